Context: an optimization exercise on an open-source flow, tuned for small area. The choices shown serve that exercise and are no tape-out recipe.
RTL that was checked went through simulation tests only; none was proved equivalent to the original.
Order is by start time. A run may have started before the one above it ended, and the first run may already hold edits.
The series may have gaps, and a smaller design here may also do less where the tests do not look.
No functional check of the RTL was part of runs 2 to 7.
Power is estimated from default activity; no workload was simulated.

$ cat flow/config.mk
export PLATFORM = sky130hd
export DESIGN_NAME = bcs
export DESIGN_NICKNAME = bcs
export VERILOG_FILES = /design/flow/design.v
export SDC_FILE = /design/flow/constraint.sdc
export NUM_CORES = 4
export LEC_CHECK = 0
export CAP_MARGIN = 20
export CORE_MARGIN = 2
export CORE_UTILIZATION = 40
export PLACE_DENSITY = 0.6
export SLEW_MARGIN = 20
$ cat flow/constraint.sdc
create_clock -name core_clock -period 6.0 [get_ports {clk}]
set_input_delay 1.2000 -clock core_clock [delete_from_list [all_inputs] [get_ports {clk}]]
set_output_delay 1.2000 -clock core_clock [all_outputs]
set_load 0.01 [all_outputs]
$ cat flow/design.v
module bcs (
    input  wire       clk,
    input  wire       rst,           
    input  wire       we,
    input  wire [4:0] addr,
    input  wire [7:0] wdata,
    output reg  [7:0] rdata,
    input  wire       push_valid,
    input  wire [7:0] push_data,
    output wire       push_ready,
    output wire       pop_valid,
    output wire [7:0] pop_data,
    input  wire       pop_ready
);
    localparam [2:0] PH_IDLE     = 3'd0,
                     PH_LEN_LO   = 3'd1,
                     PH_LEN_HI   = 3'd2,
                     PH_FLAG     = 3'd3,
                     PH_PAYLOAD  = 3'd4,
                     PH_CHECKSUM = 3'd5;
    reg        ovfchk;
    reg [7:0]  flag;
    reg [7:0]  namelen;
    reg [7:0]  htype;
    reg [31:0] plen;
    reg [15:0] hdlen;
    reg [15:0] hparam1;
    reg [15:0] hparam2;
    reg [7:0]  name [0:9];
    reg [1:0]  errcode;
    reg [7:0]  chk;
    reg [15:0] blen;
    reg [2:0]  phase;
    reg        op_enc;       
    reg        op_hblk;      
    reg [7:0]  outbuf;
    reg        outvld;
    reg        done;
    reg [4:0]   cnt;
    reg [135:0] sd;
    wire [31:0] remain = {sd[26:0], cnt};
    wire [7:0]  w_flag = sd[39:32];
    wire busy  = (phase != PH_IDLE) || outvld;
    wire inrdy = (phase == PH_PAYLOAD) && op_enc && !outvld;
    wire [7:0] status = {phase, outvld, inrdy, (errcode != 2'd0), done, busy};
    assign push_ready = inrdy;
    assign pop_valid  = outvld;
    assign pop_data   = outbuf;
    reg [7:0] packed_hdr [0:16];
    integer k;
    always @(*) begin
        packed_hdr[0] = htype;
        for (k = 0; k < 10; k = k + 1)
            packed_hdr[1 + k] = (k < namelen) ? name[k] : 8'h20;
        packed_hdr[11] = hdlen[7:0];
        packed_hdr[12] = hdlen[15:8];
        packed_hdr[13] = hparam1[7:0];
        packed_hdr[14] = hparam1[15:8];
        packed_hdr[15] = hparam2[7:0];
        packed_hdr[16] = hparam2[15:8];
    end
    reg [135:0] hdr_load;
    always @(*) begin
        hdr_load[7:0]     = packed_hdr[1];
        hdr_load[135:128] = packed_hdr[0];
        for (k = 1; k < 16; k = k + 1)
            hdr_load[8*k +: 8] = packed_hdr[17 - k];
    end
    wire [7:0] slot_lo  = sd[{cnt[3:0], 3'b000} +: 8];
    wire [7:0] hdr_byte = (cnt[4] && cnt[0]) ? sd[135:128] : slot_lo;
    wire [3:0] name_sel = addr[3:0] - 4'h2;
    always @(*) begin
        case (addr)
            5'h01: rdata = status;
            5'h02: rdata = {6'b0, errcode};
            5'h03: rdata = {7'b0, ovfchk};
            5'h04: rdata = flag;
            5'h05: rdata = namelen;
            5'h06: rdata = htype;
            5'h08: rdata = plen[7:0];
            5'h09: rdata = plen[15:8];
            5'h0A: rdata = plen[23:16];
            5'h0B: rdata = plen[31:24];
            5'h0C: rdata = hdlen[7:0];
            5'h0D: rdata = hdlen[15:8];
            5'h0E: rdata = hparam1[7:0];
            5'h0F: rdata = hparam1[15:8];
            5'h10: rdata = hparam2[7:0];
            5'h11: rdata = hparam2[15:8];
            5'h12: rdata = name[0];
            5'h13: rdata = name[1];
            5'h14: rdata = name[2];
            5'h15: rdata = name[3];
            5'h16: rdata = name[4];
            5'h17: rdata = name[5];
            5'h18: rdata = name[6];
            5'h19: rdata = name[7];
            5'h1A: rdata = name[8];
            5'h1B: rdata = name[9];
            5'h1C: rdata = chk;
            5'h1D: rdata = blen[7:0];
            5'h1E: rdata = blen[15:8];
            default: rdata = 8'h00;
        endcase
    end
    wire cmd_wr    = we && (addr == 5'h00);
    wire cmd_legal = (wdata[7:4] == 4'h0) && (wdata[3:0] <= 4'h4);
    wire plen_ovf  = ovfchk && ((plen[31:16] != 16'h0) || (plen[15:1] == 15'h7FFF));
    wire [15:0] plen_plus2 = plen[15:0] + 16'd2;
    wire pop_fire  = pop_ready && outvld;
    wire push_fire = push_valid && inrdy;
    wire accept    = cmd_wr && !busy && cmd_legal;
    wire acc_enc   = accept && (wdata[2:0] == 3'd1) && !plen_ovf;
    wire acc_hdr   = accept && (wdata[2:0] == 3'd2);
    wire acc_hblk  = accept && (wdata[2:0] == 3'd3);
    wire acc_clr   = accept && (wdata[2:0] == 3'd4);
    wire [7:0] rmask = {8{rst}};
    function [7:0] wval(input [7:0] d, input [7:0] m, input [7:0] rv);
        wval = (d & ~m) | (rv & m);
    endfunction
    wire wr = we || rst;
    wire [7:0] wd0 = wval(wdata, rmask, 8'h00);
    always @(posedge clk) begin
        if (wr && (rst || addr == 5'h03)) ovfchk        <= wd0[0];
        if (wr && (rst || addr == 5'h04)) flag          <= wd0;
        if (wr && (rst || addr == 5'h05)) namelen       <= wval(wdata, rmask, 8'd5);
        if (wr && (rst || addr == 5'h06)) htype         <= wd0;
        if (wr && (rst || addr == 5'h08)) plen[7:0]     <= wd0;
        if (wr && (rst || addr == 5'h09)) plen[15:8]    <= wd0;
        if (wr && (rst || addr == 5'h0A)) plen[23:16]   <= wd0;
        if (wr && (rst || addr == 5'h0B)) plen[31:24]   <= wd0;
        if (wr && (rst || addr == 5'h0C)) hdlen[7:0]    <= wd0;
        if (wr && (rst || addr == 5'h0D)) hdlen[15:8]   <= wd0;
        if (wr && (rst || addr == 5'h0E)) hparam1[7:0]  <= wd0;
        if (wr && (rst || addr == 5'h0F)) hparam1[15:8] <= wd0;
        if (wr && (rst || addr == 5'h10)) hparam2[7:0]  <= wd0;
        if (wr && (rst || addr == 5'h11)) hparam2[15:8] <= wd0;
        if (wr && (rst || addr == 5'h12)) name[0]       <= wval(wdata, rmask, 8'h48);
        if (wr && (rst || addr == 5'h13)) name[1]       <= wval(wdata, rmask, 8'h45);
        if (wr && (rst || addr == 5'h14)) name[2]       <= wval(wdata, rmask, 8'h4C);
        if (wr && (rst || addr == 5'h15)) name[3]       <= wval(wdata, rmask, 8'h4C);
        if (wr && (rst || addr == 5'h16)) name[4]       <= wval(wdata, rmask, 8'h4F);
        if (wr && (rst || addr == 5'h17)) name[5]       <= wd0;
        if (wr && (rst || addr == 5'h18)) name[6]       <= wd0;
        if (wr && (rst || addr == 5'h19)) name[7]       <= wd0;
        if (wr && (rst || addr == 5'h1A)) name[8]       <= wd0;
        if (wr && (rst || addr == 5'h1B)) name[9]       <= wd0;
    end
    wire step_hdr  = !outvld && (phase == PH_PAYLOAD) && !op_enc;
    wire step_enc  = (phase == PH_PAYLOAD) && push_fire;
    wire cnt_last  = (cnt == 5'd1) && (!op_enc || (sd[26:0] == 27'h0));
    wire [31:0] remain_dec = remain - 32'd1;
    always @(posedge clk) begin
        if (acc_enc) begin
            {sd[26:0], cnt} <= plen;
            sd[39:32]       <= flag;
        end else if (acc_hdr || acc_hblk) begin
            sd  <= hdr_load;
            cnt <= 5'd17;
        end else if (step_hdr || step_enc) begin
            {sd[26:0], cnt} <= remain_dec;
        end
    end
    always @(posedge clk) begin
        if (!outvld) begin
            case (phase)
                PH_LEN_LO:   outbuf <= blen[7:0];
                PH_LEN_HI:   outbuf <= blen[15:8];
                PH_FLAG:     outbuf <= op_enc ? w_flag : 8'h00;
                PH_PAYLOAD:  outbuf <= op_enc ? push_data : hdr_byte;
                PH_CHECKSUM: outbuf <= chk;
                default: ;
            endcase
        end
    end
    always @(posedge clk) begin
        if (acc_enc || acc_hdr || acc_hblk) begin
            op_enc  <= acc_enc;
            op_hblk <= acc_hblk;
        end
    end
    always @(posedge clk) begin
        if (rst) begin
            errcode <= 2'd0;
            chk     <= 8'h00;
            blen    <= 16'h0;
            phase   <= PH_IDLE;
            outvld  <= 1'b0;
            done    <= 1'b0;
        end else begin
            if (pop_fire)
                outvld <= 1'b0;
            if (cmd_wr) begin
                if (busy)
                    errcode <= 2'd2;
                else if (!cmd_legal)
                    errcode <= 2'd1;
                else if (wdata[2:0] == 3'd1 && plen_ovf)
                    errcode <= 2'd3;
                else if (wdata[2:0] == 3'd4)
                    errcode <= 2'd0;
            end
            if (acc_enc || acc_hdr || acc_hblk || acc_clr)
                done <= 1'b0;
            if (acc_enc || acc_hdr || acc_hblk)
                chk <= 8'h00;
            if (acc_enc)
                blen <= plen_plus2;
            if (acc_hblk)
                blen <= 16'd19;
            if (acc_enc || acc_hblk)
                phase <= PH_LEN_LO;
            if (acc_hdr)
                phase <= PH_PAYLOAD;
            if (!outvld) begin
                case (phase)
                    PH_LEN_LO: begin
                        outvld <= 1'b1;
                        phase  <= PH_LEN_HI;
                    end
                    PH_LEN_HI: begin
                        outvld <= 1'b1;
                        phase  <= PH_FLAG;
                    end
                    PH_FLAG: begin
                        outvld <= 1'b1;
                        if (op_enc) begin
                            chk <= chk ^ w_flag;
                            if (remain == 32'h0)
                                phase <= PH_CHECKSUM;
                            else
                                phase <= PH_PAYLOAD;
                        end else begin
                            phase <= PH_PAYLOAD;
                        end
                    end
                    PH_PAYLOAD: begin
                        if (!op_enc || push_valid) begin
                            outvld <= 1'b1;
                            chk    <= chk ^ (op_enc ? push_data : hdr_byte);
                            if (cnt_last) begin
                                if (op_enc || op_hblk) begin
                                    phase <= PH_CHECKSUM;
                                end else begin
                                    phase <= PH_IDLE;
                                    done  <= 1'b1;
                                end
                            end
                        end
                    end
                    PH_CHECKSUM: begin
                        outvld <= 1'b1;
                        phase  <= PH_IDLE;
                        done   <= 1'b1;
                    end
                    default: ;
                endcase
            end
        end
    end
endmodule
$ cat flow/run.sh
#!/bin/bash
# synth_recipe.tcl (not shown) runs the flow's synth.tcl, then flattens the netlist and writes it again
# the make line also repeats each setting of config.mk as NAME=value (left out here)
make -C /OpenROAD-flow-scripts/flow DESIGN_CONFIG=/design/flow/config.mk WORK_HOME=/design/flow/orfs CLKGATE_MAP_FILE= SYNTH_SCRIPT=/design/flow/synth_recipe.tcl finish
==> impl_metrics.csv, run 1 <==
group,metric,value,unit
layout,nets,1475,
timing,finalClockSkew,0.0206,ns
critical_path,reg2reg_from,"phase[1]$_SDFF_PP0_",
hold_path,hold_path_startpoint,"htype[4]$_DFFE_PP_",
die,die_y,212,µm
global_route,grt_pass1_wl,98600,µm
global_route,antenna_found_initial,7,
placement,io_buffers,43,
timing,final_max_slew_viol_count,0,
timing,rsz0062_at_grt,"no",
die,start_util,40.3,%
routing,via_per_inst,6.45,
synth,syn_inst,1381,
synth,synth_cell_types,76,
timing,setup_viol,0,
global_route,grt_overflow_total,0,
timing,slew_headroom,27.2,%
routing,drtPass1Iterations,6,
placement,place_congestion,1.08,
clock_network,clkLatencyLatePin,0.57,ns
synth,seq_area_frac_synth,61.9,%
power,p_leak,6.65,nW
routing,wl_per_cell,34.3,µm
synth,synth_edf_count,336,
timing,fin_crit,5.70,ns
die,rows,76,
global_route,grt_pass1_vias,12486,
synth,synth_commonest_cells,"edfxtp_1, nand2_1, nor2_1",
clock_network,clock-sinks,367,
critical_path,critPathKind,"in2out",
layout,fillers,3841,
die,dieArea,0.0449,mm²
die,core_area,0.0429,mm²
placement,place_ws,0.384,ns
global_route,grt_max_degree,99,
synth,async_flop_share,0,%
run_status,status,"no timing/DRC/antenna violations",
flow_run,drv_cap,0,
synth,ys_seq_elements,367,
synth,syn_area,0.0173,mm²
die,pin_count,44,
critical_path,regToRegSetupSlack,2.27,ns
timing,timing.fmax,175,MHz
synth,synth_top_area_share,58.3,%
die,die_x,212,µm
layout,drive_above_1_share,10.9,%
routing,drc_errors,0,
synth,syn_avg_cell_area,12.5,µm²
clock_network,postCtsHoldBufs,0,
layout,area_delta_synth_final,15.3,%
critical_path,crit_fanout,12,
synth,yosysMostFrequentCell,"edfxtp_1",
clock_network,numCtsBuffers,41,
placement,dpl-instance-area,0.0186,mm²
timing,worstMarginPinSlew,1.08,ns
power,power,6.78,mW
clock_network,cts_tree,"done",
clock_network,path_clk_slew,0.06,ns
hold_path,min_delay_path_depth,0,
synth,ys_warn_count,3,
timing,hold_violations,0,
routing,vias,13299,
hold_path,holdPathEnd,"sd[132]$_DFFE_PP_",
critical_path,rr_worst_depth,6,
critical_path,timing.critical_path.from_type,"primary input",
critical_path,critPathArrivalTime,4.50,ns
clock_network,ctsResizeCount,0,
critical_path,endpoint_kind,"primary output",
routing,dr.first_iter.drc_count,2272,
synth,synth.area.top_cells,"edfxtp_1, a22oi_1, dfxtp_1",
power,power_density,340,mW/mm²
synth,ys.flop_type,"edfxtp_1",
placement,hpwl,53700,µm
clock_network,cts_root_buf,"clkbuf_16",
synth,synth_top_area_cell,"edfxtp_1",
timing,min_period_over_period,95.1,%
clock_network,htree_levels,2,
power,ir_drop,0.186,mV
clock_network,clockBufferDepth,3,
routing,detail-route-antenna-nets,0,
timing,setup_tns,0,ns
global_route,track_usage,31.9,%
clock_network,cts_setup_buffers,0,
routing,wl,70800,µm
critical_path,required,4.80,ns
critical_path,r2r-end,"sd[9]$_DFFE_PP_",
timing,fin_ws,0.295,ns
layout,design_area,0.0199,mm²
synth,synth.net_count,1411,
hold_path,min_path_type,"reg2reg",
-- final cells by class --
type	count	area, µm²	area share [%]
Sequential cell	367	10700	53.7
Tap cell	585	732	3.67
Clock buffer	53	1110	5.58
Clock inverter	19	256	1.29
Timing Repair Buffer	95	828	4.15
Antenna cell	2	5.00	0.0251
Multi-Input combinational cell	920	6220	31.2
Inverter	20	75.1	0.376
-- sequential cells by signal (all words and copies together) (netlist names), 16 cells and up --
register / cells
hparam1: 16
hparam2: 16
blen: 16
name: 80
hdlen: 16
plen: 32
sd: 136
-- worst max-delay path: stages --
cell and delay, ns:
clkdlybuf4s50_1 0.77, nand2b_1 0.44, nor2_1 0.29, buf_4 0.21, a22oi_1 0.16, nand3_1 0.22, a2111oi_0 0.51, nand4_1 0.18
clkdlybuf4s50_1 0.51
-- worst max-delay path by stage --
stage               cells after the start               end     from
global placement                        7          rdata[0]  addr[4]
global route                            9          rdata[3]  addr[4]
CTS                                     9          rdata[3]  addr[4]
floorplan                               7  sd[20]$_DFFE_PP_  addr[2]
finish                                  9          rdata[3]  addr[4]
detailed placement                      9          rdata[3]  addr[4]
-- logic make-up after synthesis --
family | Yosys count | share of synthesized area [%]
flip-flops | 367 | 61.9
buffers and inverters | 94 | 2.22
multiplexers | 71 | 4.72
AND/OR/NAND/NOR | 470 | 14.3
XOR/XNOR | 47 | 2.38
adder cells (fa/ha/maj) | 4 | 0.289
AO/OA/AOI/OAI | 328 | 14.1
-- placed cells by master (no fill, tap or decap), types with 14 or more instances in the layout --
cell type          n
o21ai_0           44
nand2_1          108
nor2b_1           50
a22oi_1           89
and2_1            30
buf_4             51
clkdlybuf4s50_1   42
nand4_1           19
or3_1             20
a221oi_1          14
a21oi_1           29
a21o_1            22
a211oi_1          16
mux2i_1           58
clkbuf_16         42
edfxtp_1         336
nand3_1           28
inv_1             20
xor2_1            19
nor2_1            93
dfxtp_1           31
xnor2_1           28
nor3_1            26
-- layer usage --
metal  vias up  global-route usage [%]  part of all wire, %
met3       161                    6.47                   11
li1       5530                       -                    -
met5         -                       0                0.040
met1      6643                    45.7                   41
met4         4                    15.6                  5.3
met2       961                    46.3                   43
-- where the power goes --
group	internal, mW	switching, mW	total (mW)	leakage [nW]
clock network	1.57	1.02	2.59	0.668
registers	3.03	0.275	3.31	3.42
logic	0.336	0.546	0.882	2.56
-- stage by stage --
stage,hold slack (ns),cells,util [%]
floorplan,0.426,1381,-
global placement,0.489,1987,43.3
detailed placement,0.506,1987,43.3
CTS,0.521,2059,46.5
global route,0.538,2059,46.5
finish,0.536,2061,46.5
==> run 2, diff against run 1 <==
--- a/flow/design.v
+++ b/flow/design.v
@@ -108,3 +108,10 @@
     wire plen_ovf  = ovfchk && ((plen[31:16] != 16'h0) || (plen[15:1] == 15'h7FFF));
-    wire [15:0] plen_plus2 = plen[15:0] + 16'd2;
+    wire [15:0] pc;
+    assign pc[0] = 1'b0;
+    assign pc[1] = 1'b1;
+    genvar gj;
+    generate for (gj = 2; gj < 16; gj = gj + 1) begin : g_pc
+        assign pc[gj] = pc[gj-1] & plen[gj-1];
+    end endgenerate
+    wire [15:0] plen_plus2 = plen[15:0] ^ pc;
     wire pop_fire  = pop_ready && outvld;
@@ -151,3 +158,9 @@
     wire cnt_last  = (cnt == 5'd1) && (!op_enc || (sd[26:0] == 27'h0));
-    wire [31:0] remain_dec = remain - 32'd1;
+    wire [31:0] rz;      
+    assign rz[0] = 1'b1;
+    genvar gi;
+    generate for (gi = 1; gi < 32; gi = gi + 1) begin : g_rz
+        assign rz[gi] = rz[gi-1] & ~remain[gi-1];
+    end endgenerate
+    wire [31:0] remain_dec = remain ^ rz;
     always @(posedge clk) begin
@@ -163,13 +176,15 @@
     end
-    always @(posedge clk) begin
-        if (!outvld) begin
-            case (phase)
-                PH_LEN_LO:   outbuf <= blen[7:0];
-                PH_LEN_HI:   outbuf <= blen[15:8];
-                PH_FLAG:     outbuf <= op_enc ? w_flag : 8'h00;
-                PH_PAYLOAD:  outbuf <= op_enc ? push_data : hdr_byte;
-                PH_CHECKSUM: outbuf <= chk;
-                default: ;
-            endcase
-        end
+    reg [7:0] emit_byte;
+    always @(*) begin
+        case (phase)
+            PH_LEN_LO:   emit_byte = blen[7:0];
+            PH_LEN_HI:   emit_byte = blen[15:8];
+            PH_FLAG:     emit_byte = op_enc ? w_flag : 8'h00;
+            PH_PAYLOAD:  emit_byte = op_enc ? push_data : hdr_byte;
+            default:     emit_byte = chk;
+        endcase
+    end
+    always @(posedge clk) begin
+        if (!outvld)
+            outbuf <= emit_byte;
     end
@@ -227,3 +242,3 @@
                         if (op_enc) begin
-                            chk <= chk ^ w_flag;
+                            chk <= chk ^ emit_byte;
                             if (remain == 32'h0)
@@ -239,3 +254,3 @@
                             outvld <= 1'b1;
-                            chk    <= chk ^ (op_enc ? push_data : hdr_byte);
+                            chk    <= chk ^ emit_byte;
                             if (cnt_last) begin
==> flow/flow/run.sh (new file) <==
#!/bin/bash
# Layout flow: the standard flow (standard synthesis, floorplan, power
# grid, placement, CTS, routing), with two layout choices passed to the ORFS
# scripts through their environment variables:
#  - port buffers use the smallest buffer cell (buf_1) instead of the
#    default pick (clkdlybuf4s50_1); every port is still buffered;
#  - CTS clusters the registers onto clkbuf_8 leaf buffers and inserts no
#    dummy loads.
set -euo pipefail
export BUFFER_PORTS_ARGS="-buffer_cell sky130_fd_sc_hd__buf_1"
export CTS_ARGS="-sink_clustering_enable -repair_clock_nets -sink_clustering_size 16 -sink_clustering_max_diameter 50 -buf_list sky130_fd_sc_hd__clkbuf_8 -dont_use_dummy_load"
bash standard.sh finish > standard_flow.log 2>&1
==> flow/standard.sh (new file) <==
#!/bin/bash
# synth_recipe.tcl (not shown) runs the flow's synth.tcl, then flattens the netlist and writes it again
# the make line also repeats each setting of config.mk as NAME=value (left out here)
make -C /OpenROAD-flow-scripts/flow DESIGN_CONFIG=/design/flow/config.mk WORK_HOME=/design/flow/orfs CLKGATE_MAP_FILE= SYNTH_SCRIPT=/design/flow/synth_recipe.tcl "${@:-finish}"
--- a/flow/config.mk
+++ b/flow/config.mk
@@ -7,6 +7,9 @@
 export LEC_CHECK = 0
-export CAP_MARGIN = 20
+export CAP_MARGIN = 10
 export CORE_MARGIN = 2
-export CORE_UTILIZATION = 40
-export PLACE_DENSITY = 0.6
-export SLEW_MARGIN = 20
+export CORE_UTILIZATION = 60
+export CTS_BUF_LIST = sky130_fd_sc_hd__clkbuf_8
+export CTS_CLUSTER_DIAMETER = 50
+export CTS_CLUSTER_SIZE = 16
+export PLACE_DENSITY = 0.75
+export SLEW_MARGIN = 10
removed: flow/run.sh
==> impl_metrics.csv, run 2 <==
group,metric,value,unit
critical_path,crit_path_max_incr_delay,0.35,ns
timing,final_max_slew_viol_count,0,
critical_path,cp_common_cell,"ha_4",
synth,synth_top_area_share,59.1,%
timing,finalClockSkew,0.0884,ns
global_route,track_usage,41.4,%
clock_network,ctsResizeCount,0,
timing,slew_headroom,23.4,%
synth,ys_seq_elements,367,
critical_path,crit_family,"adder cells",
layout,area_delta_synth_final,8.93,%
die,dieArea,0.0298,mm²
critical_path,critPathKind,"reg2reg",
global_route,grt_max_degree,80,
critical_path,crit_buf_inv,1,
die,die_y,173,µm
routing,wl_per_cell,35.3,µm
clock_network,postCtsHoldBufs,0,
critical_path,endpoint_kind,"flop",
timing,timing.fmax,175,MHz
power,power_density,317,mW/mm²
synth,synth_commonest_cells,"edfxtp_1, nand2_1, a22oi_1",
routing,dr.first_iter.drc_count,2515,
die,core_area,0.0279,mm²
critical_path,crit_fanout,3,
layout,regMostFlops,"sd",
critical_path,crit_slowest_cell,"edfxtp_1",
global_route,grt_busiest_layer,"met2",
timing,setup_tns,0,ns
clock_network,clockBufferDepth,3,
hold_path,min_path_type,"reg2reg",
run_status,status,"no timing/DRC/antenna violations",
global_route,grt_overflow_total,0,
layout,largestRegisters,"sd (136), name (80), plen (32)",
power,ir_drop,0.252,mV
flow_run,drv_cap,0,
timing,worstMarginPinSlew,1.15,ns
clock_network,cts_tree,"done",
global_route,grt_pass1_vias,11853,
layout,largest_reg_flops,136,
synth,ys.flop_type,"edfxtp_1",
clock_network,clkLatencyLatePin,0.58,ns
die,start_util,61.1,%
routing,detail-route-antenna-nets,0,
placement,io_buffers,43,
routing,drtPass1Iterations,8,
routing,vias,12674,
layout,final_common_cell,"edfxtp_1",
synth,syn_inst,1315,
critical_path,rr_worst_depth,33,
critical_path,startpoint,"cnt[1]$_DFFE_PP_",
synth,synth.net_count,1385,
critical_path,crit_cells,33,
timing,setup_viol,0,
synth,syn_area,0.0171,mm²
critical_path,reg2reg_from,"cnt[1]$_DFFE_PP_",
routing,drc_errors,0,
synth,synth_edf_count,336,
critical_path,critPathArrivalTime,5.98,ns
global_route,grt_pass1_wl,86800,µm
timing,rsz0062_at_grt,"no",
layout,nets,1445,
critical_path,endpoint,"sd[26]$_DFFE_PP_",
routing,wl,61900,µm
placement,place_ws,0.298,ns
clock_network,htree_levels,2,
power,p_leak,6.35,nW
synth,synth_cell_types,74,
routing,via_per_inst,7.23,
timing,fin_ws,0.284,ns
layout,drive_above_1_share,13.3,%
timing,min_period_over_period,95.3,%
placement,hpwl,46300,µm
global_route,use_met2,59.9,%
synth,synth.area.top_cells,"edfxtp_1, a22oi_1, dfxtp_1",
placement,place_congestion,1.07,
hold_path,hold_path_startpoint,"hdlen[4]$_DFFE_PP_",
synth,seq_area_frac_synth,62.7,%
power,power,5.91,mW
clock_network,path_clk_slew,0.09,ns
die,pin_count,44,
clock_network,numCtsBuffers,36,
critical_path,required,6.27,ns
die,rows,61,
synth,syn_avg_cell_area,13.0,µm²
clock_network,clock-sinks,367,
synth,ys_warn_count,3,
global_route,grt_use_met3,13.9,%
critical_path,r2r-end,"sd[26]$_DFFE_PP_",
clock_network,cts_root_buf,"clkbuf_8",
critical_path,timing.critical_path.from_type,"flop",
layout,final_util,66.6,%
clock_network,cts_setup_buffers,0,
timing,holdWs,0.463,ns
synth,synth_top_area_cell,"edfxtp_1",
die,die_x,173,µm
timing,hold_violations,0,
global_route,antenna_found_initial,4,
synth,yosysMostFrequentCell,"edfxtp_1",
timing,fin_crit,5.72,ns
global_route,use_met1,57.9,%
synth,async_flop_share,0,%
critical_path,regToRegSetupSlack,0.28,ns
layout,final_cell_mix,"edfxtp_1, nand2_1, a22oi_1",
==> run 2: changes by cell type after synthesis, sizes merged, moves of 15 or more <==
cell    previous run  this run
clkbuf            53        26
buf               21        39
xnor2             28         4
ha                 4        44
xor2              19         0
mux2i             58        21
nor2              95        65
a21oi             29        53
inv               20        47
mux2               5        20
==> run 2: per-stage QoR <==
step / instance area (µm²) / cells
2_1_floorplan: 17500 / 1315
3_3_place_gp: 18100 / 1715
3_5_place_dp: 18100 / 1715
4_1_cts: 18600 / 1751
5_1_grt: 18600 / 1751
6_report: 18600 / 1753
==> run 2: cell type report <==
cell class                      count  area [µm²]
Timing Repair Buffer               87         493
Sequential cell                   367       10700
Fill cell                        2089        9330
Inverter                           47         181
Tap cell                          378         473
Antenna cell                        2        5.00
Clock buffer                       36         495
Multi-Input combinational cell    836        6250
==> run 2: report_power, final <==
part	internal, mW	leakage, nW	switching [mW]
sequential	3.07	3.43	0.241
clock	0.537	0.259	0.807
combinational	0.444	2.67	0.809
total	4.05	6.35	1.86
==> run 2: worst min path at each step <==
stage,to,slack (ns),depth (start not counted)
detailed placement,sd[52]$_DFFE_PP_,0.44,0
finish,sd[52]$_DFFE_PP_,0.46,0
floorplan,sd[48]$_DFFE_PP_,0.42,0
global route,sd[53]$_DFFE_PP_,0.47,0
global placement,sd[53]$_DFFE_PP_,0.44,0
CTS,sd[52]$_DFFE_PP_,0.46,0
==> run 2: metal layers <==
layer  part of all wire (%)  vias up  routed length [µm]
met5                  0.021        -                  13
met4                    5.3        2                3300
met3                     16      186                9710
met2                     43     1125               26300
met1                     36     6179               22500
li1                       -     5182                   -
==> run 2: cells by family (layout without fill, tap and decap cells) <==
group | Yosys count | in the layout | synth area share [%]
simple gates | 402 | 402 | 12.6
flops | 367 | 367 | 62.7
other cells | 0 | 2 | 0
xor+xnor | 4 | 4 | 0.205
compound gates | 327 | 327 | 13.3
fa+ha+maj | 44 | 44 | 3.22
buf+inv | 112 | 170 | 2.99
mux | 59 | 59 | 4.99
==> run 3, diff against run 2 <==
==> flow/run.sh (new file) <==
#!/bin/bash
# synth_recipe.tcl (not shown) runs the flow's synth.tcl, then flattens the netlist and writes it again
# the make line also repeats each setting of config.mk as NAME=value (left out here)
make -C /OpenROAD-flow-scripts/flow DESIGN_CONFIG=/design/flow/config.mk WORK_HOME=/design/flow/orfs CLKGATE_MAP_FILE= SYNTH_SCRIPT=/design/flow/synth_recipe.tcl finish
removed: flow/flow/run.sh
removed: flow/standard.sh
==> impl_metrics.csv, run 3 <==
group,metric,value,unit
synth,synth_top_area_share,59.1,%
routing,wl,61700,µm
synth,synth_edf_count,336,
clock_network,clkLatencyLatePin,0.61,ns
die,pin_count,44,
routing,drtPass1Iterations,6,
synth,synth.area.top_cells,"edfxtp_1, a22oi_1, dfxtp_1",
layout,fillers,2000,
layout,largestRegisters,"sd (136), name (80), plen (32)",
timing,finalClockSkew,0.0555,ns
layout,regArea,0.0107,mm²
global_route,track_usage,41.5,%
layout,drive_above_1_share,15.2,%
layout,final_cells,1788,
layout,final_cell_mix,"edfxtp_1, nand2_1, a22oi_1",
global_route,grt_overflow_total,0,
die,die_x,173,µm
synth,synth_commonest_cells,"edfxtp_1, nand2_1, a22oi_1",
critical_path,required,6.34,ns
die,rows,61,
die,die_y,173,µm
layout,final_common_cell,"edfxtp_1",
routing,vias,12809,
critical_path,crit_slowest_cell,"edfxtp_1",
critical_path,timing.critical_path.from_type,"flop",
clock_network,ctsResizeCount,0,
clock_network,cts_setup_buffers,0,
timing,worstMarginPinSlew,1.11,ns
timing,setup_viol,0,
die,start_util,61.1,%
critical_path,crit_buf_inv,1,
clock_network,path_clk_slew,0.10,ns
run_status,status,"no timing/DRC/antenna violations",
clock_network,clockBufferDepth,3,
power,p_leak,6.68,nW
hold_path,min_path_type,"reg2reg",
global_route,grt_max_degree,79,
synth,async_flop_share,0,%
synth,synth.net_count,1385,
timing,timing.fmax,176,MHz
synth,syn_inst,1315,
timing,min_period_over_period,94.8,%
synth,ys_seq_elements,367,
routing,detail-route-antenna-nets,0,
synth,synth_cell_types,74,
die,dieArea,0.0298,mm²
clock_network,htree_levels,2,
flow_run,drv_cap,0,
layout,final_util,69.0,%
layout,largest_reg_flops,136,
die,core_area,0.0279,mm²
synth,ys.flop_type,"edfxtp_1",
timing,rsz0062_at_grt,"no",
global_route,antenna_found_initial,6,
routing,wl_per_cell,34.5,µm
routing,via_per_inst,7.16,
global_route,grt_pass1_vias,12036,
layout,multi_input_area,0.00624,mm²
placement,io_buffers,43,
layout,nets,1457,
placement,placedCellCount,1728,
critical_path,crit_family,"adder cells",
critical_path,critPathKind,"reg2reg",
placement,place_congestion,1.08,
timing,slew_headroom,25.9,%
timing,final_max_slew_viol_count,0,
synth,seq_area_frac_synth,62.7,%
critical_path,critPathArrivalTime,6.04,ns
critical_path,crit_fanout,3,
power,power_density,332,mW/mm²
placement,hpwl,47200,µm
synth,yosysMostFrequentCell,"edfxtp_1",
global_route,grt_pass1_wl,87700,µm
timing,fin_crit,5.69,ns
layout,regMostFlops,"sd",
timing,hold_violations,0,
critical_path,crit_path_max_incr_delay,0.40,ns
clock_network,clock-sinks,367,
layout,area_delta_synth_final,12.8,%
routing,dr.first_iter.drc_count,2288,
critical_path,cp_common_cell,"ha_4",
synth,syn_avg_cell_area,13.0,µm²
clock_network,numCtsBuffers,35,
clock_network,postCtsHoldBufs,0,
power,ir_drop,0.333,mV
clock_network,cts_tree,"done",
clock_network,cts_root_buf,"clkbuf_8",
critical_path,endpoint_kind,"flop",
routing,drc_errors,0,
synth,syn_area,0.0171,mm²
synth,synth_top_area_cell,"edfxtp_1",
synth,ys_warn_count,3,
==> run 3: cell types whose count changed in the layout (fill, tap and decap cells not counted), moves of 2 or more <==
cell / change
buf_1: -42
inv_1: +3
buf_4: +12
inv_6: +5
clkinv_2: +3
clkinvlp_4: +2
bufinv_16: +5
clkdlybuf4s50_1: +42
clkinv_8: +2
inv_8: +3
==> run 3: path summary, 6_finish.rpt <==
check	startpoint	endpoint	slack, ns	cells after the start
hold / removal	htype[4]$_DFFE_PP_	sd[132]$_DFFE_PP_	0.47	0
setup reg to reg	cnt[0]$_DFFE_PP_	sd[26]$_DFFE_PP_	0.31	33
setup / recovery	cnt[0]$_DFFE_PP_	sd[26]$_DFFE_PP_	0.31	33
hold reg to reg	htype[4]$_DFFE_PP_	sd[132]$_DFFE_PP_	0.47	0
==> run 3: power by group <==
| group | switching (mW) | leakage [nW] | internal, mW | total (mW) |
|---|---|---|---|---|
| Combinational | 0.819 | 2.85 | 0.501 | 1.32 |
| Clock | 0.960 | 0.409 | 0.804 | 1.76 |
| Sequential | 0.251 | 3.43 | 3.07 | 3.32 |
| Total | 2.03 | 6.68 | 4.37 | 6.40 |
==> run 3: cell type report <==
cell class | count | area share, %
multi-input cells | 836 | 32.4
clock buffers | 35 | 2.50
well taps | 378 | 2.45
clock inverters | 24 | 1.61
inverters | 47 | 0.942
repair buffers | 100 | 4.49
diodes | 1 | 0.0130
flip-flops and latches | 367 | 55.6
==> run 3: logic make-up after synthesis <==
group	after synthesis	share of synthesized area, %
mux	59	4.99
simple gates	402	12.6
fa+ha+maj	44	3.22
buf+inv	112	2.99
flops	367	62.7
compound gates	327	13.3
xor+xnor	4	0.205
==> run 3: worst register-to-register path: cells and delay by family, from the launching register on <==
family          cells  cell delay [ns]
buf+inv             1             0.05
fa+ha+maj          30             4.78
flops               1             0.40
xor+xnor            1             0.16
compound gates      1             0.10
==> run 3: through the flow <==
stage / power (mW) / setup TNS (ns) / worst slack [ns] / instance area (µm²) / hold WS, ns
after CTS: 6.32 / 0 / 0.264 / 19300 / 0.465
final: 6.40 / 0 / 0.309 / 19300 / 0.471
after global routing: 6.55 / 0 / 0.169 / 19300 / 0.496
after floorplan: 4.03 / -0.0228 / -0.0228 / 17500 / 0.418
after detailed placement: 4.63 / 0 / 0.277 / 18500 / 0.434
after global placement: 4.60 / 0 / 0.437 / 18500 / 0.434
==> run 3: per-layer routing <==
| metal | part of all wire (%) | up-vias | track usage (%) |
|---|---|---|---|
| li1 | - | 5237 | - |
| met1 | 36 | 6250 | 57.7 |
| met2 | 43 | 1125 | 60.9 |
| met3 | 15 | 191 | 13.6 |
| met4 | 5.0 | 6 | 16.7 |
| met5 | 0.065 | - | 0 |
==> run 4, diff against run 3 <==
==> flow/flow/run.sh (new file) <==
#!/bin/bash
# Layout flow: the standard flow (standard synthesis, floorplan, power
# grid, placement, CTS, routing), with two layout choices passed to the ORFS
# scripts through their environment variables:
#  - port buffers use the smallest buffer cell (buf_1) instead of the
#    default pick (clkdlybuf4s50_1); every port is still buffered;
#  - CTS clusters the registers onto clkbuf_16 leaf buffers and inserts no
#    dummy loads.
set -euo pipefail
export BUFFER_PORTS_ARGS="-buffer_cell sky130_fd_sc_hd__buf_1"
export CTS_ARGS="-sink_clustering_enable -repair_clock_nets -sink_clustering_size 30 -sink_clustering_max_diameter 80 -buf_list sky130_fd_sc_hd__clkbuf_16 -dont_use_dummy_load"
bash standard.sh finish > standard_flow.log 2>&1
==> flow/standard.sh (new file) <==
#!/bin/bash
# synth_recipe.tcl (not shown) runs the flow's synth.tcl, then flattens the netlist and writes it again
# the make line also repeats each setting of config.mk as NAME=value (left out here)
make -C /OpenROAD-flow-scripts/flow DESIGN_CONFIG=/design/flow/config.mk WORK_HOME=/design/flow/orfs CLKGATE_MAP_FILE= SYNTH_SCRIPT=/design/flow/synth_recipe.tcl "${@:-finish}"
--- a/flow/config.mk
+++ b/flow/config.mk
@@ -10,5 +10,2 @@
 export CORE_UTILIZATION = 60
-export CTS_BUF_LIST = sky130_fd_sc_hd__clkbuf_8
-export CTS_CLUSTER_DIAMETER = 50
-export CTS_CLUSTER_SIZE = 16
 export PLACE_DENSITY = 0.75
removed: flow/run.sh
==> impl_metrics.csv, run 4 <==
group,metric,value,unit
power,power.switching,1.81,mW
timing,setup_viol,0,
routing,vias,12668,
critical_path,endpoint_kind,"flop",
synth,synth.area.top_cells,"edfxtp_1, a22oi_1, dfxtp_1",
power,internal_power,4.05,mW
power,p_leak,6.32,nW
synth,syn_area,0.0171,mm²
synth,synth_top_area_cell,"edfxtp_1",
global_route,grt_pass1_vias,11689,
die,die_y,173,µm
global_route,grt_pass1_wl,86400,µm
synth,seq_area_frac_synth,62.7,%
clock_network,clockBufferDepth,3,
critical_path,reg2reg_from,"cnt[1]$_DFFE_PP_",
routing,drc_errors,0,
critical_path,crit_fanout,3,
layout,drive_above_1_share,12.1,%
critical_path,cp_common_cell,"ha_4",
synth,synth_cell_types,74,
clock_network,path_clk_slew,0.11,ns
global_route,grt_overflow_total,0,
power,power_density,316,mW/mm²
clock_network,clkLatencyLatePin,0.55,ns
layout,area_delta_synth_final,8.67,%
layout,design_area,0.0186,mm²
routing,drtPass1Iterations,8,
timing,final_max_slew_viol_count,0,
critical_path,crit_slowest_cell,"edfxtp_1",
power,p_seq_share,56.4,%
clock_network,cts_tree,"done",
die,start_util,61.1,%
power,netSwitchingFraction,30.9,%
synth,synth_top_area_share,59.1,%
timing,setup_tns,0,ns
global_route,antenna_found_initial,5,
timing,fin_crit,5.72,ns
layout,nets,1427,
clock_network,cts_setup_buffers,0,
die,dieArea,0.0298,mm²
clock_network,ctsResizeCount,0,
timing,min_period_over_period,95.4,%
die,die_x,173,µm
synth,syn_inst,1315,
placement,dpl-instance-area,0.0181,mm²
timing,worstMarginPinSlew,1.11,ns
global_route,track_usage,41.1,%
layout,final_util,66.4,%
timing,finalClockSkew,0.0880,ns
placement,io_buffers,43,
critical_path,timing.critical_path.from_type,"flop",
critical_path,required,6.26,ns
die,rows,61,
layout,regMostFlops,"sd",
synth,synth.net_count,1385,
hold_path,hold_path_startpoint,"htype[3]$_DFFE_PP_",
global_route,grt_max_degree,80,
timing,timing.fmax,175,MHz
timing,slew_headroom,26.0,%
synth,ys_warn_count,3,
critical_path,regToRegSetupSlack,0.28,ns
power,p_comb_share,21.3,%
layout,final_cell_mix,"edfxtp_1, nand2_1, a22oi_1",
clock_network,numCtsBuffers,18,
synth,yosysMostFrequentCell,"edfxtp_1",
placement,place_congestion,1.07,
flow_run,drv_cap,0,
timing,hold_violations,0,
critical_path,startpoint,"cnt[1]$_DFFE_PP_",
placement,hpwl,46300,µm
synth,synth_commonest_cells,"edfxtp_1, nand2_1, a22oi_1",
hold_path,min_path_type,"reg2reg",
synth,async_flop_share,0,%
synth,ys_seq_elements,367,
power,ir_drop,0.257,mV
die,core_area,0.0279,mm²
routing,detail-route-antenna-nets,0,
synth,synth_edf_count,336,
synth,ys.flop_type,"edfxtp_1",
routing,wl,61400,µm
layout,final_common_cell,"edfxtp_1",
clock_network,clock-sinks,367,
timing,rsz0062_at_grt,"no",
routing,via_per_inst,7.30,
critical_path,critPathArrivalTime,5.98,ns
critical_path,critPathKind,"reg2reg",
clock_network,cts_root_buf,"clkbuf_16",
clock_network,htree_levels,1,
routing,wl_per_cell,35.4,µm
synth,syn_avg_cell_area,13.0,µm²
run_status,status,"no timing/DRC/antenna violations",
layout,largestRegisters,"sd (136), name (80), plen (32)",
power,p_clk_share,22.3,%
routing,dr.first_iter.drc_count,2697,
timing,holdWs,0.478,ns
critical_path,crit_path_max_incr_delay,0.36,ns
layout,largest_reg_flops,136,
clock_network,postCtsHoldBufs,0,
die,pin_count,44,
==> run 4: cell types whose count changed in the layout (fill, tap and decap cells not counted), moves of 3 or more <==
cell | previous run | this run
bufinv_16 | 5 | 0
buf_4 | 56 | 44
clkdlybuf4s50_1 | 42 | 0
buf_1 | 0 | 42
clkbuf_16 | 0 | 18
clkinv_2 | 3 | 0
inv_8 | 3 | 0
inv_1 | 47 | 44
inv_6 | 5 | 0
clkbuf_8 | 35 | 0
==> run 4: cells by family after synthesis <==
group | Yosys count | synth area share, %
compound gates | 327 | 13.3
simple gates | 402 | 12.6
fa+ha+maj | 44 | 3.22
flops | 367 | 62.7
mux | 59 | 4.99
buf+inv | 112 | 2.99
xor+xnor | 4 | 0.205
==> run 4: layout make-up <==
cell class / instances / area [µm²]
antenna: 2 / 5.00
clock buffer: 18 / 450
fill: 2083 / 9380
inverter: 47 / 181
multi-input combinational: 836 / 6250
sequential: 367 / 10700
tap: 378 / 473
timing repair buffer: 87 / 493
==> run 4: routing by layer <==
layer	track usage, %	up-vias	wire [µm]	part of all wire, %
met4	16.9	2	3480	5.7
met5	0	-	51	0.083
li1	-	5155	-	-
met2	59.4	1103	26200	43
met3	13.1	188	9430	15
met1	58.1	6220	22300	36
==> run 4: worst max-delay path: cells and delay by family, from the launching register on <==
family | cells | cell delay, ns
DFF | 1 | 0.36
buffers and inverters | 1 | 0.09
AOI/OAI and AO/OA | 1 | 0.11
adders and majority gates | 30 | 4.80
xor gates and xnor gates | 1 | 0.15
==> run 4: path summary, 6_finish.rpt <==
| kind | end | depth (start not counted) |
|---|---|---|
| hold reg to reg | sd[131]$_DFFE_PP_ | 0 |
| setup / recovery | sd[26]$_DFFE_PP_ | 33 |
| setup reg to reg | sd[26]$_DFFE_PP_ | 33 |
| hold / removal | sd[131]$_DFFE_PP_ | 0 |
==> run 4: stage by stage <==
| step | setup WS, ns | std cells | power, mW |
|---|---|---|---|
| 2_1_floorplan | -0.0228 | 1315 | 4.03 |
| 3_3_place_gp | 0.432 | 1715 | 4.53 |
| 3_5_place_dp | 0.298 | 1715 | 4.55 |
| 4_1_cts | 0.283 | 1733 | 5.79 |
| 5_1_grt | 0.152 | 1733 | 6.01 |
| 6_report | 0.279 | 1735 | 5.87 |
==> run 4: power groups by stage <==
stage          registers [mW]  logic [mW]  clock network (mW)
2_1_floorplan            3.22       0.812                   0
3_3_place_gp             3.34        1.19                   0
3_5_place_dp             3.35        1.21                   0
4_1_cts                  3.29        1.22                1.29
5_1_grt                  3.32        1.33                1.37
6_report                 3.31        1.25                1.31
==> run 5, diff against run 4 <==
==> flow/flow/run.sh (replaced) <==
#!/bin/bash
# Layout flow: the standard flow (standard synthesis, floorplan, power
# grid, placement, CTS, routing), with two layout choices passed to the ORFS
# scripts through their environment variables:
#  - port buffers use the smallest buffer cell (buf_1) instead of the
#    default pick (clkdlybuf4s50_1); every port is still buffered;
#  - CTS clusters the registers onto clkbuf_8 leaf buffers and inserts no
#    dummy loads.
set -euo pipefail
export BUFFER_PORTS_ARGS="-buffer_cell sky130_fd_sc_hd__buf_1"
export CTS_ARGS="-sink_clustering_enable -repair_clock_nets -sink_clustering_size 16 -sink_clustering_max_diameter 50 -buf_list sky130_fd_sc_hd__clkbuf_8 -dont_use_dummy_load"
bash standard.sh finish > standard_flow.log 2>&1
--- a/flow/config.mk
+++ b/flow/config.mk
@@ -7,3 +7,3 @@
 export LEC_CHECK = 0
-export CAP_MARGIN = 10
+export CAP_MARGIN = 5
 export CORE_MARGIN = 2
@@ -11,2 +11,2 @@
 export PLACE_DENSITY = 0.75
-export SLEW_MARGIN = 10
+export SLEW_MARGIN = 5
==> impl_metrics.csv, run 5 <==
group,metric,value,unit
run_status,status,"no timing/DRC/antenna violations",
placement,placedCellCount,1715,
routing,via_per_inst,7.23,
hold_path,min_delay_path_depth,0,
clock_network,cts_root_buf,"clkbuf_8",
clock_network,postCtsHoldBufs,0,
placement,hpwl,46300,µm
critical_path,critPathKind,"reg2reg",
critical_path,crit_slowest_cell,"edfxtp_1",
critical_path,rr_worst_depth,33,
layout,largest_reg_flops,136,
timing,holdWs,0.463,ns
synth,synth_top_area_share,59.1,%
routing,wl,61900,µm
layout,regMostFlops,"sd",
timing,hold_violations,0,
layout,design_area,0.0186,mm²
flow_run,drv_cap,0,
global_route,grt_max_degree,80,
global_route,antenna_found_initial,4,
clock_network,numCtsBuffers,36,
clock_network,clock-sinks,367,
hold_path,min_path_type,"reg2reg",
critical_path,required,6.27,ns
critical_path,crit_family,"adder cells",
layout,final_common_cell,"edfxtp_1",
critical_path,endpoint_kind,"flop",
critical_path,cp_common_cell,"ha_4",
synth,synth_commonest_cells,"edfxtp_1, nand2_1, a22oi_1",
die,rows,61,
synth,syn_avg_cell_area,13.0,µm²
synth,synth.net_count,1385,
die,die_y,173,µm
synth,synth_edf_count,336,
timing,worstMarginPinSlew,1.15,ns
routing,wl_per_cell,35.3,µm
global_route,grt_overflow_total,0,
critical_path,crit_fanout,3,
power,ir_drop,0.252,mV
global_route,grt_pass1_vias,11853,
global_route,track_usage,41.4,%
timing,timing.fmax,175,MHz
critical_path,critPathArrivalTime,5.98,ns
placement,io_buffers,43,
die,start_util,61.1,%
synth,yosysMostFrequentCell,"edfxtp_1",
routing,drc_errors,0,
die,core_area,0.0279,mm²
timing,rsz0062_at_grt,"no",
routing,detail-route-antenna-nets,0,
routing,vias,12674,
synth,ys_warn_count,3,
clock_network,ctsResizeCount,0,
clock_network,htree_levels,2,
synth,ys.flop_type,"edfxtp_1",
synth,synth_top_area_cell,"edfxtp_1",
synth,synth_cell_types,74,
clock_network,cts_tree,"done",
layout,final_cells,1753,
clock_network,cts_setup_buffers,0,
die,dieArea,0.0298,mm²
critical_path,startpoint,"cnt[1]$_DFFE_PP_",
synth,seq_area_frac_synth,62.7,%
layout,drive_above_1_share,13.3,%
critical_path,reg2reg_from,"cnt[1]$_DFFE_PP_",
power,power_density,317,mW/mm²
placement,dpl-instance-area,0.0181,mm²
critical_path,timing.critical_path.from_type,"flop",
layout,nets,1445,
timing,fin_crit,5.72,ns
synth,ys_seq_elements,367,
synth,synth.area.top_cells,"edfxtp_1, a22oi_1, dfxtp_1",
critical_path,crit_buf_inv,1,
routing,dr.first_iter.drc_count,2515,
timing,finalClockSkew,0.0884,ns
power,p_leak,6.35,nW
timing,min_period_over_period,95.3,%
clock_network,clockBufferDepth,3,
synth,syn_inst,1315,
synth,async_flop_share,0,%
clock_network,path_clk_slew,0.09,ns
die,die_x,173,µm
layout,final_cell_mix,"edfxtp_1, nand2_1, a22oi_1",
critical_path,crit_cells,33,
critical_path,crit_path_max_incr_delay,0.35,ns
timing,setup_viol,0,
global_route,grt_pass1_wl,86800,µm
timing,slew_headroom,23.4,%
timing,final_max_slew_viol_count,0,
synth,syn_area,0.0171,mm²
layout,largestRegisters,"sd (136), name (80), plen (32)",
routing,drtPass1Iterations,8,
placement,place_congestion,1.07,
hold_path,hold_path_startpoint,"hdlen[4]$_DFFE_PP_",
clock_network,clkLatencyLatePin,0.58,ns
layout,area_delta_synth_final,8.93,%
die,pin_count,44,
==> run 5: through the flow <==
| stage | utilization, % | worst slack, ns | setup TNS (ns) | total power [mW] |
|---|---|---|---|---|
| after floorplan | - | -0.0228 | -0.0228 | 4.03 |
| after global placement | 64.8 | 0.432 | 0 | 4.53 |
| after detailed placement | 64.8 | 0.298 | 0 | 4.55 |
| after CTS | 66.6 | 0.286 | 0 | 5.83 |
| after global routing | 66.6 | 0.156 | 0 | 6.06 |
| final | 66.6 | 0.284 | 0 | 5.91 |
==> run 5: cell families (layout without fill, tap and decap cells) <==
family                   after synthesis  in the layout  share of synthesized area (%)
other                                  0              2                              0
flip-flops                           367            367                           62.7
AND/OR/NAND/NOR                      402            402                           12.6
buffers and inverters                112            170                           2.99
XOR/XNOR                               4              4                          0.205
multiplexers                          59             59                           4.99
AO/OA/AOI/OAI                        327            327                           13.3
adder cells (fa/ha/maj)               44             44                           3.22
==> run 5: report_power, final <==
| group | total (mW) | internal, mW | switching (mW) |
|---|---|---|---|
| combinational | 1.25 | 0.444 | 0.809 |
| sequential | 3.31 | 3.07 | 0.241 |
| clock | 1.34 | 0.537 | 0.807 |
| total | 5.91 | 4.05 | 1.86 |
==> run 5: final timing paths <==
check                                   endpoint  slack [ns]
worst max-delay path            sd[26]$_DFFE_PP_        0.28
worst min register to register  sd[52]$_DFFE_PP_        0.46
worst max register to register  sd[26]$_DFFE_PP_        0.28
worst min-delay path            sd[52]$_DFFE_PP_        0.46
==> run 5: per-layer routing <==
| metal | vias to the layer above | global-route usage (%) | wire [µm] |
|---|---|---|---|
| met5 | - | 0 | 13 |
| met4 | 2 | 17.6 | 3300 |
| met2 | 1125 | 59.9 | 26300 |
| li1 | 5182 | - | - |
| met1 | 6179 | 57.9 | 22500 |
| met3 | 186 | 13.9 | 9710 |
==> run 5: layout make-up <==
cell class / count / area (µm²)
diodes: 2 / 5.00
clock buffers: 36 / 495
fillers: 2089 / 9330
inverters: 47 / 181
multi-input cells: 836 / 6250
flip-flops and latches: 367 / 10700
well taps: 378 / 473
repair buffers: 87 / 493
==> run 5: worst register-to-register path: cells and delay by family, from the launching register on <==
| family | cells | cell delay, ns |
|---|---|---|
| fa+ha+maj | 30 | 4.80 |
| xor+xnor | 1 | 0.15 |
| compound gates | 1 | 0.11 |
| flops | 1 | 0.35 |
| buf+inv | 1 | 0.09 |
==> run 6, diff against run 5 <==
==> flow/flow/run.sh (replaced) <==
#!/bin/bash
# Layout flow: the standard flow, with
#  - the standard synthesis unchanged, then its combinational logic mapped
#    again by ABC with an area-oriented script (flow/area.abc); every
#    register instance of the standard synthesis is kept as it is (same
#    name and cell), only the logic between registers and ports is remapped;
#  - port buffers of the smallest buffer cell (buf_1); every port is still
#    buffered;
#  - CTS onto clkbuf_8 leaf buffers without dummy loads.
# Each tool's output goes to its own log file in this folder.
set -euo pipefail
here=$(pwd)
res=$here/orfs/results/$FLOW_PLATFORM/bcs/base
lib=$FLOW_HOME/platforms/sky130hd/lib/sky130_fd_sc_hd__tt_025C_1v80.lib
yosys_bin=$FLOW_HOME/../tools/install/yosys/bin/yosys
[[ -x $yosys_bin ]] || yosys_bin=yosys

export BUFFER_PORTS_ARGS="-buffer_cell sky130_fd_sc_hd__buf_1"
export CTS_ARGS="-sink_clustering_enable -repair_clock_nets -sink_clustering_size 16 -sink_clustering_max_diameter 50 -buf_list sky130_fd_sc_hd__clkbuf_8 -dont_use_dummy_load"

# 1. standard synthesis
bash standard.sh "$res/1_2_yosys.v" > standard_synth.log 2>&1
cp "$res/1_2_yosys.v" "$here/standard_1_2_yosys.v"

# 2. remap the combinational logic; registers stay black boxes
du=""
while read -r c; do [[ -n $c ]] && du="$du -dont_use $c"; done < flow/dont_use.txt
seq_cells=$(grep -oE 'sky130_fd_sc_hd__[a-z0-9_]*(df|dl)[a-z0-9_]*' "$here/standard_1_2_yosys.v" | sort -u | tr '\n' ' ')
cat > resyn.ys <<EOS
read_liberty -ignore_miss_func $lib
setattr -mod -set keep_hierarchy 1 $seq_cells
setattr -mod -set blackbox 1 $seq_cells
read_verilog $here/standard_1_2_yosys.v
hierarchy -top $FLOW_TOP
flatten
hierarchy -top $FLOW_TOP
opt -full
abc -liberty $lib $du -script $here/flow/area.abc
splitnets
opt_clean -purge
hilomap -singleton -hicell sky130_fd_sc_hd__conb_1 HI -locell sky130_fd_sc_hd__conb_1 LO
insbuf -buf sky130_fd_sc_hd__buf_4 A X
stat -liberty $lib
read_liberty -lib -ignore_miss_func -ignore_redef $lib
check -assert
write_verilog -noattr -nohex -nodec $here/resyn_1_2_yosys.v
EOS
"$yosys_bin" -l resyn_yosys.log -q -s resyn.ys > /dev/null 2>&1
cp "$here/resyn_1_2_yosys.v" "$res/1_2_yosys.v"

# 3. the rest of the standard flow on the remapped netlist
bash standard.sh finish > standard_flow.log 2>&1
==> flow/flow/area.abc (new file) <==
strash
&get -n
&syn2
&dch -f
&nf -a -R 1000
&put
mfs2
strash
&get -n
&dch -f
&nf -a -R 1000
&put
topo
stime -c
==> flow/flow/dont_use.txt (new file) <==
sky130_fd_sc_hd__lpflow_bleeder_1
sky130_fd_sc_hd__lpflow_clkbufkapwr_1
sky130_fd_sc_hd__lpflow_clkbufkapwr_16
sky130_fd_sc_hd__lpflow_clkbufkapwr_2
sky130_fd_sc_hd__lpflow_clkbufkapwr_4
sky130_fd_sc_hd__lpflow_clkbufkapwr_8
sky130_fd_sc_hd__lpflow_clkinvkapwr_1
sky130_fd_sc_hd__lpflow_clkinvkapwr_16
sky130_fd_sc_hd__lpflow_clkinvkapwr_2
sky130_fd_sc_hd__lpflow_clkinvkapwr_4
sky130_fd_sc_hd__lpflow_clkinvkapwr_8
sky130_fd_sc_hd__lpflow_decapkapwr_12
sky130_fd_sc_hd__lpflow_decapkapwr_3
sky130_fd_sc_hd__lpflow_decapkapwr_4
sky130_fd_sc_hd__lpflow_decapkapwr_6
sky130_fd_sc_hd__lpflow_decapkapwr_8
sky130_fd_sc_hd__lpflow_inputiso0n_1
sky130_fd_sc_hd__lpflow_inputiso0p_1
sky130_fd_sc_hd__lpflow_inputiso1n_1
sky130_fd_sc_hd__lpflow_inputiso1p_1
sky130_fd_sc_hd__lpflow_inputisolatch_1
sky130_fd_sc_hd__lpflow_isobufsrc_1
sky130_fd_sc_hd__lpflow_isobufsrc_16
sky130_fd_sc_hd__lpflow_isobufsrc_2
sky130_fd_sc_hd__lpflow_isobufsrc_4
sky130_fd_sc_hd__lpflow_isobufsrc_8
sky130_fd_sc_hd__lpflow_isobufsrckapwr_16
sky130_fd_sc_hd__lpflow_lsbuf_lh_hl_isowell_tap_1
sky130_fd_sc_hd__lpflow_lsbuf_lh_hl_isowell_tap_2
sky130_fd_sc_hd__lpflow_lsbuf_lh_hl_isowell_tap_4
sky130_fd_sc_hd__lpflow_lsbuf_lh_isowell_4
sky130_fd_sc_hd__lpflow_lsbuf_lh_isowell_tap_1
sky130_fd_sc_hd__lpflow_lsbuf_lh_isowell_tap_2
sky130_fd_sc_hd__lpflow_lsbuf_lh_isowell_tap_4
sky130_fd_sc_hd__probe_p_8
sky130_fd_sc_hd__probec_p_8
--- a/flow/config.mk
+++ b/flow/config.mk
@@ -7,6 +7,9 @@
 export LEC_CHECK = 0
-export CAP_MARGIN = 5
+export CAP_MARGIN = 10
 export CORE_MARGIN = 2
 export CORE_UTILIZATION = 60
+export CTS_BUF_LIST = sky130_fd_sc_hd__clkbuf_8
+export CTS_CLUSTER_DIAMETER = 50
+export CTS_CLUSTER_SIZE = 16
 export PLACE_DENSITY = 0.75
-export SLEW_MARGIN = 5
+export SLEW_MARGIN = 10
==> impl_metrics.csv, run 6 <==
group,metric,value,unit
layout,drive_above_1_share,6.25,%
hold_path,min_delay_path_depth,0,
hold_path,min_path_type,"reg2reg",
global_route,grt_pass1_vias,11724,
global_route,antenna_found_initial,3,
clock_network,clock-sinks,367,
layout,final_cells,1667,
critical_path,reg2reg_from,"plen[2]$_DFFE_PP_",
critical_path,r2r-end,"sd[20]$_DFFE_PP_",
hold_path,holdPathEnd,"sd[47]$_DFFE_PP_",
timing,slew_headroom,17.3,%
clock_network,path_clk_slew,0.09,ns
critical_path,crit_family,"simple AND/OR/NAND/NOR gates",
clock_network,cts_tree,"done",
routing,detail-route-antenna-nets,0,
layout,largest_reg_flops,136,
clock_network,numCtsBuffers,36,
timing,fin_ws,1.06,ns
global_route,track_usage,44.5,%
power,power_density,348,mW/mm²
layout,largestRegisters,"sd (136), name (80), plen (32)",
critical_path,endpoint_kind,"primary output",
clock_network,cts_root_buf,"clkbuf_8",
routing,vias,12567,
placement,dpl-instance-area,0.0169,mm²
placement,hpwl,46700,µm
clock_network,htree_levels,2,
global_route,grt_overflow_total,0,
timing,timing.fmax,202,MHz
timing,final_max_slew_viol_count,0,
die,core_area,0.0261,mm²
critical_path,startpoint,"addr[4]",
critical_path,timing.critical_path.from_type,"primary input",
layout,final_cell_mix,"edfxtp_1, nor2_1, nand2_1",
die,die_x,167,µm
synth,synth.net_count,1242,
critical_path,path_cells,"buf_1 > clkinv_1 > nand3b_1 > nor2_1 > nand2_1 > o311ai_0 > a221oi_1 > nand4_1 > a2111oi_0 > nand3_1 > buf_1",
layout,area_delta_synth_final,8.53,%
critical_path,cp_common_cell,"buf_1",
placement,place_ws,1.23,ns
clock_network,clockBufferDepth,3,
timing,worstMarginPinSlew,1.23,ns
routing,wl_per_cell,37.3,µm
global_route,grt_pass1_wl,86000,µm
critical_path,crit_slowest_cell,"a2111oi_0",
global_route,grt_busiest_layer,"met2",
routing,dr.first_iter.drc_count,2571,
layout,final_common_cell,"edfxtp_1",
die,rows,59,
hold_path,hold_path_startpoint,"hdlen[15]$_DFFE_PP_",
layout,regMostFlops,"sd",
placement,placedCellCount,1628,
routing,via_per_inst,7.54,
timing,rsz0062_at_grt,"no",
synth,syn_avg_cell_area,13.2,µm²
global_route,use_met1,60.6,%
die,die_y,167,µm
timing,fin_crit,4.94,ns
flow_run,drv_cap,0,
clock_network,postCtsHoldBufs,0,
critical_path,regToRegSetupSlack,1.35,ns
global_route,grt_use_met3,15.0,%
timing,setup_viol,0,
critical_path,rr_worst_depth,15,
clock_network,clkLatencyLatePin,0.58,ns
routing,wl,62100,µm
placement,io_buffers,43,
power,ir_drop,0.219,mV
critical_path,critPathKind,"in2out",
critical_path,required,4.80,ns
die,dieArea,0.0280,mm²
timing,min_period_over_period,82.3,%
placement,place_congestion,1.06,
critical_path,critPathArrivalTime,3.74,ns
timing,hold_violations,0,
synth,syn_inst,1216,
timing,setup_tns,0,ns
synth,syn_area,0.0160,mm²
clock_network,cts_setup_buffers,0,
timing,finalClockSkew,0.0942,ns
layout,nets,1357,
critical_path,crit_fanout,12,
global_route,grt_max_degree,65,
die,start_util,61.3,%
routing,drc_errors,0,
routing,drtPass1Iterations,27,
clock_network,ctsResizeCount,0,
layout,design_area,0.0174,mm²
run_status,status,"no timing/DRC/antenna violations",
power,p_leak,5.63,nW
synth,ys_warn_count,3,
die,pin_count,44,
critical_path,crit_buf_inv,3,
global_route,use_met2,65.3,%
critical_path,crit_path_max_incr_delay,0.42,ns
==> run 6: worst max path at each step <==
stage               cells after the start  slack, ns                to
floorplan                              13       0.37  cnt[0]$_DFFE_PP_
global placement                       12       1.19          rdata[1]
detailed placement                     12       1.23          rdata[1]
CTS                                    12       1.21          rdata[1]
global route                           11       0.78          rdata[0]
finish                                 11       1.06          rdata[0]
==> run 6: where the power goes <==
| part | total (mW) | leakage (nW) | internal, mW | switching (mW) |
|---|---|---|---|---|
| clock network | 1.35 | 0.259 | 0.537 | 0.809 |
| registers | 3.46 | 3.42 | 3.10 | 0.356 |
| logic | 1.24 | 1.95 | 0.418 | 0.826 |
| total | 6.05 | 5.63 | 4.06 | 1.99 |
==> run 6: metrics by stage <==
step	total power [mW]	util, %	hold WS, ns
final	6.05	66.5	0.483
after global placement	4.65	64.6	0.447
after global routing	6.18	66.5	0.488
after detailed placement	4.68	64.6	0.471
after CTS	5.95	66.5	0.478
after floorplan	4.05	-	0.422
==> run 6: layout make-up <==
cell class,instances,area (µm²)
flip-flops and latches,367,10700
fillers,1964,8740
multi-input cells,832,5260
clock buffers,36,495
repair buffers,77,430
well taps,335,419
inverters,17,66.3
diodes,3,7.51
==> run 6: metal layers <==
layer	wire, µm	up-vias	part of all wire [%]
li1	-	5038	-
met1	22200	6111	36
met2	26400	1209	42
met3	9770	209	16
met4	3750	0	6.0
met5	0	-	0
==> run 6: worst register-to-register path, delay by kind of cell (launching register included) <==
| kind | cells | cell delay (ns) |
|---|---|---|
| and+or+nand+nor | 10 | 2.26 |
| DFF | 1 | 0.63 |
| buffers and inverters | 3 | 0.77 |
| AOI/OAI and AO/OA | 2 | 0.72 |
==> run 7, diff against run 6 <==
==> flow/flow/run.sh (replaced) <==
#!/bin/bash
# Layout flow: the standard flow (standard synthesis, floorplan, power
# grid, placement, CTS, routing), with two layout choices passed to the ORFS
# scripts through their environment variables:
#  - port buffers use the smallest buffer cell (buf_1) instead of the
#    default pick (clkdlybuf4s50_1); every port is still buffered;
#  - CTS clusters the registers onto clkbuf_4 leaf buffers and inserts no
#    dummy loads.
set -euo pipefail
export BUFFER_PORTS_ARGS="-buffer_cell sky130_fd_sc_hd__buf_1"
export CTS_ARGS="-sink_clustering_enable -repair_clock_nets -sink_clustering_size 10 -sink_clustering_max_diameter 40 -buf_list sky130_fd_sc_hd__clkbuf_4 -dont_use_dummy_load"
bash standard.sh finish > standard_flow.log 2>&1
removed: flow/flow/area.abc
removed: flow/flow/dont_use.txt
==> impl_metrics.csv, run 7 <==
group,metric,value,unit
run_status,status,"no timing/DRC/antenna violations",
clock_network,htree_levels,2,
timing,setup_viol,0,
global_route,grt_pass1_vias,11889,
die,die_x,173,µm
synth,yosysMostFrequentCell,"edfxtp_1",
layout,final_cell_mix,"edfxtp_1, nand2_1, a22oi_1",
routing,drc_errors,0,
power,p_seq_share,57.7,%
routing,detail-route-antenna-nets,0,
synth,synth_top_area_share,59.1,%
clock_network,cts_setup_buffers,0,
die,die_y,173,µm
clock_network,cts_root_buf,"clkbuf_4",
synth,ys.flop_type,"edfxtp_1",
routing,via_per_inst,7.25,
timing,final_max_slew_viol_count,0,
power,ir_drop,0.189,mV
power,p_comb_share,21.8,%
clock_network,clkLatencyLatePin,0.73,ns
critical_path,cp_common_cell,"ha_4",
synth,syn_inst,1315,
clock_network,numCtsBuffers,50,
layout,nets,1459,
power,p_leak,6.33,nW
layout,regMostFlops,"sd",
synth,synth.area.top_cells,"edfxtp_1, a22oi_1, dfxtp_1",
die,rows,61,
clock_network,clockBufferDepth,3,
synth,async_flop_share,0,%
critical_path,crit_fanout,3,
critical_path,crit_family,"adder cells",
synth,syn_avg_cell_area,13.0,µm²
routing,wl_per_cell,35.0,µm
global_route,grt_overflow_total,0,
power,power.switching,1.85,mW
clock_network,postCtsHoldBufs,0,
layout,final_common_cell,"edfxtp_1",
clock_network,clock-sinks,367,
timing,finalClockSkew,0.0907,ns
placement,io_buffers,43,
power,internal_power,3.89,mW
critical_path,critPathKind,"reg2reg",
layout,drive_above_1_share,14.1,%
power,power_density,311,mW/mm²
placement,place_congestion,1.07,
critical_path,critPathArrivalTime,6.13,ns
routing,wl_met3,9680,µm
power,p_clk_share,20.5,%
routing,dr.first_iter.drc_count,2321,
synth,synth_commonest_cells,"edfxtp_1, nand2_1, a22oi_1",
hold_path,min_path_type,"reg2reg",
timing,rsz0062_at_grt,"no",
timing,slew_headroom,22.4,%
critical_path,endpoint_kind,"flop",
placement,hpwl,46300,µm
routing,drtPass1Iterations,6,
critical_path,timing.critical_path.from_type,"flop",
timing,min_period_over_period,95.3,%
critical_path,crit_slowest_cell,"edfxtp_1",
die,core_area,0.0279,mm²
die,start_util,61.1,%
critical_path,crit_buf_inv,1,
layout,final_util,66.2,%
timing,fin_crit,5.72,ns
global_route,grt_pass1_wl,87100,µm
synth,ys_warn_count,3,
global_route,grt_max_degree,80,
clock_network,path_clk_slew,0.11,ns
routing,wl,61900,µm
power,netSwitchingFraction,32.2,%
die,dieArea,0.0298,mm²
synth,synth_top_area_cell,"edfxtp_1",
synth,ys_seq_elements,367,
synth,synth_edf_count,336,
layout,largest_reg_flops,136,
critical_path,required,6.42,ns
layout,largestRegisters,"sd (136), name (80), plen (32)",
clock_network,ctsResizeCount,0,
timing,timing.fmax,175,MHz
routing,vias,12816,
flow_run,drv_cap,0,
synth,synth.net_count,1385,
clock_network,cts_tree,"done",
synth,seq_area_frac_synth,62.7,%
routing,dr_wl_met2,26300,µm
timing,worstMarginPinSlew,1.16,ns
layout,area_delta_synth_final,8.23,%
die,pin_count,44,
timing,hold_violations,0,
layout,fillers,2107,
synth,syn_area,0.0171,mm²
routing,m1WireLength,22600,µm
global_route,track_usage,41.5,%
synth,synth_cell_types,74,
routing,top_layer_used,"met5",
global_route,antenna_found_initial,3,
timing,holdWs,0.457,ns
critical_path,crit_path_max_incr_delay,0.40,ns
## run 7: cell types whose count changed in the layout (fill, tap and decap cells not counted), sizes merged, moves of 18 or more
cell,change
nand2,+25
ha,+44
a22oi,+33
inv,+46
a21oi,-18
nor2,-34
## run 7: final timing paths
path         slack (ns)               end  depth (start not counted)               start
max                0.28  sd[26]$_DFFE_PP_                         33    cnt[0]$_DFFE_PP_
min                0.46  sd[52]$_DFFE_PP_                          0  hdlen[4]$_DFFE_PP_
max reg2reg        0.28  sd[26]$_DFFE_PP_                         33    cnt[0]$_DFFE_PP_
min reg2reg        0.46  sd[52]$_DFFE_PP_                          0  hdlen[4]$_DFFE_PP_
## run 7: logic make-up after synthesis
group,synth area share (%)
AND/OR/NAND/NOR,12.6
flip-flops,62.7
AO/OA/AOI/OAI,13.3
buffers and inverters,2.99
multiplexers,4.99
adder cells (fa/ha/maj),3.22
XOR/XNOR,0.205
## run 7: through the flow
step | TNS [ns] | setup slack [ns] | power [mW] | cell area (µm²) | cells
floorplan | -0.0228 | -0.0228 | 4.03 | 17500 | 1315
global placement | 0 | 0.432 | 4.53 | 18100 | 1715
detailed placement | 0 | 0.298 | 4.55 | 18100 | 1715
CTS | 0 | 0.272 | 5.67 | 18500 | 1765
global route | 0 | 0.159 | 5.91 | 18500 | 1766
finish | 0 | 0.285 | 5.74 | 18500 | 1767
## run 7: final cells by class
type                       count  area (µm²)  share of cell area (%)
antenna                        2        5.00                  0.0271
clock buffer                  50         375                    2.03
inverter                      47         181                   0.982
multi-input combinational    836        6250                    33.8
sequential                   367       10700                    57.9
tap                          378         473                    2.56
timing repair buffer          87         493                    2.67
## run 7: power by group through the flow
| stage | Combinational (mW) | Sequential, mW | Clock (mW) |
|---|---|---|---|
| final | 1.25 | 3.31 | 1.18 |
| after detailed placement | 1.21 | 3.35 | 0 |
| after global routing | 1.32 | 3.31 | 1.27 |
| after global placement | 1.19 | 3.34 | 0 |
| after floorplan | 0.812 | 3.22 | 0 |
| after CTS | 1.21 | 3.29 | 1.17 |
## run 7: worst reg2reg max path, delay by kind of cell, from the launching register on
| kind | cells | cell delay (ns) |
|---|---|---|
| AO/OA/AOI/OAI | 1 | 0.10 |
| XOR/XNOR | 1 | 0.15 |
| adder cells (fa/ha/maj) | 30 | 4.79 |
| buffers and inverters | 1 | 0.05 |
| flip-flops | 1 | 0.40 |
## run 7: per-layer routing
layer  vias up  global-route usage [%]
met5         -                       0
met4         2                    17.4
met3       203                    14.2
met2      1167                    59.8
met1      6228                    57.9
li1       5216                       -
==> run 8, diff against run 7 <==
--- a/flow/design.v
+++ b/flow/design.v
@@ -40,2 +40,3 @@
     reg [135:0] sd;
+    reg [4:0]   nthr;        
     wire [31:0] remain = {sd[26:0], cnt};
@@ -53,3 +54,3 @@
         for (k = 0; k < 10; k = k + 1)
-            packed_hdr[1 + k] = (k < namelen) ? name[k] : 8'h20;
+            packed_hdr[1 + k] = name[k];
         packed_hdr[11] = hdlen[7:0];
@@ -69,3 +70,6 @@
     wire [7:0] slot_lo  = sd[{cnt[3:0], 3'b000} +: 8];
-    wire [7:0] hdr_byte = (cnt[4] && cnt[0]) ? sd[135:128] : slot_lo;
+    wire [7:0] hdr_raw  = (cnt[4] && cnt[0]) ? sd[135:128] : slot_lo;
+    wire       name_pos = (cnt <= 5'd16) && (cnt >= 5'd7);
+    wire       name_pad = name_pos && (cnt < nthr);
+    wire [7:0] hdr_byte = name_pad ? 8'h20 : hdr_raw;
     wire [3:0] name_sel = addr[3:0] - 4'h2;
@@ -170,4 +174,5 @@
         end else if (acc_hdr || acc_hblk) begin
-            sd  <= hdr_load;
-            cnt <= 5'd17;
+            sd   <= hdr_load;
+            cnt  <= 5'd17;
+            nthr <= (namelen >= 8'd10) ? 5'd7 : 5'd17 - {1'b0, namelen[3:0]};
         end else if (step_hdr || step_enc) begin
==> flow/flow/run.sh (replaced) <==
#!/bin/bash
# Layout flow: the standard flow, with
#  - the standard synthesis unchanged, then its combinational logic mapped
#    again by ABC with an area-oriented script (flow/area.abc); every
#    register instance of the standard synthesis is kept as it is (same
#    name and cell), only the logic between registers and ports is remapped;
#  - port buffers of the smallest buffer cell (buf_1); every port is still
#    buffered;
#  - CTS onto clkbuf_4 leaf buffers without dummy loads.
# Each tool's output goes to its own log file in this folder.
set -euo pipefail
here=$(pwd)
res=$here/orfs/results/$FLOW_PLATFORM/bcs/base
lib=$FLOW_HOME/platforms/sky130hd/lib/sky130_fd_sc_hd__tt_025C_1v80.lib
yosys_bin=$FLOW_HOME/../tools/install/yosys/bin/yosys
[[ -x $yosys_bin ]] || yosys_bin=yosys

export BUFFER_PORTS_ARGS="-buffer_cell sky130_fd_sc_hd__buf_1"
export CTS_ARGS="-sink_clustering_enable -repair_clock_nets -sink_clustering_size 10 -sink_clustering_max_diameter 40 -buf_list sky130_fd_sc_hd__clkbuf_4 -dont_use_dummy_load"

# 1. standard synthesis
bash standard.sh "$res/1_2_yosys.v" > standard_synth.log 2>&1
cp "$res/1_2_yosys.v" "$here/standard_1_2_yosys.v"

# 2. remap the combinational logic; registers stay black boxes
du=""
while read -r c; do [[ -n $c ]] && du="$du -dont_use $c"; done < flow/dont_use.txt
seq_cells=$(grep -oE 'sky130_fd_sc_hd__[a-z0-9_]*(df|dl)[a-z0-9_]*' "$here/standard_1_2_yosys.v" | sort -u | tr '\n' ' ')
cat > resyn.ys <<EOS
read_liberty -ignore_miss_func $lib
setattr -mod -set keep_hierarchy 1 $seq_cells
setattr -mod -set blackbox 1 $seq_cells
read_verilog $here/standard_1_2_yosys.v
hierarchy -top $FLOW_TOP
flatten
hierarchy -top $FLOW_TOP
opt -full
abc -liberty $lib $du -script $here/flow/area.abc
splitnets
opt_clean -purge
hilomap -singleton -hicell sky130_fd_sc_hd__conb_1 HI -locell sky130_fd_sc_hd__conb_1 LO
insbuf -buf sky130_fd_sc_hd__buf_4 A X
stat -liberty $lib
read_liberty -lib -ignore_miss_func -ignore_redef $lib
check -assert
write_verilog -noattr -nohex -nodec $here/resyn_1_2_yosys.v
EOS
"$yosys_bin" -l resyn_yosys.log -q -s resyn.ys > /dev/null 2>&1
cp "$here/resyn_1_2_yosys.v" "$res/1_2_yosys.v"

# 3. the rest of the standard flow on the remapped netlist
bash standard.sh finish > standard_flow.log 2>&1
==> flow/flow/area.abc (new file) <==
strash
&get -n
&syn2
&dch -f
&nf -a -R 1000
&put
mfs2
strash
&get -n
&dch -f
&nf -a -R 1000
&put
mfs2
strash
&get -n
&dch -f
&nf -a -R 1000
&put
mfs2
strash
&get -n
&dch -f
&nf -a -R 1000
&put
mfs2
strash
&get -n
&dch -f
&nf -a -R 1000
&put
topo
stime -c
==> flow/flow/dont_use.txt (new file) <==
sky130_fd_sc_hd__lpflow_bleeder_1
sky130_fd_sc_hd__lpflow_clkbufkapwr_1
sky130_fd_sc_hd__lpflow_clkbufkapwr_16
sky130_fd_sc_hd__lpflow_clkbufkapwr_2
sky130_fd_sc_hd__lpflow_clkbufkapwr_4
sky130_fd_sc_hd__lpflow_clkbufkapwr_8
sky130_fd_sc_hd__lpflow_clkinvkapwr_1
sky130_fd_sc_hd__lpflow_clkinvkapwr_16
sky130_fd_sc_hd__lpflow_clkinvkapwr_2
sky130_fd_sc_hd__lpflow_clkinvkapwr_4
sky130_fd_sc_hd__lpflow_clkinvkapwr_8
sky130_fd_sc_hd__lpflow_decapkapwr_12
sky130_fd_sc_hd__lpflow_decapkapwr_3
sky130_fd_sc_hd__lpflow_decapkapwr_4
sky130_fd_sc_hd__lpflow_decapkapwr_6
sky130_fd_sc_hd__lpflow_decapkapwr_8
sky130_fd_sc_hd__lpflow_inputiso0n_1
sky130_fd_sc_hd__lpflow_inputiso0p_1
sky130_fd_sc_hd__lpflow_inputiso1n_1
sky130_fd_sc_hd__lpflow_inputiso1p_1
sky130_fd_sc_hd__lpflow_inputisolatch_1
sky130_fd_sc_hd__lpflow_isobufsrc_1
sky130_fd_sc_hd__lpflow_isobufsrc_16
sky130_fd_sc_hd__lpflow_isobufsrc_2
sky130_fd_sc_hd__lpflow_isobufsrc_4
sky130_fd_sc_hd__lpflow_isobufsrc_8
sky130_fd_sc_hd__lpflow_isobufsrckapwr_16
sky130_fd_sc_hd__lpflow_lsbuf_lh_hl_isowell_tap_1
sky130_fd_sc_hd__lpflow_lsbuf_lh_hl_isowell_tap_2
sky130_fd_sc_hd__lpflow_lsbuf_lh_hl_isowell_tap_4
sky130_fd_sc_hd__lpflow_lsbuf_lh_isowell_4
sky130_fd_sc_hd__lpflow_lsbuf_lh_isowell_tap_1
sky130_fd_sc_hd__lpflow_lsbuf_lh_isowell_tap_2
sky130_fd_sc_hd__lpflow_lsbuf_lh_isowell_tap_4
sky130_fd_sc_hd__probe_p_8
sky130_fd_sc_hd__probec_p_8
==> impl_metrics.csv, run 8 <==
group,metric,value,unit
layout,largestRegisters,"sd (136), name (80), plen (32)",
critical_path,reg2reg_from,"plen[3]$_DFFE_PP_",
critical_path,startpoint,"addr[4]",
layout,largest_reg_flops,136,
routing,detail-route-antenna-nets,0,
layout,final_cell_mix,"edfxtp_1, nand2_1, nor2_1",
layout,nets,1312,
synth,syn_inst,1143,
timing,fin_crit,5.09,ns
critical_path,endpoint,"rdata[0]",
synth,syn_avg_cell_area,13.6,µm²
layout,final_cells,1623,
timing,slew_headroom,13.9,%
layout,regMostFlops,"sd",
layout,drive_above_1_share,8.57,%
die,die_y,165,µm
die,pin_count,44,
routing,dr.first_iter.drc_count,3100,
timing,min_period_over_period,84.8,%
routing,via_per_inst,7.78,
timing,setup_viol,0,
critical_path,rr_worst_depth,12,
global_route,track_usage,48.1,%
synth,ys_warn_count,3,
clock_network,clkLatencyLatePin,0.74,ns
layout,multi_input_area,0.00471,mm²
die,rows,59,
clock_network,path_clk_slew,0.10,ns
placement,io_buffers,43,
global_route,grt_pass1_vias,11566,
die,dieArea,0.0273,mm²
synth,synth.net_count,1169,
clock_network,clockBufferDepth,3,
clock_network,postCtsHoldBufs,0,
critical_path,regToRegSetupSlack,1.12,ns
synth,syn_area,0.0156,mm²
clock_network,numCtsBuffers,52,
routing,wl,64400,µm
clock_network,cts_tree,"done",
timing,fin_ws,0.913,ns
layout,area_delta_synth_final,8.69,%
critical_path,critPathArrivalTime,3.89,ns
placement,hpwl,47000,µm
routing,drtPass1Iterations,11,
global_route,grt_overflow_total,0,
critical_path,required,4.80,ns
timing,holdWs,0.428,ns
critical_path,r2r-end,"chk[1]$_SDFF_PP0_",
critical_path,endpoint_kind,"primary output",
clock_network,clock-sinks,372,
die,core_area,0.0258,mm²
power,power_density,293,mW/mm²
layout,final_common_cell,"edfxtp_1",
power,ir_drop,0.231,mV
placement,place_congestion,1.05,
run_status,status,"no timing/DRC/antenna violations",
die,start_util,60.6,%
clock_network,cts_root_buf,"clkbuf_4",
placement,place_ws,1.01,ns
timing,worstMarginPinSlew,1.29,ns
layout,fillers,1932,
flow_run,drv_cap,0,
power,p_leak,5.53,nW
timing,timing.fmax,197,MHz
critical_path,crit_fanout,9,
routing,wl_per_cell,39.7,µm
routing,drc_errors,0,
critical_path,critPathKind,"in2out",
clock_network,cts_setup_buffers,0,
power,power,4.97,mW
global_route,grt_pass1_wl,88300,µm
timing,rsz0062_at_grt,"no",
critical_path,timing.critical_path.from_type,"primary input",
timing,hold_violations,0,
global_route,grt_max_degree,75,
global_route,antenna_found_initial,5,
timing,final_max_slew_viol_count,0,
placement,placedCellCount,1567,
hold_path,min_path_type,"reg2reg",
timing,finalClockSkew,0.104,ns
die,die_x,165,µm
routing,vias,12619,
timing,setup_tns,0,ns
layout,regArea,0.0109,mm²
clock_network,ctsResizeCount,0,
clock_network,htree_levels,2,
run 8: area by class of cell:
type                            instances  share of cell area (%)
Tap cell                              335                    2.47
Multi-Input combinational cell        758                    27.8
Clock buffer                           52                    2.30
Inverter                               13                   0.303
Sequential cell                       372                    64.1
Timing Repair Buffer                   89                    3.05
Antenna cell                            4                  0.0590
run 8: worst min-delay path by stage:
stage	slack [ns]	endpoint	cells past startpoint	from
after floorplan	0.43	sd[110]$_DFFE_PP_	0	name[3][6]$_DFFE_PP_
after global placement	0.43	sd[41]$_DFFE_PP_	0	hdlen[9]$_DFFE_PP_
after detailed placement	0.43	sd[57]$_DFFE_PP_	0	name[9][1]$_DFFE_PP_
after CTS	0.43	sd[41]$_DFFE_PP_	0	hdlen[9]$_DFFE_PP_
after global routing	0.44	sd[41]$_DFFE_PP_	0	hdlen[9]$_DFFE_PP_
final	0.43	sd[41]$_DFFE_PP_	0	hdlen[9]$_DFFE_PP_
run 8: critical path, stage by stage:
cell and delay, ns:
buf_1 0.22, or2_0 0.44, nor2_1 0.10, buf_4 0.21, a22o_1 0.25, a221oi_1 0.21, nand4_1 0.14, a2111oi_0 0.43
nand3_1 0.18, a221o_1 0.36, buf_1 0.15
run 8: routing by layer:
layer / vias up / routed length, µm / global-route usage, %
li1: 4910 / - / -
met1: 5995 / 21800 / 65.4
met2: 1434 / 27000 / 67.8
met3: 276 / 11100 / 17.1
met4: 4 / 4490 / 26.5
met5: - / 27 / 0
run 8: stage by stage:
stage	utilization, %	instance area (µm²)
5_1_grt	65.8	16900
3_3_place_gp	64.2	16500
6_report	65.8	17000
4_1_cts	65.8	16900
2_1_floorplan	-	15600
3_5_place_dp	64.3	16600
run 8: where the power goes:
part           switching, mW  internal [mW]
sequential             0.189           3.01
combinational          0.408          0.151
clock                  0.815          0.396
total                   1.41           3.56
==> run 9, diff against run 8 <==
--- a/flow/config.mk
+++ b/flow/config.mk
@@ -9,7 +9,4 @@
 export CORE_MARGIN = 2
-export CORE_UTILIZATION = 60
-export CTS_BUF_LIST = sky130_fd_sc_hd__clkbuf_8
-export CTS_CLUSTER_DIAMETER = 50
-export CTS_CLUSTER_SIZE = 16
-export PLACE_DENSITY = 0.75
+export CORE_UTILIZATION = 70
+export PLACE_DENSITY = 0.85
 export SLEW_MARGIN = 10
==> impl_metrics.csv, run 9 <==
group,metric,value,unit
placement,io_buffers,43,
clock_network,cts_setup_buffers,0,
die,die_y,153,µm
layout,drive_above_1_share,7.34,%
layout,fillers,1323,
timing,finalClockSkew,0.0885,ns
placement,place_congestion,1.11,
clock_network,clockBufferDepth,3,
critical_path,critPathKind,"in2out",
timing,rsz0062_at_grt,"no",
power,p_clk_share,23.3,%
critical_path,endpoint_kind,"primary output",
layout,regMostFlops,"sd",
synth,synth.net_count,1169,
clock_network,cts_root_buf,"clkbuf_4",
critical_path,rr_worst_depth,12,
die,core_area,0.0218,mm²
global_route,grt_pass1_wl,83400,µm
critical_path,reg2reg_from,"plen[2]$_DFFE_PP_",
synth,syn_area,0.0156,mm²
timing,worstMarginPinSlew,1.30,ns
global_route,grt_overflow_total,0,
critical_path,required,4.80,ns
clock_network,ctsResizeCount,0,
timing,fin_crit,5.15,ns
timing,final_max_slew_viol_count,0,
synth,syn_inst,1143,
layout,final_util,76.8,%
global_route,antenna_found_initial,4,
layout,design_area,0.0168,mm²
layout,largestRegisters,"sd (136), name (80), plen (32)",
global_route,grt_pass1_vias,11646,
layout,final_cells,1550,
layout,area_delta_synth_final,7.42,%
power,netSwitchingFraction,28.5,%
die,dieArea,0.0235,mm²
die,pin_count,44,
timing,slew_headroom,12.7,%
timing,hold_violations,0,
routing,wl,59900,µm
synth,syn_avg_cell_area,13.6,µm²
routing,dr.first_iter.drc_count,3415,
routing,via_per_inst,8.20,
clock_network,postCtsHoldBufs,0,
clock_network,path_clk_slew,0.10,ns
global_route,track_usage,51.1,%
routing,vias,12707,
die,rows,54,
hold_path,min_path_type,"reg2reg",
power,p_comb_share,11.1,%
power,ir_drop,0.218,mV
layout,largest_reg_flops,136,
critical_path,crit_fanout,9,
layout,final_common_cell,"edfxtp_1",
layout,nets,1295,
flow_run,drv_cap,0,
clock_network,cts_tree,"done",
clock_network,clkLatencyLatePin,0.72,ns
layout,final_cell_mix,"edfxtp_1, nand2_1, nor2_1",
critical_path,regToRegSetupSlack,1.21,ns
routing,wl_per_cell,38.7,µm
power,p_seq_share,65.5,%
placement,placedCellCount,1501,
timing,setup_viol,0,
clock_network,htree_levels,2,
critical_path,r2r-end,"sd[14]$_DFFE_PP_",
timing,timing.fmax,194,MHz
clock_network,clock-sinks,372,
die,start_util,71.5,%
synth,ys_warn_count,3,
critical_path,startpoint,"addr[4]",
routing,detail-route-antenna-nets,0,
power,p_leak,5.44,nW
placement,hpwl,43500,µm
placement,dpl-instance-area,0.0164,mm²
timing,min_period_over_period,85.9,%
power,power,4.91,mW
critical_path,critPathArrivalTime,3.95,ns
routing,drtPass1Iterations,12,
die,die_x,153,µm
clock_network,numCtsBuffers,46,
global_route,grt_max_degree,59,
timing,setup_tns,0,ns
routing,drc_errors,0,
critical_path,endpoint,"rdata[3]",
power,power_density,293,mW/mm²
power,internal_power,3.51,mW
run_status,status,"no timing/DRC/antenna violations",
critical_path,timing.critical_path.from_type,"primary input",
power,power.switching,1.40,mW
[run 9: cell type report]
type | count | area (µm²) | share of cell area, %
Sequential cell | 372 | 10900 | 64.8
Inverter | 13 | 51.3 | 0.306
Timing Repair Buffer | 78 | 437 | 2.61
Tap cell | 280 | 350 | 2.09
Multi-Input combinational cell | 758 | 4710 | 28.1
Antenna cell | 3 | 7.51 | 0.0448
Clock buffer | 46 | 345 | 2.06
[run 9: power by group through the flow]
stage               combinational (mW)  clock [mW]  sequential (mW)
floorplan                        0.289           0             3.14
global placement                 0.497           0             3.25
detailed placement               0.509           0             3.25
CTS                              0.512        1.10             3.19
global route                     0.570        1.19             3.20
finish                           0.547        1.15             3.21
[run 9: per-stage QoR]
step	setup slack, ns	hold slack, ns
final	0.846	0.466
after global routing	0.648	0.484
after CTS	0.939	0.465
after detailed placement	0.945	0.442
after global placement	1.01	0.447
after floorplan	0.482	0.425
[run 9: worst min-delay path by stage]
stage                                     from                end  slack [ns]  depth (start not counted)
after floorplan           name[3][6]$_DFFE_PP_  sd[110]$_DFFE_PP_        0.43                          0
after global placement    name[6][6]$_DFFE_PP_   sd[86]$_DFFE_PP_        0.45                          0
after detailed placement  name[6][6]$_DFFE_PP_   sd[86]$_DFFE_PP_        0.44                          0
after CTS                 name[6][6]$_DFFE_PP_   sd[86]$_DFFE_PP_        0.47                          0
after global routing        hdlen[6]$_DFFE_PP_   sd[54]$_DFFE_PP_        0.48                          0
final                     name[6][6]$_DFFE_PP_   sd[86]$_DFFE_PP_        0.47                          0
[run 9: routing by layer]
| metal | GRT usage, % | up-vias | wire length, µm |
|---|---|---|---|
| met3 | 21.3 | 342 | 11900 |
| met1 | 69.0 | 5932 | 18900 |
| li1 | - | 4885 | - |
| met4 | 27.6 | 4 | 4700 |
| met2 | 71.1 | 1544 | 24400 |
| met5 | 0 | - | 26 |
[run 9: critical path, cell delays in order]
cell and delay [ns]:
buf_1 0.19, or2_0 0.41, nor2_1 0.32, a222oi_1 0.48, nand4_1 0.14, a221oi_1 0.29
nand3_1 0.12, a221oi_1 0.24, nand3_1 0.11, a221o_1 0.30, buf_1 0.14
==> run 10, diff against run 9 <==
--- a/flow/config.mk
+++ b/flow/config.mk
@@ -9,4 +9,4 @@
 export CORE_MARGIN = 2
-export CORE_UTILIZATION = 70
-export PLACE_DENSITY = 0.85
+export CORE_UTILIZATION = 60
+export PLACE_DENSITY = 0.75
 export SLEW_MARGIN = 10
==> impl_metrics.csv, run 10 <==
group,metric,value,unit
run_status,status,"no timing/DRC/antenna violations",
timing,rsz0062_at_grt,"no",
timing,worstMarginPinSlew,1.29,ns
layout,area_delta_synth_final,8.69,%
power,p_leak,5.53,nW
die,die_x,165,µm
placement,place_congestion,1.05,
clock_network,numCtsBuffers,52,
synth,syn_area,0.0156,mm²
hold_path,hold_path_startpoint,"hdlen[9]$_DFFE_PP_",
die,core_area,0.0258,mm²
hold_path,min_path_type,"reg2reg",
critical_path,required,4.80,ns
clock_network,clock-sinks,372,
placement,io_buffers,43,
critical_path,crit_path_max_incr_delay,0.44,ns
global_route,grt_overflow_total,0,
die,start_util,60.6,%
timing,finalClockSkew,0.104,ns
clock_network,cts_setup_buffers,0,
placement,hpwl,47000,µm
clock_network,path_clk_slew,0.10,ns
placement,placedCellCount,1567,
placement,place_ws,1.01,ns
synth,syn_inst,1143,
critical_path,regToRegSetupSlack,1.12,ns
global_route,track_usage,48.1,%
power,ir_drop,0.231,mV
layout,fillers,1932,
critical_path,timing.critical_path.from_type,"primary input",
global_route,grt_pass1_vias,11566,
global_route,grt_max_degree,75,
flow_run,drv_cap,0,
clock_network,htree_levels,2,
die,pin_count,44,
critical_path,cp_common_cell,"buf_1",
synth,ys_warn_count,3,
layout,regMostFlops,"sd",
die,dieArea,0.0273,mm²
critical_path,critPathArrivalTime,3.89,ns
timing,fin_ws,0.913,ns
layout,final_common_cell,"edfxtp_1",
power,power,4.97,mW
layout,nets,1312,
clock_network,postCtsHoldBufs,0,
global_route,grt_pass1_wl,88300,µm
layout,final_cells,1623,
routing,detail-route-antenna-nets,0,
routing,dr.first_iter.drc_count,3100,
routing,vias,12619,
power,power_density,293,mW/mm²
layout,final_cell_mix,"edfxtp_1, nand2_1, nor2_1",
synth,synth.net_count,1169,
timing,min_period_over_period,84.8,%
layout,drive_above_1_share,8.57,%
clock_network,ctsResizeCount,0,
layout,largest_reg_flops,136,
timing,setup_viol,0,
layout,largestRegisters,"sd (136), name (80), plen (32)",
routing,drtPass1Iterations,11,
clock_network,clockBufferDepth,3,
critical_path,endpoint_kind,"primary output",
routing,wl,64400,µm
timing,final_max_slew_viol_count,0,
critical_path,reg2reg_from,"plen[3]$_DFFE_PP_",
timing,setup_tns,0,ns
critical_path,crit_slowest_cell,"or2_0",
critical_path,crit_family,"compound AO/OA/AOI/OAI gates",
routing,wl_per_cell,39.7,µm
critical_path,critPathKind,"in2out",
clock_network,cts_root_buf,"clkbuf_4",
critical_path,startpoint,"addr[4]",
global_route,antenna_found_initial,5,
clock_network,cts_tree,"done",
routing,drc_errors,0,
clock_network,clkLatencyLatePin,0.74,ns
timing,fin_crit,5.09,ns
routing,via_per_inst,7.78,
timing,slew_headroom,13.9,%
die,die_y,165,µm
synth,syn_avg_cell_area,13.6,µm²
critical_path,crit_fanout,9,
timing,timing.fmax,197,MHz
die,rows,59,
critical_path,path_cells,"buf_1 > or2_0 > nor2_1 > buf_4 > a22o_1 > a221oi_1 > nand4_1 > a2111oi_0 > nand3_1 > a221o_1 > buf_1",
timing,hold_violations,0,
critical_path,crit_buf_inv,3,
[run 10: worst paths after layout]
| kind | endpoint | cells past startpoint |
|---|---|---|
| worst max-delay path | rdata[0] | 11 |
| worst min-delay path | sd[41]$_DFFE_PP_ | 0 |
| worst max register to register | chk[1]$_SDFF_PP0_ | 12 |
| worst min register to register | sd[41]$_DFFE_PP_ | 0 |
[run 10: layer usage]
metal | vias up | wire length (µm) | GRT usage (%)
li1 | 4910 | - | -
met1 | 5995 | 21800 | 65.4
met2 | 1434 | 27000 | 67.8
met3 | 276 | 11100 | 17.1
met4 | 4 | 4490 | 26.5
met5 | - | 27 | 0
[run 10: final cells by class]
class | instances | area (µm²) | share of cell area (%)
Sequential cell | 372 | 10900 | 64.1
Multi-Input combinational cell | 758 | 4710 | 27.8
Timing Repair Buffer | 89 | 517 | 3.05
Tap cell | 335 | 419 | 2.47
Antenna cell | 4 | 10.0 | 0.0590
Clock buffer | 52 | 390 | 2.30
Inverter | 13 | 51.3 | 0.303
[run 10: metrics by stage]
step	hold WS [ns]	instance area (µm²)	utilization (%)
after floorplan	0.425	15600	-
after global placement	0.430	16500	64.2
after detailed placement	0.434	16600	64.3
after CTS	0.428	16900	65.8
after global routing	0.445	16900	65.8
final	0.428	17000	65.8
[run 10: report_power, final]
part	switching [mW]	total [mW]	internal [mW]
clock network	0.815	1.21	0.396
logic	0.408	0.559	0.151
registers	0.189	3.20	3.01
total	1.41	4.97	3.56
==> run 11, diff against run 10 <==
--- a/flow/flow/run.sh
+++ b/flow/flow/run.sh
@@ -18,3 +18,3 @@
 export BUFFER_PORTS_ARGS="-buffer_cell sky130_fd_sc_hd__buf_1"
-export CTS_ARGS="-sink_clustering_enable -repair_clock_nets -sink_clustering_size 10 -sink_clustering_max_diameter 40 -buf_list sky130_fd_sc_hd__clkbuf_4 -dont_use_dummy_load"
+export CTS_ARGS="-sink_clustering_enable -repair_clock_nets -sink_clustering_size 8 -sink_clustering_max_diameter 35 -buf_list sky130_fd_sc_hd__clkbuf_4 -dont_use_dummy_load"
 
--- a/flow/flow/area.abc
+++ b/flow/flow/area.abc
@@ -2,3 +2,3 @@
 &get -n
-&syn2
+&deepsyn -T 60
 &dch -f
--- a/flow/config.mk
+++ b/flow/config.mk
@@ -9,4 +9,4 @@
 export CORE_MARGIN = 2
-export CORE_UTILIZATION = 60
-export PLACE_DENSITY = 0.75
+export CORE_UTILIZATION = 70
+export PLACE_DENSITY = 0.85
 export SLEW_MARGIN = 10
==> impl_metrics.csv, run 11 <==
group,metric,value,unit
placement,io_buffers,43,
layout,final_common_cell,"edfxtp_1",
placement,place_ws,0.626,ns
critical_path,critPathKind,"reg2reg",
synth,syn_avg_cell_area,14.1,µm²
global_route,track_usage,51.0,%
timing,final_max_slew_viol_count,0,
layout,regMostFlops,"sd",
timing,timing.fmax,184,MHz
timing,rsz0062_at_grt,"no",
routing,wl_per_cell,38.3,µm
timing,finalClockSkew,0.105,ns
clock_network,cts_setup_buffers,0,
critical_path,r2r-end,"sd[26]$_DFFE_PP_",
routing,dr.first_iter.drc_count,2834,
timing,setup_tns,0,ns
layout,final_cells,1515,
die,core_area,0.0216,mm²
critical_path,critPathArrivalTime,5.87,ns
timing,setup_viol,0,
synth,syn_area,0.0153,mm²
routing,drtPass1Iterations,12,
hold_path,min_path_type,"reg2reg",
die,start_util,70.6,%
die,pin_count,44,
power,power_density,295,mW/mm²
timing,slew_headroom,21.9,%
routing,drc_errors,0,
critical_path,endpoint_kind,"flop",
die,die_y,152,µm
global_route,grt_pass1_vias,11479,
clock_network,cts_tree,"done",
clock_network,clkLatencyLatePin,0.77,ns
die,die_x,152,µm
hold_path,hold_path_startpoint,"name[8][0]$_DFFE_PP_",
routing,via_per_inst,8.14,
synth,synth.net_count,1110,
placement,place_congestion,1.14,
clock_network,numCtsBuffers,57,
die,dieArea,0.0230,mm²
critical_path,rr_worst_depth,17,
layout,largestRegisters,"sd (136), name (80), plen (32)",
critical_path,reg2reg_from,"cnt[1]$_DFFE_PP_",
clock_network,clockBufferDepth,3,
critical_path,required,6.43,ns
critical_path,timing.critical_path.from_type,"flop",
power,ir_drop,0.252,mV
placement,hpwl,41500,µm
hold_path,min_delay_path_depth,0,
placement,placedCellCount,1452,
run_status,status,"no timing/DRC/antenna violations",
clock_network,path_clk_slew,0.08,ns
power,p_leak,5.42,nW
die,rows,54,
clock_network,cts_root_buf,"clkbuf_4",
hold_path,holdPathEnd,"sd[64]$_DFFE_PP_",
layout,final_cell_mix,"edfxtp_1, nand2_1, nor2_1",
synth,syn_inst,1084,
clock_network,clock-sinks,372,
timing,min_period_over_period,90.8,%
global_route,antenna_found_initial,5,
flow_run,drv_cap,0,
critical_path,regToRegSetupSlack,0.55,ns
timing,fin_crit,5.45,ns
timing,hold_violations,0,
clock_network,postCtsHoldBufs,0,
routing,wl,58000,µm
global_route,grt_max_degree,54,
timing,holdWs,0.448,ns
timing,worstMarginPinSlew,1.17,ns
layout,area_delta_synth_final,8.60,%
clock_network,ctsResizeCount,0,
synth,ys_warn_count,3,
layout,largest_reg_flops,136,
layout,drive_above_1_share,8.79,%
routing,vias,12339,
timing,fin_ws,0.554,ns
global_route,grt_overflow_total,0,
layout,nets,1257,
routing,detail-route-antenna-nets,0,
global_route,grt_pass1_wl,79100,µm
clock_network,htree_levels,2,
critical_path,crit_fanout,11,
[run 11: critical path, cell delays in order, from the launching register on]
cell and delay, ns:
edfxtp_1 0.52, clkinv_1 0.16, nand2_1 0.24, nor3_1 0.50, nand2b_1 0.21, nor4_1 0.34, nand2b_1 0.23, nor3_1 0.33
clkinv_1 0.16, or3_1 0.40, nor2_1 0.18, nand2_1 0.17, nor4_1 0.49, nor2b_1 0.30, nand2_1 0.18, nor4_1 0.52
xnor2_1 0.18, o21ai_0 0.08
[run 11: metal layers]
layer / track usage [%] / vias to the layer above / wire (µm)
met3: 23.7 / 403 / 10600
met5: 0 / - / 14
met4: 33.9 / 2 / 5660
met1: 62.4 / 5638 / 17400
li1: - / 4793 / -
met2: 72.9 / 1503 / 24300
[run 11: metrics by stage]
step	cell area, µm²	total power, mW	utilization (%)
CTS	16600	4.80	76.6
finish	16600	4.89	76.7
detailed placement	16100	3.64	74.6
global route	16600	4.95	76.6
global placement	16100	3.62	74.6
floorplan	15300	3.37	-
[run 11: layout make-up]
class | instances | area, µm²
multi-input combinational | 699 | 4380
timing repair buffer | 88 | 500
sequential | 372 | 10900
clock buffer | 57 | 428
fill | 1324 | 5040
inverter | 13 | 51.3
tap | 280 | 350
antenna | 6 | 15.0
[run 11: worst max path at each step]
stage                      from               end  cells past startpoint
2_1_floorplan           addr[0]  cnt[0]$_DFFE_PP_                      7
3_3_place_gp   cnt[0]$_DFFE_PP_  sd[26]$_DFFE_PP_                     17
3_5_place_dp   cnt[2]$_DFFE_PP_  sd[26]$_DFFE_PP_                     17
4_1_cts        cnt[0]$_DFFE_PP_  sd[26]$_DFFE_PP_                     17
5_1_grt        cnt[1]$_DFFE_PP_  sd[26]$_DFFE_PP_                     17
6_report       cnt[1]$_DFFE_PP_  sd[26]$_DFFE_PP_                     17
[run 11: power by group]
group          switching [mW]  internal (mW)  leakage (nW)
combinational           0.327          0.154          1.68
clock                   0.835          0.433         0.262
sequential              0.156           2.99          3.47
total                    1.32           3.58          5.42
==> run 12, diff against run 11 <==
--- a/flow/flow/run.sh
+++ b/flow/flow/run.sh
@@ -18,3 +18,3 @@
 export BUFFER_PORTS_ARGS="-buffer_cell sky130_fd_sc_hd__buf_1"
-export CTS_ARGS="-sink_clustering_enable -repair_clock_nets -sink_clustering_size 8 -sink_clustering_max_diameter 35 -buf_list sky130_fd_sc_hd__clkbuf_4 -dont_use_dummy_load"
+export CTS_ARGS="-sink_clustering_enable -repair_clock_nets -sink_clustering_size 9 -sink_clustering_max_diameter 38 -buf_list sky130_fd_sc_hd__clkbuf_4 -dont_use_dummy_load"
 
--- a/flow/flow/area.abc
+++ b/flow/flow/area.abc
@@ -2,3 +2,3 @@
 &get -n
-&deepsyn -T 60
+&deepsyn -T 120
 &dch -f
==> impl_metrics.csv, run 12 <==
group,metric,value,unit
layout,nets,1251,
placement,io_buffers,43,
hold_path,min_delay_path_depth,0,
layout,final_util,76.4,%
layout,area_delta_synth_final,8.24,%
critical_path,crit_path_max_incr_delay,0.52,ns
timing,timing.fmax,182,MHz
power,power_density,291,mW/mm²
routing,detail-route-antenna-nets,0,
die,core_area,0.0216,mm²
timing,slew_headroom,19.4,%
hold_path,min_path_type,"reg2reg",
routing,via_per_inst,8.16,
clock_network,clock-sinks,372,
timing,holdWs,0.444,ns
clock_network,numCtsBuffers,51,
synth,syn_area,0.0153,mm²
layout,design_area,0.0165,mm²
critical_path,reg2reg_from,"cnt[1]$_DFFE_PP_",
timing,setup_tns,0,ns
timing,rsz0062_at_grt,"no",
die,pin_count,44,
clock_network,cts_tree,"done",
synth,synth.net_count,1110,
layout,final_common_cell,"edfxtp_1",
synth,syn_avg_cell_area,14.1,µm²
layout,regMostFlops,"sd",
critical_path,critPathArrivalTime,5.90,ns
layout,fillers,1335,
timing,hold_violations,0,
die,die_y,152,µm
power,p_seq_share,65.4,%
routing,vias,12281,
timing,worstMarginPinSlew,1.20,ns
clock_network,clkLatencyLatePin,0.73,ns
critical_path,timing.critical_path.from_type,"flop",
critical_path,critPathKind,"reg2reg",
global_route,grt_pass1_vias,11268,
synth,ys_warn_count,3,
layout,drive_above_1_share,8.34,%
routing,wl_per_cell,38.2,µm
global_route,grt_max_degree,54,
clock_network,clockBufferDepth,3,
power,p_leak,5.39,nW
critical_path,endpoint_kind,"flop",
die,die_x,152,µm
clock_network,cts_root_buf,"clkbuf_4",
power,p_comb_share,9.9,%
power,netSwitchingFraction,26.5,%
timing,final_max_slew_viol_count,0,
power,internal_power,3.53,mW
routing,dr.first_iter.drc_count,2893,
global_route,grt_overflow_total,0,
power,power.switching,1.27,mW
routing,drc_errors,0,
critical_path,required,6.39,ns
timing,setup_viol,0,
global_route,track_usage,50.6,%
critical_path,rr_worst_depth,17,
layout,final_cell_mix,"edfxtp_1, nand2_1, nor2_1",
synth,syn_inst,1084,
clock_network,postCtsHoldBufs,0,
run_status,status,"no timing/DRC/antenna violations",
hold_path,holdPathEnd,"sd[64]$_DFFE_PP_",
clock_network,cts_setup_buffers,0,
die,start_util,70.6,%
clock_network,htree_levels,2,
clock_network,path_clk_slew,0.10,ns
hold_path,hold_path_startpoint,"name[8][0]$_DFFE_PP_",
critical_path,path_cells,"clkinv_1 > nand2_1 > nor3_1 > nand2b_1 > nor4_1 > nand2b_1 > nor3_1 > clkinv_1 > or3_1 > nor2_1 > nand2_1 > nor4_1 > nor2b_1 > nand2_1 > nor4_1 > xnor2_1 > o21ai_0",
critical_path,regToRegSetupSlack,0.49,ns
timing,finalClockSkew,0.106,ns
critical_path,crit_fanout,11,
die,rows,54,
power,power,4.80,mW
layout,largest_reg_flops,136,
layout,largestRegisters,"sd (136), name (80), plen (32)",
clock_network,ctsResizeCount,0,
global_route,grt_pass1_wl,78500,µm
placement,hpwl,41500,µm
placement,dpl-instance-area,0.0161,mm²
die,dieArea,0.0230,mm²
flow_run,drv_cap,0,
timing,fin_crit,5.51,ns
power,ir_drop,0.237,mV
critical_path,crit_slowest_cell,"nor3_1",
global_route,antenna_found_initial,6,
timing,min_period_over_period,91.8,%
routing,drtPass1Iterations,14,
routing,wl,57500,µm
critical_path,r2r-end,"sd[26]$_DFFE_PP_",
placement,place_congestion,1.14,
power,p_clk_share,24.6,%
-- run 12: layer usage --
layer	vias up	wire length [µm]	share of wire, %	track usage (%)
li1	4776	-	-	-
met1	5692	17200	30	62.0
met2	1419	24500	43	73.0
met3	386	10300	18	23.0
met4	8	5410	9.4	32.9
met5	-	93	0.16	0
-- run 12: final cells by class --
type | count | area (µm²) | area share [%]
diodes | 2 | 5.00 | 0.0303
multi-input cells | 699 | 4380 | 26.5
inverters | 13 | 51.3 | 0.310
well taps | 280 | 350 | 2.12
repair buffers | 88 | 500 | 3.03
clock buffers | 51 | 383 | 2.32
flip-flops and latches | 372 | 10900 | 65.7
-- run 12: power groups by stage --
stage | Clock, mW | Sequential, mW | Combinational, mW
2_1_floorplan | 0 | 3.10 | 0.267
3_3_place_gp | 0 | 3.18 | 0.441
6_report | 1.18 | 3.14 | 0.477
4_1_cts | 1.15 | 3.13 | 0.454
5_1_grt | 1.23 | 3.14 | 0.497
3_5_place_dp | 0 | 3.18 | 0.451
-- run 12: worst max path at each step --
| stage | to | start | depth (start not counted) | slack, ns |
|---|---|---|---|---|
| after floorplan | cnt[0]$_DFFE_PP_ | addr[0] | 7 | 1.19 |
| after global placement | sd[26]$_DFFE_PP_ | cnt[0]$_DFFE_PP_ | 17 | 0.89 |
| after detailed placement | sd[26]$_DFFE_PP_ | cnt[2]$_DFFE_PP_ | 17 | 0.63 |
| after CTS | sd[26]$_DFFE_PP_ | cnt[0]$_DFFE_PP_ | 17 | 0.61 |
| after global routing | sd[26]$_DFFE_PP_ | cnt[1]$_DFFE_PP_ | 17 | 0.03 |
| final | sd[26]$_DFFE_PP_ | cnt[1]$_DFFE_PP_ | 17 | 0.49 |
-- run 12: worst max-delay path, delay by kind of cell (launching register included) --
family          cells  cell delay [ns]
simple gates       13             4.11
buf+inv             2             0.33
flops               1             0.51
compound gates      1             0.08
xor+xnor            1             0.18
-- run 12: metrics by stage --
stage / worst slack, ns / cells
after floorplan: 1.19 / 1084
after global placement: 0.889 / 1452
after detailed placement: 0.626 / 1452
after CTS: 0.612 / 1503
after global routing: 0.0294 / 1504
final: 0.491 / 1505
==> run 13, diff against run 12 <==
--- a/flow/config.mk
+++ b/flow/config.mk
@@ -9,4 +9,4 @@
 export CORE_MARGIN = 2
-export CORE_UTILIZATION = 70
-export PLACE_DENSITY = 0.85
+export CORE_UTILIZATION = 73
+export PLACE_DENSITY = 0.88
 export SLEW_MARGIN = 10
==> impl_metrics.csv, run 13 <==
group,metric,value,unit
routing,wl,57100,µm
power,power,4.84,mW
layout,largestRegisters,"sd (136), name (80), plen (32)",
timing,timing.fmax,186,MHz
power,ir_drop,0.267,mV
placement,placedCellCount,1435,
placement,hpwl,41100,µm
timing,fin_crit,5.39,ns
layout,final_util,80.8,%
power,power_density,294,mW/mm²
critical_path,required,6.44,ns
layout,area_delta_synth_final,7.82,%
layout,final_cell_mix,"edfxtp_1, nor2_1, nand2_1",
clock_network,numCtsBuffers,51,
clock_network,cts_tree,"done",
synth,syn_avg_cell_area,14.1,µm²
timing,fin_ws,0.613,ns
timing,worstMarginPinSlew,1.34,ns
layout,final_common_cell,"edfxtp_1",
power,p_leak,5.35,nW
critical_path,timing.critical_path.from_type,"flop",
die,start_util,75.0,%
global_route,track_usage,52.8,%
hold_path,min_path_type,"reg2reg",
routing,via_per_inst,8.38,
timing,min_period_over_period,89.8,%
synth,syn_inst,1084,
power,p_comb_share,10.1,%
clock_network,postCtsHoldBufs,0,
clock_network,cts_root_buf,"clkbuf_4",
synth,synth.net_count,1110,
power,p_clk_share,24.8,%
critical_path,startpoint,"cnt[1]$_DFFE_PP_",
die,die_x,149,µm
power,p_seq_share,65.1,%
power,power.switching,1.31,mW
clock_network,htree_levels,2,
placement,place_congestion,1.10,
power,netSwitchingFraction,27.0,%
clock_network,ctsResizeCount,0,
flow_run,drv_cap,0,
timing,slew_headroom,10.1,%
timing,rsz0062_at_grt,"no",
routing,wl_per_cell,38.4,µm
timing,setup_tns,0,ns
timing,finalClockSkew,0.120,ns
critical_path,critPathKind,"reg2reg",
routing,dr.first_iter.drc_count,3291,
critical_path,endpoint_kind,"flop",
global_route,antenna_found_initial,4,
clock_network,clock-sinks,372,
critical_path,critPathArrivalTime,5.83,ns
placement,io_buffers,43,
layout,largest_reg_flops,136,
timing,hold_violations,0,
routing,drtPass1Iterations,17,
layout,drive_above_1_share,7.73,%
timing,final_max_slew_viol_count,0,
die,pin_count,44,
die,dieArea,0.0221,mm²
synth,syn_area,0.0153,mm²
layout,nets,1244,
routing,vias,12483,
global_route,grt_overflow_total,0,
timing,setup_viol,0,
global_route,grt_max_degree,70,
layout,final_cells,1490,
layout,regMostFlops,"sd",
clock_network,clkLatencyLatePin,0.78,ns
hold_path,hold_path_startpoint,"name[2][6]$_DFFE_PP_",
clock_network,path_clk_slew,0.11,ns
critical_path,reg2reg_from,"cnt[1]$_DFFE_PP_",
die,die_y,149,µm
die,core_area,0.0204,mm²
run_status,status,"no timing/DRC/antenna violations",
die,rows,52,
routing,detail-route-antenna-nets,0,
power,internal_power,3.53,mW
placement,place_ws,0.778,ns
global_route,grt_pass1_wl,80100,µm
critical_path,crit_fanout,11,
synth,ys_warn_count,3,
routing,drc_errors,0,
clock_network,cts_setup_buffers,0,
clock_network,clockBufferDepth,3,
global_route,grt_pass1_vias,11784,
## run 13: cell types whose count changed in the layout (fill, tap and decap cells not counted)
cell	change
nor3_2	-1
nor3_1	+1
buf_4	-7
nor2_1	+1
nor2b_2	+1
nor2_2	-1
diode_2	+2
nor2b_1	-1
## run 13: final timing paths
path | to | slack, ns | depth (start not counted)
worst min register to register | sd[118]$_DFFE_PP_ | 0.41 | 0
worst max-delay path | sd[26]$_DFFE_PP_ | 0.61 | 18
worst min-delay path | sd[118]$_DFFE_PP_ | 0.41 | 0
worst max register to register | sd[26]$_DFFE_PP_ | 0.61 | 18
## run 13: per-stage QoR
step           cell area (µm²)  hold slack [ns]
2_1_floorplan            15300            0.425
3_3_place_gp             16100            0.429
3_5_place_dp             16100            0.433
5_1_grt                  16500            0.399
6_report                 16500            0.414
4_1_cts                  16500            0.398
## run 13: cell type report
| type | instances | area, µm² |
|---|---|---|
| sequential | 372 | 10900 |
| multi-input combinational | 699 | 4370 |
| fill | 1134 | 3900 |
| timing repair buffer | 81 | 448 |
| clock buffer | 51 | 383 |
| tap | 270 | 338 |
| inverter | 13 | 51.3 |
| antenna | 4 | 10.0 |
## run 13: worst max-delay path: stages, from the launching register on
cell and delay [ns]:
edfxtp_1 0.53, clkinv_1 0.16, nand2_1 0.24, nor3_1 0.28, buf_4 0.18, nand2b_1 0.13, nor4_1 0.36, nand2b_1 0.24
nor3_1 0.37, clkinv_1 0.16, or3_1 0.40, nor2_1 0.18, nand2_1 0.16, nor4_1 0.46, nor2b_1 0.31, nand2_1 0.19
nor4_1 0.48, xnor2_1 0.18, o21ai_0 0.10
## run 13: power by group through the flow
stage / combinational (mW) / sequential [mW] / clock, mW
final: 0.488 / 3.15 / 1.20
after global routing: 0.503 / 3.14 / 1.23
after CTS: 0.458 / 3.13 / 1.15
after detailed placement: 0.456 / 3.18 / 0
after global placement: 0.443 / 3.18 / 0
after floorplan: 0.267 / 3.10 / 0
## run 13: routing by layer
layer / global-route usage [%] / vias to the layer above / wire [µm]
met5: 3.41 / - / 75
met4: 35.5 / 4 / 5750
met3: 22.8 / 430 / 11200
met2: 76.2 / 1585 / 23700
met1: 65.0 / 5709 / 16400
li1: - / 4755 / -

port drivers added, routing unchanged:
The flow's constraints put no driver on any port. The routed layouts listed below were extracted and timed again, unchanged, in two steps. Step 1 assumes that a clkbuf_16 drives the clock port and a buf_2 every other input. Step 2 also shifts input and output timing later by t, the mid clock arrival at the registers, as if the neighbouring blocks saw the same clock. Slacks: no drivers / after step 1 / after step 2; pairs: no drivers / after step 1.
| run | t, ns | slack for setup (ns) | pins driven straight from the clock port |
|---|---|---|---|
| run 1 | 0.611 | 0.295 / 0.273 / 0.273 | 1 |
| run 2 | 0.587 | 0.284 / 0.284 / 0.284 | 1 |
| run 3 | 0.627 | 0.309 / 0.309 / 0.309 | 1 |
| run 4 | 0.561 | 0.279 / 0.279 / 0.279 | 1 |
| run 5 | 0.587 | 0.284 / 0.284 / 0.284 | 1 |
| run 6 | 0.581 | 1.060 / 1.036 / 1.036 | 1 |
| run 7 | 0.729 | 0.285 / 0.285 / 0.285 | 1 |
| run 8 | 0.741 | 0.913 / 0.891 / 0.891 | 1 |
| run 9 | 0.729 | 0.846 / 0.825 / 0.825 | 1 |
| run 10 | 0.741 | 0.913 / 0.891 / 0.891 | 1 |
| run 11 | 0.759 | 0.554 / 0.554 / 0.554 | 1 |
| run 12 | 0.726 | 0.491 / 0.491 / 0.491 | 1 |
| run 13 | 0.768 | 0.613 / 0.586 / 0.613 | 1 |
After both steps every run listed still meets setup and hold. For run 6, which loses most, drivers alone change the setup slack by -0.024 ns; drivers and shift together by -0.024 ns.
